This is an optimization exercise on Yosys and OpenROAD, whose aim is small area, not a production implementation.
Where RTL was checked, it was by simulation tests only, not by an equivalence proof against the original.
The runs stand in the order in which they began. Some may have run side by side, so a run need not build on the results above it, and the first need not be the original design.
Some runs may be left out. An edit can pass the tests and still lose a function that they never use.
Function not checked in runs 3 and 4: the RTL went through the layout flow alone.

==> flow/design.v <==
module spy_chan #(
    parameter L  = 32,   
    parameter DW = 32    
) (
    input  wire           clk,
    input  wire           rst,       
    input  wire           clr,       
    input  wire           push,      
    input  wire [7:0]     b,
    output wire           emit,      
    output wire           drop,      
    output wire           warn,      
    output wire [8*L-1:0] window,    
    output reg            have_sync,
    output reg            resync_pending,
    output reg  [15:0]    fill,
    output reg  [15:0]    drop_run,
    output reg  [15:0]    desync_cnt
);
    reg [8*(L-1)-1:0] buf_q;
    wire        full_win = (fill == L - 1);
    assign      window   = {b, buf_q};
    wire [15:0] mt       = window[15:0];
    wire        valid    = (mt == 16'hFFFF) || (mt <= 16'd11);
    assign emit = push && full_win && valid;
    assign drop = push && full_win && !valid;
    assign warn = drop && (drop_run == DW - 1);
    always @(posedge clk) begin
        if (push) begin
            if (!full_win)
                buf_q[8*fill +: 8] <= b;
            else if (!valid)
                buf_q <= {b, buf_q[8*(L-1)-1:8]};
        end
    end
    always @(posedge clk) begin
        if (rst || clr) begin
            fill           <= 16'd0;
            have_sync      <= 1'b0;
            resync_pending <= 1'b0;
            drop_run       <= 16'd0;
            desync_cnt     <= 16'd0;
        end else if (push) begin
            if (!full_win) begin
                fill <= fill + 16'd1;
            end else if (valid) begin
                fill           <= 16'd0;
                have_sync      <= 1'b1;
                resync_pending <= 1'b0;
                drop_run       <= 16'd0;
            end else begin
                have_sync      <= 1'b0;
                resync_pending <= 1'b1;
                if (drop_run == DW - 1) begin
                    drop_run <= 16'd0;
                    if (desync_cnt != 16'hFFFF)
                        desync_cnt <= desync_cnt + 16'd1;
                end else begin
                    drop_run <= drop_run + 16'd1;
                end
            end
        end
    end
endmodule
module spy_sync (
    input  wire         clk,
    input  wire         rst,          
    input  wire [3:0]   op,           
    input  wire [1:0]   op_ch,        
    input  wire [7:0]   op_arg,       
    output reg          res_valid,
    output reg  [7:0]   res_err,
    output reg  [1:0]   res_status,
    output reg  [15:0]  res_value,
    output reg          ev_kind,
    output reg  [1:0]   ev_channel,
    output reg          ev_resync,
    output reg  [15:0]  ev_mtype,
    output reg  [255:0] ev_frame
);
    localparam L     = 32;            
    localparam NCH   = 2;             
    localparam QD    = 4;             
    localparam QAW   = 2;
    localparam RW    = 1 + 2 + 1 + 16 + 8 * L;   
    localparam OP_NOP     = 4'h0;
    localparam OP_SPYBYTE = 4'h8;
    localparam OP_SPYPOP  = 4'h9;
    localparam OP_SPYRST  = 4'hA;
    localparam OP_RDSTAT  = 4'hF;
    localparam ERR_OK          = 8'h00;
    localparam ERR_BAD_CHANNEL = 8'h50;
    localparam ERR_ILLEGAL_OP  = 8'h5F;
    wire is_byte = (op == OP_SPYBYTE);
    wire ch_ok   = (op_ch < NCH);
    wire is_pop  = (op == OP_SPYPOP);
    wire is_rst  = (op == OP_SPYRST);
    wire is_stat = (op == OP_RDSTAT);
    wire legal   = (op == OP_NOP) || is_byte || is_pop || is_rst || is_stat;
    wire           emit   [0:NCH-1];
    wire           drop   [0:NCH-1];
    wire           warn   [0:NCH-1];
    wire [8*L-1:0] window [0:NCH-1];
    wire           have_sync      [0:NCH-1];
    wire           resync_pending [0:NCH-1];
    wire [15:0]    fill           [0:NCH-1];
    wire [15:0]    drop_run       [0:NCH-1];
    wire [15:0]    desync_cnt     [0:NCH-1];
    genvar c;
    generate
        for (c = 0; c < NCH; c = c + 1) begin : g_ch
            spy_chan #(.L(L), .DW(L)) u_chan (
                .clk            (clk),
                .rst            (rst),
                .clr            (is_rst),
                .push           (is_byte && (op_ch == c)),
                .b              (op_arg),
                .emit           (emit[c]),
                .drop           (drop[c]),
                .warn           (warn[c]),
                .window         (window[c]),
                .have_sync      (have_sync[c]),
                .resync_pending (resync_pending[c]),
                .fill           (fill[c]),
                .drop_run       (drop_run[c]),
                .desync_cnt     (desync_cnt[c])
            );
        end
    endgenerate
    wire           sel      = op_ch[0];
    wire           ch_emit  = ch_ok && emit[sel];
    wire           ch_drop  = ch_ok && drop[sel];
    wire           ch_warn  = ch_ok && warn[sel];
    wire           new_ev   = ch_emit || ch_warn;
    wire [RW-1:0]  new_rec  = ch_warn
                            ? {1'b1, op_ch, 1'b1, 16'h0000, window[sel]}
                            : {1'b0, op_ch, resync_pending[sel], window[sel][15:0], window[sel]};
    reg [RW-1:0]  q_mem [0:QD-1];
    reg [QAW-1:0] head, tail;
    reg [15:0]    ev_count;
    reg [15:0]    ev_dropped;
    wire q_full  = (ev_count == QD);
    wire q_empty = (ev_count == 16'd0);
    always @(posedge clk) begin
        if (!rst && new_ev)
            q_mem[tail] <= new_rec;
    end
    always @(posedge clk) begin
        if (rst || is_rst) begin
            head       <= {QAW{1'b0}};
            tail       <= {QAW{1'b0}};
            ev_count   <= 16'd0;
            ev_dropped <= 16'd0;
        end else if (new_ev) begin
            tail <= tail + 1'b1;
            if (q_full) begin
                head <= head + 1'b1;
                if (ev_dropped != 16'hFFFF)
                    ev_dropped <= ev_dropped + 16'd1;
            end else begin
                ev_count <= ev_count + 16'd1;
            end
        end else if (is_pop && !q_empty) begin
            head     <= head + 1'b1;
            ev_count <= ev_count - 16'd1;
        end
    end
    reg [15:0] stat;
    always @(*) begin
        case (op_arg)
            8'd7:    stat = ev_count;
            8'd8:    stat = ev_dropped;
            8'd16:   stat = {14'd0, resync_pending[0], have_sync[0]};
            8'd17:   stat = fill[0];
            8'd18:   stat = drop_run[0];
            8'd19:   stat = desync_cnt[0];
            8'd20:   stat = {14'd0, resync_pending[1], have_sync[1]};
            8'd21:   stat = fill[1];
            8'd22:   stat = drop_run[1];
            8'd23:   stat = desync_cnt[1];
            default: stat = 16'h0000;
        endcase
    end
    wire [RW-1:0] head_rec = q_mem[head];
    always @(posedge clk) begin
        if (rst)
            res_valid <= 1'b0;
        else
            res_valid <= (op != OP_NOP);
        res_err    <= ERR_OK;
        res_status <= 2'd0;
        res_value  <= 16'h0000;
        if (!legal)
            res_err <= ERR_ILLEGAL_OP;
        else if (is_byte && !ch_ok)
            res_err <= ERR_BAD_CHANNEL;
        else if (is_byte)
            res_status <= ch_emit ? 2'd1 : (ch_drop ? 2'd2 : 2'd0);
        else if (is_pop)
            res_status <= q_empty ? 2'd0 : 2'd1;
        else if (is_stat)
            res_value <= stat;
        if (is_pop && !q_empty)
            {ev_kind, ev_channel, ev_resync, ev_mtype, ev_frame} <= head_rec;
    end
endmodule
==> flow/run.sh <==
#!/bin/bash
# synth_recipe.tcl (not shown) runs the flow's synth.tcl, then flattens the netlist and writes it again
# the make line also repeats each setting of config.mk as NAME=value (left out here)
make -C /OpenROAD-flow-scripts/flow DESIGN_CONFIG=/design/flow/config.mk WORK_HOME=/design/flow/orfs CLKGATE_MAP_FILE= SYNTH_SCRIPT=/design/flow/synth_recipe.tcl finish
==> flow/config.mk <==
export PLATFORM = sky130hd
export DESIGN_NAME = spy_sync
export DESIGN_NICKNAME = spy_sync
export VERILOG_FILES = /design/flow/design.v
export SDC_FILE = /design/flow/constraint.sdc
export NUM_CORES = 4
export LEC_CHECK = 0
export CAP_MARGIN = 20
export CORE_MARGIN = 2
export CORE_UTILIZATION = 40
export SLEW_MARGIN = 20
==> flow/constraint.sdc <==
create_clock -name core_clock -period 10.0 [get_ports {clk}]
set_input_delay 2.0000 -clock core_clock [delete_from_list [all_inputs] [get_ports {clk}]]
set_output_delay 2.0000 -clock core_clock [all_outputs]
set_load 0.01 [all_outputs]
==> key figures, run 1 <==
Floorplanning
  – Die ar.: 222000 um^2
  – # IOs: 319
  – Starting Density: 40.2%
  – Core Area: 217000 um^2
  – Die H: 471 um
  – Die width: 471 um
  – FP Rows: 171

Placement
  – DP Wirelength: 137 mm
  – Placer Congestion: 0.908
  – Inst Count DP: 8465
  – Number of buffers added on ports: 316

CTS
  – Clock Latency Late Sink: 0.88 ns
  – Hold buffers post-CTS: 0
  – CTS Buffer Depth: 3
  – Total CTS buffers: 209
  – Clock net sink count: 2033
  – Worst-path clk slew: 0.06 ns
  – Post-cts sizing count: 0
  – CTS root buf: clkbuf_16
  – H-tree depth: 4
  – Post-CTS Repair Setup Buffers: 0
  – CTS tree: built

Timing
  – Relative slew slack: 23.2%
  – Hold Vio Cnt, Final: 0
  – Unrepaired setup endpoints after global routing: no
  – F_max: 139 MHz
  – Worst Max-Slew Pin Slew: 1.15 ns
  – Final setup viols: 0
  – Final Max Slew Viols: 0
  – Skew final: 0.0795 ns
  – Final critical-path share of the clock period: 72.0%
  – Fin crit period: 7.20 ns

Flow run
  – Max cap viols: 0

Route
  – DRT iter0 DRCs: 5516
  – Vias/cell: 5.63
  – Final routed DRC violation total: 0
  – DRT Pass-1 Iters: 11
  – Vias: 49869
  – Antenna Nets Post-Route: 0
  – Avg WL per Cell: 25.1 um
  – Routed WL: 222 mm

Final layout
  – Nets: 5866
  – Commonest non-fill, non-tap cells in the layout: 1876 x edfxtp_1, 566 x nand2_1, 481 x mux2i_1, 307 x clkdlybuf4s50_1, 276 x mux4_2
  – Layout area overhead: 15.0%
  – Commonest non-fill, non-tap cell in the layout: edfxtp_1
  – Fraction of layout cells with a size suffix above 1: 17.0%
  – Final Non-Filler Cells: 8851

Critical path
  – Slowest CP cell: or4_4
  – Setup crit start kind: input pin
  – CP arrival: 8.02 ns
  – Slowest stage delay, CP: 0.73 ns
  – Cells on worst reg2reg path: 16
  – R2R setup slack: 4.13 ns
  – Cell chain of the critical path: clkdlybuf4s50_1 -> or4b_4 -> or3_1 -> or4_4 -> a21oi_1 -> o21bai_1 -> inv_1 -> ha_1 -> a211oi_1 -> o21ai_0 -> a211oi_1 -> nor4_1 -> o31a_1 -> or3_1 -> a31o_2 -> nand2_1
  – Worst Setup SP: op[1]
  – Worst Path Max Fanout: 20
  – Crit path required time: 10.83 ns
  – Critical path type: input pin to register
  – CP endpoint: ev_count[15]
  – R2R Path End: ev_count[15]
  – Reg2Reg Launch Point: g_ch[1].u_chan.fill[5]
  – CP endpoint kind: register

Outcome
  – Status: timing/DRC/antenna clean

Yosys
  – Post-Syn Area per Cell: 15.5 um^2
  – Mux contribution to synthesized area: 16.2%
  – Cell Area, Synth: 87100 um^2
  – Post-synthesis compound-gate area fraction: 5.56%
  – Post-synth EDFFs: 1876
  – Post-synthesis simple-gate area fraction: 6.89%
  – Sequential share of the synthesized area: 68.3%
  – Synth top area cells: edfxtp_1 65%, mux4_2 7.1%, mux2i_1 5.5%, dfxtp_1 3.6%, mux2_2 3.6%
  – Synthesis-stage register bit count: 2033
  – Prevailing post-synth register cell: edfxtp_1
  – Yosys top cell area share: 64.6%
  – Main combinational cell family by area after synthesis: multiplexers
  – Xor and xnor area share after synthesis: 0.754%
  – Synth Warn #: 2
  – Post-synth top area cell: edfxtp_1
  – Post-Syn Instances: 5614
  – Adder-cell share of the synthesized area: 0.422%
  – Synth async-reset ratio: 0%
  – Netlist cell types: 81

GRT
  – Vias in the first global route: 48582
  – Tot GR Track Use: 19.6%
  – Antenna violations before repair: 14
  – Global-route wire length before repair: 329 mm
  – GR Overflow Total: 0
  – Largest net degree at the start of global routing: 229

Min path
  – Critical hold path startpoint: g_ch[0].u_chan.drop_run[1]
  – Hold Path Class: register to register
-- worst max-delay path: cells and delay by family --
family                     cells  cell delay [ns]
buffers and inverters          2             0.98
adders and majority gates      1             0.43
AOI/OAI and AO/OA              7             2.18
and+or+nand+nor                6             2.41
-- flip-flops by register name, summed over array words and instances, names as in the netlist, 16 cells and up --
signal / count
g_ch.u_chan.desync_cnt: 32
ev_mtype: 16
res_value: 16
q_mem: 1104
ev_dropped: 16
g_ch.u_chan.buf_q: 496
g_ch.u_chan.fill: 32
ev_count: 16
g_ch.u_chan.drop_run: 32
ev_frame: 256
-- per-stage QoR --
stage                     TNS [ns]  hold slack [ns]  worst slack, ns  area (um^2)  util, %
after global routing             0            0.519             2.56       100000     46.2
after floorplan            -962.68            0.447            -1.57        87200        -
after detailed placement         0            0.477             1.96        93300     43.0
after CTS                        0            0.493             2.93       100000     46.2
final                            0            0.502             2.80       100000     46.2
after global placement           0            0.477             2.09        93300     43.0
-- final cells by class --
| class | instances | area, um^2 |
|---|---|---|
| flip-flops and latches | 2033 | 59500 |
| well taps | 2854 | 3570 |
| fillers | 18769 | 117000 |
| multi-input cells | 3156 | 26200 |
| diodes | 3 | 7.51 |
| inverters | 36 | 143 |
| clock buffers | 258 | 5510 |
| clock inverters | 125 | 1430 |
| repair buffers | 386 | 3950 |
-- synth_stat cells, types with 15 or more instances --
master,n
edfxtp_1,1876
a21oi_1,94
dfxtp_1,157
nand3b_1,15
ha_1,27
nor2_1,184
nor4_1,33
o21ai_0,244
nor3_1,61
nand4_1,32
a21o_1,220
or3_1,64
mux2_2,275
nand2_1,574
nor2b_1,26
nand2b_1,19
clkbuf_1,304
and3_1,19
o21ai_1,79
nand4b_1,19
or2_2,19
a22oi_1,23
or4_1,32
xor2_1,25
nand3_1,89
a222oi_1,20
inv_1,36
mux2i_1,481
buf_1,55
xnor2_1,50
a31oi_1,19
buf_2,24
mux4_2,276
-- metal layers --
layer  track usage, %  up-vias  wire length (um)
met5                0        -                32
met4             4.71        6              4370
met3             3.08      278             13000
met2             30.1     1612            102000
met1             29.3    25716            102000
li1                 -    22257                 -
-- how the worst min path moves through the flow --
| stage | slack (ns) | depth (start not counted) | endpoint |
|---|---|---|---|
| after CTS | 0.49 | 2 | g_ch[1].u_chan.resync_pending |
| after global placement | 0.48 | 2 | g_ch[0].u_chan.drop_run[1] |
| after global routing | 0.52 | 2 | g_ch[1].u_chan.resync_pending |
| after floorplan | 0.45 | 2 | g_ch[1].u_chan.resync_pending |
| after detailed placement | 0.48 | 2 | g_ch[1].u_chan.resync_pending |
| final | 0.50 | 2 | g_ch[0].u_chan.drop_run[1] |
-- kinds of logic after synthesis --
family | Yosys count
compound gates | 774
xor+xnor | 75
fa+ha+maj | 29
buf+inv | 426
flops | 2033
mux | 1032
other cells | 1
simple gates | 1244
Power of run 1 is not shown: the default activity estimate is doubtful for this run.
==> run 2: changes to the inputs <==
==> flow/design.v (replaced) <==
module spy_chan (
    input  wire         clk,
    input  wire         rst,       
    input  wire         clr,       
    input  wire         push,      
    input  wire [7:0]   b,
    output wire         emit,      
    output wire         drop,      
    output wire         warn,      
    output wire [247:0] buf_o,     
    output reg          have_sync,
    output reg          resync_pending,
    output wire [4:0]   fill,
    output wire [4:0]   drop_run,
    output reg  [15:0]  desync_cnt
);
    reg [247:0] buf_q;
    reg         full;      
    reg [4:0]   x;         
    assign buf_o = buf_q;
    wire [15:0] mt    = buf_q[15:0];
    wire        valid = (&mt) || (mt <= 16'd11);
    assign emit = push && full && valid;
    assign drop = push && full && !valid;
    assign warn = drop && (&x);
    assign fill     = full ? 5'd31 : x;
    assign drop_run = full ? x : 5'd0;
    always @(posedge clk) begin
        if (push)
            buf_q <= {b, buf_q[247:8]};
    end
    always @(posedge clk) begin
        if (rst || clr) begin
            full           <= 1'b0;
            x              <= 5'd0;
            have_sync      <= 1'b0;
            resync_pending <= 1'b0;
            desync_cnt     <= 16'd0;
        end else if (push) begin
            if (!full) begin
                if (x == 5'd30) begin
                    full <= 1'b1;
                    x    <= 5'd0;
                end else begin
                    x    <= x + 5'd1;
                end
            end else if (valid) begin
                full           <= 1'b0;
                x              <= 5'd0;
                have_sync      <= 1'b1;
                resync_pending <= 1'b0;
            end else begin
                x              <= x + 5'd1;
                have_sync      <= 1'b0;
                resync_pending <= 1'b1;
                if ((&x) && !(&desync_cnt))
                    desync_cnt <= desync_cnt + 16'd1;
            end
        end
    end
endmodule
module spy_sync (
    input  wire         clk,
    input  wire         rst,          
    input  wire [3:0]   op,           
    input  wire [1:0]   op_ch,        
    input  wire [7:0]   op_arg,       
    output reg          res_valid,
    output wire [7:0]   res_err,
    output reg  [1:0]   res_status,
    output reg  [15:0]  res_value,
    output wire         ev_kind,
    output wire [1:0]   ev_channel,
    output wire         ev_resync,
    output wire [15:0]  ev_mtype,
    output wire [255:0] ev_frame
);
    localparam OP_NOP     = 4'h0;
    localparam OP_SPYBYTE = 4'h8;
    localparam OP_SPYPOP  = 4'h9;
    localparam OP_SPYRST  = 4'hA;
    localparam OP_RDSTAT  = 4'hF;
    wire is_byte = (op == OP_SPYBYTE);
    wire ch_ok   = !op_ch[1];
    wire is_pop  = (op == OP_SPYPOP);
    wire is_rst  = (op == OP_SPYRST);
    wire is_stat = (op == OP_RDSTAT);
    wire legal   = (op == OP_NOP) || is_byte || is_pop || is_rst || is_stat;
    wire sel     = op_ch[0];
    wire         emit0, drop0, warn0, hs0, rp0;
    wire         emit1, drop1, warn1, hs1, rp1;
    wire [247:0] buf0, buf1;
    wire [4:0]   fill0, fill1, dr0, dr1;
    wire [15:0]  dc0, dc1;
    spy_chan u_ch0 (
        .clk(clk), .rst(rst), .clr(is_rst),
        .push(is_byte && ch_ok && !sel), .b(op_arg),
        .emit(emit0), .drop(drop0), .warn(warn0), .buf_o(buf0),
        .have_sync(hs0), .resync_pending(rp0),
        .fill(fill0), .drop_run(dr0), .desync_cnt(dc0)
    );
    spy_chan u_ch1 (
        .clk(clk), .rst(rst), .clr(is_rst),
        .push(is_byte && ch_ok && sel), .b(op_arg),
        .emit(emit1), .drop(drop1), .warn(warn1), .buf_o(buf1),
        .have_sync(hs1), .resync_pending(rp1),
        .fill(fill1), .drop_run(dr1), .desync_cnt(dc1)
    );
    wire ch_emit = emit0 | emit1;
    wire ch_drop = drop0 | drop1;
    wire ch_warn = warn0 | warn1;
    wire new_ev  = ch_emit | ch_warn;
    reg [255:0] q_frame [0:3];
    reg [3:0]   q_kind, q_ch, q_rs;
    reg [1:0]   head;
    reg [2:0]   cnt;
    reg [15:0]  ev_dropped;
    wire       q_full  = cnt[2];
    wire       q_empty = (cnt == 3'd0);
    wire [1:0] widx    = head + cnt[1:0];
    wire [255:0] win   = {op_arg, sel ? buf1 : buf0};
    always @(posedge clk) begin
        if (new_ev) begin
            q_frame[widx] <= win;
            q_kind[widx]  <= ch_warn;
            q_ch[widx]    <= sel;
            q_rs[widx]    <= ch_warn | (sel ? rp1 : rp0);
        end
    end
    always @(posedge clk) begin
        if (rst || is_rst) begin
            head       <= 2'd0;
            cnt        <= 3'd0;
            ev_dropped <= 16'd0;
        end else if (new_ev) begin
            if (q_full) begin
                head <= head + 2'd1;
                if (!(&ev_dropped))
                    ev_dropped <= ev_dropped + 16'd1;
            end else begin
                cnt <= cnt + 3'd1;
            end
        end else if (is_pop && !q_empty) begin
            head <= head + 2'd1;
            cnt  <= cnt - 3'd1;
        end
    end
    wire [1:0] pidx = head - 2'd1;
    assign ev_frame   = q_frame[pidx];
    assign ev_kind    = q_kind[pidx];
    assign ev_channel = {1'b0, q_ch[pidx]};
    assign ev_resync  = q_rs[pidx];
    assign ev_mtype   = ev_kind ? 16'h0000 : ev_frame[15:0];
    reg e_any, e_ill;
    assign res_err = {1'b0, e_any, 1'b0, e_any, {4{e_ill}}};
    reg       s_q;      
    reg       s_c;      
    reg [2:0] s_a;      
    always @(posedge clk) begin
        if (rst)
            res_valid <= 1'b0;
        else
            res_valid <= (op != OP_NOP);
        e_ill <= !legal;
        e_any <= !legal || (is_byte && !ch_ok);
        res_status <= is_pop ? {1'b0, !q_empty} : {ch_drop, ch_emit};
        s_q <= (op_arg == 8'd7) || (op_arg == 8'd8);
        s_c <= (op_arg[7:3] == 5'b00010);
        s_a <= op_arg[2:0];
    end
    always @(*) begin
        res_value = 16'h0000;
        if (s_q)
            res_value = s_a[0] ? {13'd0, cnt} : ev_dropped;
        else if (s_c) begin
            case ({s_a[2], s_a[1:0]})
                3'd0: res_value = {14'd0, rp0, hs0};
                3'd1: res_value = {11'd0, fill0};
                3'd2: res_value = {11'd0, dr0};
                3'd3: res_value = dc0;
                3'd4: res_value = {14'd0, rp1, hs1};
                3'd5: res_value = {11'd0, fill1};
                3'd6: res_value = {11'd0, dr1};
                default: res_value = dc1;
            endcase
        end
    end
endmodule
==> key figures, run 2 <==
Final layout
  – Fraction of layout cells with a size suffix above 1: 24.3%
  – Fillers: 12371
  – Post-layout instance area: 71200 um^2
  – Commonest non-fill, non-tap cell in the layout: edfxtp_1
  – Commonest non-fill, non-tap cells in the layout: 1532 x edfxtp_1, 314 x clkdlybuf4s50_1, 259 x mux4_2, 255 x mux2_2, 169 x clkbuf_16
  – Layout area overhead: 18.2%
  – Top reg by flops: q_frame
  – Nets: 3207
  – Ant. Diodes: 0
  – Max reg flops: 1024

Placement
  – Placer Congestion: 0.818
  – DP Wirelength: 76.1 mm
  – DP Worst Slack: 3.44 ns
  – Cell Area, Placed: 65700 um^2
  – Number of buffers added on ports: 315

Yosys
  – Synth top area cells: edfxtp_1 76%, mux4_2 9.7%, mux2_2 4.8%, dfxtp_1 2.6%, clkbuf_1 0.45%
  – Netlist cell types: 70
  – Post-Syn Instances: 2780
  – Cell Area, Synth: 60200 um^2
  – Post-synth EDFFs: 1532
  – Synth Warn #: 2
  – Count leader, synth: edfxtp_1
  – Most frequent cells after synthesis: 1532 x edfxtp_1, 259 x mux4_2, 255 x mux2_2, 79 x dfxtp_1, 72 x clkbuf_1
  – Post-Syn Area per Cell: 21.7 um^2
  – Sequential share of the synthesized area: 79.1%
  – Synth async-reset ratio: 0%
  – Post-synth top area cell: edfxtp_1
  – Prevailing post-synth register cell: edfxtp_1
  – Synthesis-stage register bit count: 1611
  – Yosys top cell area share: 76.4%

Timing
  – Final setup viols: 0
  – Fin crit period: 6.14 ns
  – Final critical-path share of the clock period: 61.4%
  – Skew final: 0.0293 ns
  – Hold Vio Cnt, Final: 0
  – Final WS setup: 3.86 ns
  – F_max: 163 MHz
  – Relative slew slack: 26.8%
  – Setup TNS: 0 ns
  – Final Max Slew Viols: 0
  – Worst Max-Slew Pin Slew: 1.10 ns
  – Unrepaired setup endpoints after global routing: no
  – Final hold slack: 0.429 ns

Critical path
  – Worst Path Max Fanout: 119
  – CP endpoint kind: output pin
  – Critical path type: register to output pin
  – Slowest stage delay, CP: 0.78 ns
  – Crit path required time: 8.00 ns
  – Cell chain of the critical path: buf_12 -> buf_4 -> mux4_2 -> clkdlybuf4s50_1
  – Slowest CP cell: dfxtp_4
  – Setup crit start kind: register
  – CP bufs+invs: 3
  – CP top delay family: buffers and inverters
  – CP arrival: 4.14 ns

GRT
  – Largest net degree at the start of global routing: 124
  – GR Overflow Total: 0
  – Tot GR Track Use: 16.7%
  – Vias in the first global route: 27873
  – Antenna violations before repair: 3
  – Global-route wire length before repair: 189 mm

Floorplanning
  – Die width: 392 um
  – Die H: 392 um
  – Core Area: 150000 um^2
  – FP Rows: 142
  – Die ar.: 154000 um^2
  – # IOs: 319
  – Starting Density: 40.2%

Min path
  – Hold Path Class: register to register

CTS
  – Total CTS buffers: 166
  – CTS tree: built
  – CTS Buffer Depth: 3
  – Post-cts sizing count: 0
  – H-tree depth: 4
  – CTS root buf: clkbuf_16
  – Clock net sink count: 1611
  – Clock Latency Late Sink: 0.79 ns
  – Worst-path clk slew: 0.06 ns
  – Post-CTS Repair Setup Buffers: 0
  – Hold buffers post-CTS: 0

Route
  – Vias: 27821
  – Final routed DRC violation total: 0
  – Vias/cell: 5.22
  – Antenna Nets Post-Route: 0
  – DRT iter0 DRCs: 2277
  – Routed WL: 129 mm
  – Avg WL per Cell: 24.2 um
  – DRT Pass-1 Iters: 5

Flow run
  – Max cap viols: 0

Outcome
  – Status: timing/DRC/antenna clean
-- run 2: metrics by stage --
step | util [%] | cells
after floorplan | - | 2782
after global placement | 43.9 | 5019
after detailed placement | 43.9 | 5019
after CTS | 47.6 | 5328
after global routing | 47.6 | 5328
final | 47.6 | 5328
-- run 2: final timing paths --
kind	cells past startpoint	start	slack (ns)	endpoint
worst min-delay path	0	u_ch1.buf_q[109]	0.43	u_ch1.buf_q[101]
worst max register to register	6	u_ch1.buf_q[10]	5.53	q_frame[1][155]
worst min register to register	0	u_ch1.buf_q[109]	0.43	u_ch1.buf_q[101]
worst max-delay path	4	head[1]	3.86	ev_frame[143]
-- run 2: cells by family after synthesis --
group | share of synthesized area (%)
xor+xnor | 0.597
simple gates | 2.64
fa+ha+maj | 0.416
mux | 14.7
other cells | 0.00623
compound gates | 1.44
flops | 79.1
buf+inv | 1.14
-- run 2: final cells by class --
class / count / area (um^2) / share of cell area, %
clock inverters: 99 / 1040 / 1.47
well taps: 2016 / 2520 / 3.54
inverters: 40 / 165 / 0.232
repair buffers: 344 / 3510 / 4.94
flip-flops and latches: 1611 / 47600 / 66.9
clock buffers: 210 / 4380 / 6.16
multi-input cells: 1008 / 12000 / 16.8
-- run 2: routing by layer --
layer | part of all wire [%] | GRT usage [%] | vias up
li1 | - | - | 12236
met1 | 44 | 23.8 | 14685
met2 | 48 | 26.4 | 733
met3 | 5.4 | 3.27 | 167
met4 | 2.0 | 4.43 | 0
met5 | 0 | 0 | -
Power of run 2 is not shown: the default activity estimate is doubtful for this run.
==> run 3: changes to the inputs <==
--- a/flow/design.v
+++ b/flow/design.v
@@ -112,4 +112,5 @@
     wire new_ev  = ch_emit | ch_warn;
-    reg [255:0] q_frame [0:3];
-    reg [3:0]   q_kind, q_ch, q_rs;
+    reg [239:0] q_frame [0:3];    
+    reg [3:0]   q_code  [0:3];
+    reg [3:0]   q_ch, q_rs;
     reg [1:0]   head;
@@ -117,10 +118,10 @@
     reg [15:0]  ev_dropped;
-    wire       q_full  = cnt[2];
-    wire       q_empty = (cnt == 3'd0);
-    wire [1:0] widx    = head + cnt[1:0];
-    wire [255:0] win   = {op_arg, sel ? buf1 : buf0};
+    wire         q_full  = cnt[2];
+    wire         q_empty = (cnt == 3'd0);
+    wire [1:0]   widx    = head + cnt[1:0];
+    wire [247:0] wbuf    = sel ? buf1 : buf0;
     always @(posedge clk) begin
         if (new_ev) begin
-            q_frame[widx] <= win;
-            q_kind[widx]  <= ch_warn;
+            q_frame[widx] <= {op_arg, wbuf[247:16]};
+            q_code[widx]  <= ch_warn ? 4'hC : wbuf[3:0];
             q_ch[widx]    <= sel;
@@ -147,8 +148,10 @@
     end
-    wire [1:0] pidx = head - 2'd1;
-    assign ev_frame   = q_frame[pidx];
-    assign ev_kind    = q_kind[pidx];
+    wire [1:0] pidx  = head - 2'd1;
+    wire [3:0] pcode = q_code[pidx];
+    wire       ffff  = &pcode;
+    assign ev_kind    = (pcode == 4'hC);
     assign ev_channel = {1'b0, q_ch[pidx]};
     assign ev_resync  = q_rs[pidx];
-    assign ev_mtype   = ev_kind ? 16'h0000 : ev_frame[15:0];
+    assign ev_mtype   = {{12{ffff}}, pcode[3:2] & {2{!ev_kind}}, pcode[1:0]};
+    assign ev_frame   = {q_frame[pidx], {12{ffff}}, pcode};
     reg e_any, e_ill;
--- a/flow/config.mk
+++ b/flow/config.mk
@@ -7,2 +7,3 @@
 export LEC_CHECK = 0
+export ABC_AREA = 1
 export CAP_MARGIN = 20
==> key figures, run 3 <==
Floorplanning
  – Starting Density: 40.4%
  – FP Rows: 140
  – Die width: 388 um
  – Die ar.: 151000 um^2
  – # IOs: 319
  – Core Area: 146000 um^2
  – Die H: 388 um

GRT
  – Antenna violations before repair: 3
  – Tot GR Track Use: 19.3%
  – Largest net degree at the start of global routing: 209
  – GR Overflow Total: 0
  – Vias in the first global route: 32909
  – Global-route wire length before repair: 218 mm

Placement
  – Placer Congestion: 0.858
  – Cell Area, Placed: 63900 um^2
  – Number of buffers added on ports: 315
  – DP Wirelength: 87.5 mm
  – Inst Count DP: 6227

Outcome
  – Status: timing/DRC/antenna clean

CTS
  – Worst-path clk slew: 0.06 ns
  – Post-CTS Repair Setup Buffers: 0
  – Total CTS buffers: 161
  – CTS root buf: clkbuf_16
  – CTS tree: built
  – Clock Latency Late Sink: 0.79 ns
  – CTS Buffer Depth: 3
  – Post-cts sizing count: 0
  – H-tree depth: 4
  – Clock net sink count: 1559
  – Hold buffers post-CTS: 0

Timing
  – Skew final: 0.0283 ns
  – Relative slew slack: 23.1%
  – Final setup viols: 0
  – Unrepaired setup endpoints after global routing: no
  – Worst Max-Slew Pin Slew: 1.15 ns
  – Final hold slack: 0.442 ns
  – F_max: 147 MHz
  – Hold Vio Cnt, Final: 0
  – Final critical-path share of the clock period: 68.1%
  – Fin crit period: 6.81 ns
  – Final Max Slew Viols: 0

Critical path
  – CP arrival: 4.81 ns
  – Worst Path Max Fanout: 144
  – CP endpoint kind: output pin
  – Crit path required time: 8.00 ns
  – Critical path type: register to output pin
  – Setup crit start kind: register

Yosys
  – Most frequent cells after synthesis: 1480 x edfxtp_1, 1342 x nand2_1, 306 x a21oi_1, 242 x a221o_1, 171 x clkbuf_1
  – Synth top area cells: edfxtp_1 75%, nand2_1 8.5%, a221o_1 4.1%, dfxtp_1 2.7%, a21oi_1 2.6%
  – Post-synth EDFFs: 1480
  – Netlist cell types: 51
  – Sequential share of the synthesized area: 78.0%
  – Yosys top cell area share: 75.3%
  – Post-synth top area cell: edfxtp_1
  – Post-Syn Instances: 4199
  – Synth Warn #: 2
  – Prevailing post-synth register cell: edfxtp_1
  – Synthesis-stage register bit count: 1559
  – Post-Syn Area per Cell: 14.0 um^2
  – Synth async-reset ratio: 0%
  – Cell Area, Synth: 59000 um^2
  – Count leader, synth: edfxtp_1

Final layout
  – Commonest non-fill, non-tap cell in the layout: edfxtp_1
  – Fraction of layout cells with a size suffix above 1: 6.62%
  – Layout area overhead: 17.4%
  – Ant. Diodes: 0
  – Fillers: 12712
  – Commonest non-fill, non-tap cells in the layout: 1480 x edfxtp_1, 1342 x nand2_1, 314 x clkdlybuf4s50_1, 306 x a21oi_1, 242 x a221o_1
  – Final Non-Filler Cells: 6523
  – Nets: 4512
  – Top reg by flops: q_frame
  – Fin util: 47.4%
  – Max reg flops: 960
  – Post-layout instance area: 69300 um^2

Route
  – Final routed DRC violation total: 0
  – Met2 Routed Length: 69.6 mm
  – Met1 WL: 66.1 mm
  – DRT iter0 DRCs: 3753
  – DR top layer: met4
  – Vias/cell: 5.32
  – Vias: 34702
  – Met3 wire len: 9.95 mm
  – Routed WL: 149 mm
  – Antenna Nets Post-Route: 0
  – Avg WL per Cell: 22.8 um
  – DRT Pass-1 Iters: 6

Flow run
  – Max cap viols: 0

Min path
  – Hold Path Class: register to register
run 3: cell count changes after synthesis, sizes merged, moves of 21 or more:
cell,previous run,this run
edfxtp,1532,1480
nand3,33,65
clkbuf,72,171
mux2,255,0
inv,40,114
a221o,1,242
nand2,54,1345
a21oi,24,306
mux4,259,0
buf,51,75
nor2b,21,0
run 3: through the flow:
stage           TNS, ns  setup WS [ns]
3_3_place_gp          0           3.71
4_1_cts               0           3.16
2_1_floorplan  -3765.12          -3.86
3_5_place_dp          0           3.64
6_report              0           3.19
5_1_grt               0           3.00
run 3: kinds of logic (layout without fill, tap and decap cells):
kind of cell	after synthesis	in the layout	synth area share [%]
adders and majority gates	20	20	0.424
xor gates and xnor gates	41	41	0.609
and+or+nand+nor	1575	1575	10.6
buffers and inverters	363	768	2.62
other	1	3	0.00636
AOI/OAI and AO/OA	640	640	7.69
DFF	1559	1559	78.0
run 3: critical path, stage by stage (launching register included):
cell             delay [ns]
dfxtp_1                0.41
inv_8                  0.75
buf_4                  0.70
buf_4                  0.70
nand2_1                0.13
a21oi_1                0.18
a221o_1                0.37
clkdlybuf4s50_1        0.61
run 3: area by class of cell:
cell class              count  area, um^2  share of cell area (%)
repair buffers            358        3640                    5.26
multi-input cells        2279       11500                    16.6
clock buffers             197        4260                    6.15
inverters                 117         469                   0.677
flip-flops and latches   1559       46000                    66.5
well taps                1917        2400                    3.46
clock inverters            96         990                    1.43
run 3: routing by layer:
| layer | vias to the layer above | track usage (%) |
|---|---|---|
| li1 | 15897 | - |
| met1 | 17412 | 27.7 |
| met2 | 1187 | 30.1 |
| met3 | 206 | 3.65 |
| met4 | 0 | 5.04 |
| met5 | - | 0 |
run 3: path summary, 6_finish.rpt:
path	from	endpoint	slack, ns	depth (start not counted)
setup / recovery	head[1]	ev_frame[158]	3.19	7
hold / removal	u_ch0.buf_q[108]	u_ch0.buf_q[100]	0.44	0
setup reg to reg	head[0]	q_frame[3][227]	5.50	11
hold reg to reg	u_ch0.buf_q[108]	u_ch0.buf_q[100]	0.44	0
Power of run 3 is not shown: the default activity estimate is doubtful for this run.
==> run 4: changes to the inputs <==
--- a/flow/config.mk
+++ b/flow/config.mk
@@ -11,2 +11,3 @@
 export CORE_UTILIZATION = 40
+export CTS_BUF_LIST = sky130_fd_sc_hd__clkbuf_4 sky130_fd_sc_hd__clkbuf_8
 export SLEW_MARGIN = 20
==> key figures, run 4 <==
Placement
  – DP Worst Slack: 3.64 ns
  – Number of buffers added on ports: 315
  – Cell Area, Placed: 63900 um^2
  – Placer Congestion: 0.858
  – DP Wirelength: 87.5 mm

Critical path
  – CP top delay family: buffers and inverters
  – CP most frequent cell: buf_4
  – R2R setup slack: 5.46 ns
  – Critical path type: register to output pin
  – WP depth: 7
  – Worst Setup SP: head[1]
  – CP bufs+invs: 4
  – Setup crit start kind: register
  – Cell chain of the critical path: inv_8 -> buf_4 -> buf_4 -> nand2_1 -> a21oi_1 -> a221o_1 -> clkdlybuf4s50_1
  – Crit path required time: 8.00 ns
  – Worst Path Max Fanout: 144
  – Cells on worst reg2reg path: 11
  – Slowest CP cell: inv_8
  – R2R Path End: q_frame[3][152]
  – CP endpoint kind: output pin
  – Slowest stage delay, CP: 0.75 ns
  – CP arrival: 4.94 ns
  – Reg2Reg Launch Point: head[0]

Timing
  – Worst Max-Slew Pin Slew: 1.07 ns
  – Final setup viols: 0
  – Final WS setup: 3.06 ns
  – Final Max Slew Viols: 0
  – Hold Vio Cnt, Final: 0
  – Unrepaired setup endpoints after global routing: no
  – Relative slew slack: 29.0%
  – Setup TNS: 0 ns
  – Skew final: 0.0632 ns
  – F_max: 144 MHz
  – Final critical-path share of the clock period: 69.4%
  – Fin crit period: 6.94 ns

Final layout
  – Layout area overhead: 17.0%
  – Nets: 4625
  – Fin util: 47.3%
  – Top reg by flops: q_frame
  – Post-layout instance area: 69000 um^2
  – Commonest non-fill, non-tap cell in the layout: edfxtp_1
  – Max reg flops: 960
  – Fraction of layout cells with a size suffix above 1: 10.1%
  – Commonest non-fill, non-tap cells in the layout: 1480 x edfxtp_1, 1342 x nand2_1, 314 x clkdlybuf4s50_1, 306 x a21oi_1, 282 x clkbuf_8

Min path
  – Critical hold path startpoint: u_ch0.buf_q[77]
  – Hold Path Class: register to register
  – WHS Path Cells: 0
  – Hold EP: u_ch0.buf_q[69]

Floorplanning
  – FP Rows: 140
  – Core Area: 146000 um^2
  – Die H: 388 um
  – # IOs: 319
  – Starting Density: 40.4%
  – Die width: 388 um
  – Die ar.: 151000 um^2

CTS
  – Clock Latency Late Sink: 0.99 ns
  – Post-cts sizing count: 0
  – CTS tree: built
  – Post-CTS Repair Setup Buffers: 0
  – Total CTS buffers: 274
  – CTS Buffer Depth: 4
  – Worst-path clk slew: 0.06 ns
  – Hold buffers post-CTS: 0
  – CTS root buf: clkbuf_8
  – H-tree depth: 5
  – Clock net sink count: 1559

Route
  – DRT iter0 DRCs: 3584
  – Routed WL: 150 mm
  – Final routed DRC violation total: 0
  – DRT Pass-1 Iters: 5
  – Vias: 35173
  – Vias/cell: 5.26
  – Avg WL per Cell: 22.5 um
  – Antenna Nets Post-Route: 0

Yosys
  – Synth async-reset ratio: 0%
  – Synth Warn #: 2
  – Synth top area cells: edfxtp_1 75%, nand2_1 8.5%, a221o_1 4.1%, dfxtp_1 2.7%, a21oi_1 2.6%
  – Prevailing post-synth register cell: edfxtp_1
  – Post-synth top area cell: edfxtp_1
  – Count leader, synth: edfxtp_1
  – Post-Syn Area per Cell: 14.0 um^2
  – Synthesis-stage register bit count: 1559
  – Post-Syn Instances: 4199
  – Most frequent cells after synthesis: 1480 x edfxtp_1, 1342 x nand2_1, 306 x a21oi_1, 242 x a221o_1, 171 x clkbuf_1
  – Yosys top cell area share: 75.3%
  – Netlist cell types: 51
  – Post-synth EDFFs: 1480
  – Sequential share of the synthesized area: 78.0%
  – Cell Area, Synth: 59000 um^2

GRT
  – GR Overflow Total: 0
  – Tot GR Track Use: 19.5%
  – Global-route wire length before repair: 220 mm
  – Vias in the first global route: 33827
  – Largest net degree at the start of global routing: 209
  – Antenna violations before repair: 5

Outcome
  – Status: timing/DRC/antenna clean

Flow run
  – Max cap viols: 0
[run 4: how the worst max path moves through the flow]
stage	endpoint	slack, ns
after floorplan	q_code[0][0]	-3.86
after global placement	q_frame[3][237]	3.71
after detailed placement	q_frame[3][213]	3.64
after CTS	ev_frame[158]	2.96
after global routing	ev_frame[157]	2.79
final	ev_frame[158]	3.06
[run 4: metal layers]
layer,wire length (um),vias to the layer above,share of wire [%],global-route usage [%]
met5,0,-,0,0
met4,3750,0,2.5,6.18
met2,69300,1290,46,29.7
li1,-,16130,-,-
met1,65200,17514,43,26.9
met3,12200,239,8.1,5.44
[run 4: layout make-up]
cell class | count | area [um^2]
Antenna cell | 3 | 7.51
Clock buffer | 374 | 4570
Clock inverter | 75 | 438
Fill cell | 12841 | 77100
Inverter | 117 | 469
Multi-Input combinational cell | 2279 | 11500
Sequential cell | 1559 | 46000
Tap cell | 1917 | 2400
Timing Repair Buffer | 358 | 3640
[run 4: cell families after synthesis]
logic type,after synthesis,synth area share (%)
AOI/OAI and AO/OA,640,7.69
xor gates and xnor gates,41,0.609
adders and majority gates,20,0.424
buffers and inverters,363,2.62
DFF,1559,78.0
other,1,0.00636
and+or+nand+nor,1575,10.6
[run 4: per-stage QoR]
stage	hold WS, ns	std cells
floorplan	0.427	4201
detailed placement	0.432	6227
finish	0.403	6682
global placement	0.427	6225
CTS	0.402	6676
global route	0.418	6681
Power of run 4 is not shown: the default activity estimate is doubtful for this run.
==> run 5: changes to the inputs <==
--- a/flow/design.v
+++ b/flow/design.v
@@ -112,19 +112,38 @@
     wire new_ev  = ch_emit | ch_warn;
-    reg [239:0] q_frame [0:3];    
-    reg [3:0]   q_code  [0:3];
-    reg [3:0]   q_ch, q_rs;
-    reg [1:0]   head;
-    reg [2:0]   cnt;
-    reg [15:0]  ev_dropped;
-    wire         q_full  = cnt[2];
-    wire         q_empty = (cnt == 3'd0);
-    wire [1:0]   widx    = head + cnt[1:0];
+    localparam RW = 240 + 4 + 1 + 1;    
+    reg [RW-1:0] ring [0:2];
+    reg [RW-1:0] h;
+    reg          hv;
+    reg [2:0]    rhead;      
+    reg [1:0]    rcnt;       
+    reg [15:0]   ev_dropped;
+    wire [2:0]   total   = {2'b00, hv} + {1'b0, rcnt};
+    wire         q_empty = !hv && (rcnt == 2'd0);
+    wire         q_full  = hv && (rcnt == 2'd3);
+    wire         refill  = (!hv && (rcnt != 2'd0)) || (new_ev && q_full);
     wire [247:0] wbuf    = sel ? buf1 : buf0;
-    always @(posedge clk) begin
-        if (new_ev) begin
-            q_frame[widx] <= {op_arg, wbuf[247:16]};
-            q_code[widx]  <= ch_warn ? 4'hC : wbuf[3:0];
-            q_ch[widx]    <= sel;
-            q_rs[widx]    <= ch_warn | (sel ? rp1 : rp0);
-        end
+    wire [RW-1:0] new_rec = {op_arg, wbuf[247:16],
+                             ch_warn ? 4'hC : wbuf[3:0],
+                             sel, ch_warn | (sel ? rp1 : rp0)};
+    reg [2:0] wsel;
+    always @(*) begin
+        case (rcnt)
+            2'd1:    wsel = {rhead[1:0], rhead[2]};
+            2'd2:    wsel = {rhead[0], rhead[2:1]};
+            default: wsel = rhead;
+        endcase
+    end
+    genvar k;
+    generate
+        for (k = 0; k < 3; k = k + 1) begin : g_q
+            always @(posedge clk) begin
+                if (new_ev && wsel[k])
+                    ring[k] <= new_rec;
+            end
+        end
+    endgenerate
+    wire [2:0] hs = {3{refill}} & rhead;
+    always @(posedge clk) begin
+        h <= ({RW{hs[0]}} & ring[0]) | ({RW{hs[1]}} & ring[1])
+           | ({RW{hs[2]}} & ring[2]) | ({RW{!refill}} & h);
     end
@@ -132,26 +151,22 @@
         if (rst || is_rst) begin
-            head       <= 2'd0;
-            cnt        <= 3'd0;
+            hv         <= 1'b0;
+            rhead      <= 3'b001;
+            rcnt       <= 2'd0;
             ev_dropped <= 16'd0;
-        end else if (new_ev) begin
-            if (q_full) begin
-                head <= head + 2'd1;
-                if (!(&ev_dropped))
-                    ev_dropped <= ev_dropped + 16'd1;
-            end else begin
-                cnt <= cnt + 3'd1;
-            end
-        end else if (is_pop && !q_empty) begin
-            head <= head + 2'd1;
-            cnt  <= cnt - 3'd1;
-        end
-    end
-    wire [1:0] pidx  = head - 2'd1;
-    wire [3:0] pcode = q_code[pidx];
+        end else begin
+            hv    <= !is_pop && (hv || refill);
+            if (refill)
+                rhead <= {rhead[1:0], rhead[2]};
+            rcnt  <= rcnt - {1'b0, refill} + {1'b0, new_ev};
+            if (new_ev && q_full && !(&ev_dropped))
+                ev_dropped <= ev_dropped + 16'd1;
+        end
+    end
+    wire [3:0] pcode = h[5:2];
     wire       ffff  = &pcode;
     assign ev_kind    = (pcode == 4'hC);
-    assign ev_channel = {1'b0, q_ch[pidx]};
-    assign ev_resync  = q_rs[pidx];
+    assign ev_channel = {1'b0, h[1]};
+    assign ev_resync  = h[0];
     assign ev_mtype   = {{12{ffff}}, pcode[3:2] & {2{!ev_kind}}, pcode[1:0]};
-    assign ev_frame   = {q_frame[pidx], {12{ffff}}, pcode};
+    assign ev_frame   = {h[RW-1:6], {12{ffff}}, pcode};
     reg e_any, e_ill;
@@ -176,3 +191,3 @@
         if (s_q)
-            res_value = s_a[0] ? {13'd0, cnt} : ev_dropped;
+            res_value = s_a[0] ? {13'd0, total} : ev_dropped;
         else if (s_c) begin
==> flow/flow/run.sh (new file) <==
#!/bin/bash
# Standard layout, with two changes to how it is built:
#  - ports are buffered with the smallest buffer (buf_1) instead of the
#    cell buffer_ports picks by default;
#  - CTS uses clkbuf_4 leaf clusters and inserts no dummy loads.
# Every tool's output goes to a log in this folder (and ORFS's own logs
# under orfs/logs).
set -euo pipefail
export BUFFER_PORTS_ARGS="-buffer_cell sky130_fd_sc_hd__buf_1"
export CTS_ARGS="-sink_clustering_enable -repair_clock_nets -dont_use_dummy_load -buf_list sky130_fd_sc_hd__clkbuf_4 -sink_clustering_size 10 -sink_clustering_max_diameter 40"
bash standard.sh > flow_make.log 2>&1
==> flow/standard.sh (new file) <==
#!/bin/bash
# synth_recipe.tcl (not shown) runs the flow's synth.tcl, then flattens the netlist and writes it again
# the make line also repeats each setting of config.mk as NAME=value (left out here)
make -C /OpenROAD-flow-scripts/flow DESIGN_CONFIG=/design/flow/config.mk WORK_HOME=/design/flow/orfs CLKGATE_MAP_FILE= SYNTH_SCRIPT=/design/flow/synth_recipe.tcl "${@:-finish}"
--- a/flow/config.mk
+++ b/flow/config.mk
@@ -7,3 +7,2 @@
 export LEC_CHECK = 0
-export ABC_AREA = 1
 export CAP_MARGIN = 20
@@ -11,3 +10,2 @@
 export CORE_UTILIZATION = 40
-export CTS_BUF_LIST = sky130_fd_sc_hd__clkbuf_4 sky130_fd_sc_hd__clkbuf_8
 export SLEW_MARGIN = 20
removed: flow/run.sh
==> key figures, run 5 <==
Outcome
  – Status: timing/DRC/antenna clean

Placement
  – Placer Congestion: 0.795
  – Number of buffers added on ports: 315
  – DP Wirelength: 66.7 mm

Yosys
  – Sequential share of the synthesized area: 79.3%
  – Cell Area, Synth: 55000 um^2
  – Synth Warn #: 3
  – Synth async-reset ratio: 0%
  – Adder-cell share of the synthesized area: 0.405%
  – Main combinational cell family by area after synthesis: compound AO/OA/AOI/OAI gates
  – Synth top area cells: edfxtp_1 67%, dfxtp_1 12%, mux2_2 4.8%, a222oi_1 4.5%, a21oi_1 2.5%
  – Post-Syn Instances: 3246
  – Post-synth EDFFs: 1234
  – Netlist cell types: 62
  – Xor and xnor area share after synthesis: 0.526%
  – Prevailing post-synth register cell: edfxtp_1
  – Most frequent cells after synthesis: 1234 x edfxtp_1, 326 x dfxtp_1, 315 x nor2_1, 276 x a21oi_1, 246 x a222oi_1
  – Post-synthesis compound-gate area fraction: 8.10%
  – Post-synthesis simple-gate area fraction: 4.39%
  – Post-Syn Area per Cell: 16.9 um^2
  – Mux contribution to synthesized area: 5.26%
  – Post-synth top area cell: edfxtp_1
  – Yosys top cell area share: 67.4%
  – Count leader, synth: edfxtp_1
  – Synthesis-stage register bit count: 1560

GRT
  – Largest net degree at the start of global routing: 205
  – Tot GR Track Use: 16.4%
  – Antenna violations before repair: 3
  – Vias in the first global route: 28113
  – GR Overflow Total: 0
  – Global-route wire length before repair: 176 mm

Timing
  – Skew final: 0.163 ns
  – Worst Max-Slew Pin Slew: 1.27 ns
  – Relative slew slack: 15.5%
  – Final setup viols: 0
  – Setup TNS: 0 ns
  – Final hold slack: 0.375 ns
  – Unrepaired setup endpoints after global routing: no
  – F_max: 170 MHz
  – Hold Vio Cnt, Final: 0
  – Fin crit period: 5.89 ns
  – Final Max Slew Viols: 0
  – Final critical-path share of the clock period: 58.9%

CTS
  – Post-cts sizing count: 0
  – Hold buffers post-CTS: 0
  – CTS tree: built
  – H-tree depth: 4
  – Clock Latency Late Sink: 1.22 ns
  – CTS root buf: clkbuf_4
  – Total CTS buffers: 205
  – Worst-path clk slew: 0.10 ns
  – Clock net sink count: 1560
  – Post-CTS Repair Setup Buffers: 0
  – CTS Buffer Depth: 3

Floorplanning
  – Die ar.: 140000 um^2
  – # IOs: 319
  – Core Area: 137000 um^2
  – Die width: 375 um
  – Die H: 375 um
  – Starting Density: 40.1%
  – FP Rows: 136

Critical path
  – Worst Path Max Fanout: 21
  – Critical path type: register to output pin
  – CP endpoint kind: output pin
  – Crit path required time: 8.00 ns
  – Setup crit start kind: register
  – CP arrival: 3.89 ns

Final layout
  – Multi-input gate area in the final layout: 10300 um^2
  – Commonest non-fill, non-tap cells in the layout: 1234 x edfxtp_1, 323 x dfxtp_1, 314 x nor2_1, 314 x buf_1, 276 x a21oi_1
  – Commonest non-fill, non-tap cell in the layout: edfxtp_1
  – Max reg flops: 738
  – Fillers: 12162
  – FF+latch area: 43600 um^2
  – Fraction of layout cells with a size suffix above 1: 13.7%
  – Nets: 3606
  – Layout area overhead: 7.91%
  – Top reg by flops: ring

Route
  – Final routed DRC violation total: 0
  – Vias: 28964
  – Vias/cell: 5.39
  – Avg WL per Cell: 22.0 um
  – DRT iter0 DRCs: 3140
  – DRT Pass-1 Iters: 8
  – Routed WL: 118 mm
  – Antenna Nets Post-Route: 0

Min path
  – Hold Path Class: register to register

Flow run
  – Max cap viols: 0
run 5: changes by cell type after synthesis, sizes merged, moves of 40 or more:
| cell | previous run | this run |
|---|---|---|
| nor2 | 89 | 315 |
| inv | 114 | 15 |
| edfxtp | 1480 | 1234 |
| nand2 | 1345 | 64 |
| dfxtp | 79 | 326 |
| a222oi | 0 | 246 |
| a221o | 242 | 3 |
| clkbuf | 171 | 131 |
| mux2 | 0 | 236 |
| nand3 | 65 | 18 |
run 5: final cells by class:
type	count	area share, %
Inverter	15	0.120
Multi-Input combinational cell	1448	17.4
Antenna cell	6	0.0253
Timing Repair Buffer	343	2.57
Clock buffer	205	2.60
Sequential cell	1560	73.5
Tap cell	1794	3.79
run 5: metal layers:
| layer | global-route usage (%) | vias up | share of wire, % |
|---|---|---|---|
| met5 | 0 | - | 0 |
| met4 | 5.01 | 0 | 2.1 |
| met3 | 3.15 | 177 | 5.6 |
| met2 | 26.4 | 843 | 48 |
| met1 | 22.6 | 14499 | 44 |
| li1 | - | 13445 | - |
run 5: final timing paths:
kind / cells past startpoint / start / slack, ns / endpoint
worst max-delay path: 6 / s_a[2] / 4.11 / res_value[0]
worst min-delay path: 0 / u_ch0.buf_q[153] / 0.37 / u_ch0.buf_q[145]
worst max register to register: 7 / u_ch1.buf_q[14] / 6.35 / h[143]
worst min register to register: 0 / u_ch0.buf_q[153] / 0.37 / u_ch0.buf_q[145]
run 5: cell families (layout without fill, tap and decap cells):
family          Yosys count  in the layout
compound gates          611            611
xor+xnor                 33             33
fa+ha+maj                18             18
buf+inv                 240            563
flops                  1560           1560
mux                     259            259
other cells               1              9
simple gates            524            524
run 5: metrics by stage:
| step | cells | area, um^2 | setup WS, ns | utilization [%] |
|---|---|---|---|---|
| floorplan | 3248 | 55000 | -3.39 | - |
| CTS | 5365 | 59300 | 3.88 | 43.3 |
| finish | 5371 | 59300 | 4.11 | 43.3 |
| detailed placement | 5160 | 57700 | 4.25 | 42.2 |
| global route | 5370 | 59300 | 3.64 | 43.3 |
| global placement | 5160 | 57700 | 4.25 | 42.2 |
run 5: worst max-delay path, cell delays in order (launching register included):
cell and delay [ns]:
dfxtp_1 0.99, o21ai_0 0.26, a21boi_0 0.56, a311o_1 0.22, a221oi_1 0.07, o31ai_1 0.42
buf_1 0.19
Power of run 5 is not shown: the default activity estimate is doubtful for this run.
==> run 6: changes to the inputs <==
==> flow/run.sh (new file) <==
#!/bin/bash
# synth_recipe.tcl (not shown) runs the flow's synth.tcl, then flattens the netlist and writes it again
# the make line also repeats each setting of config.mk as NAME=value (left out here)
make -C /OpenROAD-flow-scripts/flow DESIGN_CONFIG=/design/flow/config.mk WORK_HOME=/design/flow/orfs CLKGATE_MAP_FILE= SYNTH_SCRIPT=/design/flow/synth_recipe.tcl finish
--- a/flow/config.mk
+++ b/flow/config.mk
@@ -10,2 +10,5 @@
 export CORE_UTILIZATION = 40
+export CTS_BUF_LIST = sky130_fd_sc_hd__clkbuf_8
+export CTS_CLUSTER_DIAMETER = 50
+export CTS_CLUSTER_SIZE = 16
 export SLEW_MARGIN = 20
removed: flow/flow/run.sh
removed: flow/standard.sh
==> key figures, run 6 <==
Timing
  – Relative slew slack: 24.0%
  – Unrepaired setup endpoints after global routing: no
  – Final Max Slew Viols: 0
  – Skew final: 0.0462 ns
  – Final setup viols: 0
  – Worst Max-Slew Pin Slew: 1.14 ns
  – Final critical-path share of the clock period: 55.6%
  – F_max: 180 MHz
  – Hold Vio Cnt, Final: 0
  – Fin crit period: 5.56 ns

Critical path
  – Worst Path Max Fanout: 10
  – Worst Setup SP: s_a[1]
  – Cells on worst reg2reg path: 6
  – Crit path required time: 8.00 ns
  – Setup crit start kind: register
  – Critical path type: register to output pin
  – Reg2Reg Launch Point: u_ch1.buf_q[11]
  – R2R Path End: ring[0][128]
  – CP endpoint: res_value[1]
  – CP endpoint kind: output pin
  – R2R setup slack: 6.18 ns
  – CP arrival: 3.56 ns

Yosys
  – Synthesis-stage register bit count: 1560
  – Count leader, synth: edfxtp_1
  – Yosys top cell area share: 67.4%
  – Most frequent cells after synthesis: 1234 x edfxtp_1, 326 x dfxtp_1, 315 x nor2_1, 276 x a21oi_1, 246 x a222oi_1
  – Netlist cell types: 62
  – Xor and xnor area share after synthesis: 0.526%
  – Post-synth EDFFs: 1234
  – Synth top area cells: edfxtp_1 67%, dfxtp_1 12%, mux2_2 4.8%, a222oi_1 4.5%, a21oi_1 2.5%
  – Adder-cell share of the synthesized area: 0.405%
  – Prevailing post-synth register cell: edfxtp_1
  – Mux contribution to synthesized area: 5.26%
  – Post-synthesis compound-gate area fraction: 8.10%
  – Synth Warn #: 3
  – Cell Area, Synth: 55000 um^2
  – Post-synth top area cell: edfxtp_1
  – Post-synthesis simple-gate area fraction: 4.39%
  – Post-Syn Area per Cell: 16.9 um^2
  – Synth async-reset ratio: 0%
  – Post-Syn Instances: 3246
  – Sequential share of the synthesized area: 79.3%
  – Main combinational cell family by area after synthesis: compound AO/OA/AOI/OAI gates

Placement
  – Number of buffers added on ports: 315
  – Placer Congestion: 0.805
  – DP Wirelength: 67.1 mm

Route
  – Antenna Nets Post-Route: 0
  – Avg WL per Cell: 21.8 um
  – DRT Pass-1 Iters: 9
  – Vias/cell: 5.31
  – Routed WL: 119 mm
  – Vias: 28847
  – DRT iter0 DRCs: 3205
  – Final routed DRC violation total: 0

GRT
  – Antenna violations before repair: 2
  – Tot GR Track Use: 16.5%
  – Vias in the first global route: 28046
  – Global-route wire length before repair: 177 mm
  – GR Overflow Total: 0
  – Largest net degree at the start of global routing: 212

Final layout
  – Fin util: 45.9%
  – Commonest non-fill, non-tap cells in the layout: 1234 x edfxtp_1, 323 x dfxtp_1, 314 x nor2_1, 314 x clkdlybuf4s50_1, 276 x a21oi_1
  – Top reg by flops: ring
  – Commonest non-fill, non-tap cell in the layout: edfxtp_1
  – Nets: 3547
  – Layout area overhead: 14.4%
  – Max reg flops: 738
  – Fraction of layout cells with a size suffix above 1: 14.3%

CTS
  – CTS tree: built
  – CTS root buf: clkbuf_8
  – Post-cts sizing count: 0
  – Clock Latency Late Sink: 0.90 ns
  – Clock net sink count: 1560
  – CTS Buffer Depth: 3
  – Total CTS buffers: 145
  – Hold buffers post-CTS: 0
  – Post-CTS Repair Setup Buffers: 0
  – H-tree depth: 4
  – Worst-path clk slew: 0.10 ns

Floorplanning
  – FP Rows: 136
  – Starting Density: 40.1%
  – # IOs: 319
  – Core Area: 137000 um^2
  – Die ar.: 140000 um^2
  – Die H: 375 um
  – Die width: 375 um

Flow run
  – Max cap viols: 0

Min path
  – Hold Path Class: register to register

Outcome
  – Status: timing/DRC/antenna clean
## run 6: cell counts after synthesis
No cell type changed its count.
## run 6: worst min-delay path by stage
stage,to,depth (start not counted),from
final,u_ch0.buf_q[82],0,u_ch0.buf_q[90]
after global routing,u_ch1.buf_q[82],0,u_ch1.buf_q[90]
after CTS,u_ch1.buf_q[82],0,u_ch1.buf_q[90]
after detailed placement,u_ch1.buf_q[84],0,u_ch1.buf_q[92]
after global placement,u_ch1.buf_q[110],0,u_ch1.buf_q[118]
after floorplan,u_ch1.buf_q[100],0,u_ch1.buf_q[108]
## run 6: routing by layer
layer,vias up,track usage [%],share of wire (%)
li1,13370,-,-
met5,-,0,0
met2,841,26.4,48
met4,0,5.24,2.4
met1,14459,22.9,44
met3,177,2.97,5.5
## run 6: area by class of cell
cell class,instances,area [um^2]
clock inverters,111,1000
inverters,15,71.3
well taps,1794,2240
diodes,1,2.50
fillers,11818,74100
clock buffers,155,2130
flip-flops and latches,1560,43600
multi-input cells,1448,10300
repair buffers,344,3520
## run 6: cells by family (layout without fill, tap and decap cells)
family	count (synthesis)	count (layout)
flip-flops	1560	1560
AO/OA/AOI/OAI	611	611
AND/OR/NAND/NOR	524	524
multiplexers	259	259
buffers and inverters	240	625
XOR/XNOR	33	33
adder cells (fa/ha/maj)	18	18
other	1	4
## run 6: through the flow
step / hold slack (ns) / instances / area, um^2 / setup TNS (ns) / setup WS, ns
floorplan: 0.420 / 3248 / 55000 / -2504.58 / -3.39
global placement: 0.423 / 5160 / 59700 / 0 / 4.18
detailed placement: 0.427 / 5160 / 59700 / 0 / 4.13
CTS: 0.425 / 5426 / 62900 / 0 / 4.34
global route: 0.438 / 5428 / 62900 / 0 / 4.20
finish: 0.425 / 5428 / 62900 / 0 / 4.44
## run 6: worst max-delay path, stage by stage, from the launching register on
cell and delay [ns]:
dfxtp_1 0.58, nor2b_1 0.27, nand2_1 0.07, a21boi_0 0.46, a221oi_1 0.16, o31ai_1 0.48
clkdlybuf4s50_1 0.63
Power of run 6 is not shown: the default activity estimate is doubtful for this run.
==> run 7: changes to the inputs <==
==> flow/flow/run.sh (new file) <==
#!/bin/bash
# Standard layout, with two changes to how it is built:
#  - ports are buffered with the smallest buffer (buf_1) instead of the
#    cell buffer_ports picks by default;
#  - CTS uses clkbuf_4 leaf clusters and inserts no dummy loads.
# Every tool's output goes to a log in this folder (and ORFS's own logs
# under orfs/logs).
set -euo pipefail
export BUFFER_PORTS_ARGS="-buffer_cell sky130_fd_sc_hd__buf_1"
export CTS_ARGS="-sink_clustering_enable -repair_clock_nets -dont_use_dummy_load -buf_list sky130_fd_sc_hd__clkbuf_4 -sink_clustering_size 10 -sink_clustering_max_diameter 40"
bash standard.sh > flow_make.log 2>&1
==> flow/standard.sh (new file) <==
#!/bin/bash
# synth_recipe.tcl (not shown) runs the flow's synth.tcl, then flattens the netlist and writes it again
# the make line also repeats each setting of config.mk as NAME=value (left out here)
make -C /OpenROAD-flow-scripts/flow DESIGN_CONFIG=/design/flow/config.mk WORK_HOME=/design/flow/orfs CLKGATE_MAP_FILE= SYNTH_SCRIPT=/design/flow/synth_recipe.tcl "${@:-finish}"
--- a/flow/config.mk
+++ b/flow/config.mk
@@ -10,5 +10,3 @@
 export CORE_UTILIZATION = 40
-export CTS_BUF_LIST = sky130_fd_sc_hd__clkbuf_8
-export CTS_CLUSTER_DIAMETER = 50
-export CTS_CLUSTER_SIZE = 16
+export PLACE_DENSITY = 0.85
 export SLEW_MARGIN = 20
removed: flow/run.sh
==> key figures, run 7 <==
GRT
  – Global-route wire length before repair: 173 mm
  – Tot GR Track Use: 16.0%
  – Largest net degree at the start of global routing: 225
  – Vias in the first global route: 29111
  – Antenna violations before repair: 3
  – GR Overflow Total: 0

Placement
  – Placer Congestion: 0.845
  – DP Wirelength: 70.5 mm
  – Inst Count DP: 5163
  – DP Worst Slack: 3.93 ns
  – Number of buffers added on ports: 315

Final layout
  – Max reg flops: 738
  – Layout area overhead: 7.63%
  – Fin util: 43.2%
  – Fraction of layout cells with a size suffix above 1: 13.4%
  – Final Non-Filler Cells: 5352
  – Commonest non-fill, non-tap cell in the layout: edfxtp_1
  – Commonest non-fill, non-tap cells in the layout: 1234 x edfxtp_1, 323 x dfxtp_1, 314 x nor2_1, 314 x buf_1, 276 x a21oi_1
  – Nets: 3591
  – Fillers: 11512
  – Top reg by flops: ring

Timing
  – Final hold slack: 0.352 ns
  – Unrepaired setup endpoints after global routing: no
  – Relative slew slack: 24.0%
  – Hold Vio Cnt, Final: 0
  – Final setup viols: 0
  – Worst Max-Slew Pin Slew: 1.14 ns
  – Fin crit period: 5.94 ns
  – Skew final: 0.197 ns
  – Final Max Slew Viols: 0
  – Final critical-path share of the clock period: 59.4%
  – Final WS setup: 4.06 ns
  – F_max: 168 MHz

Yosys
  – Yosys top cell area share: 67.4%
  – Post-synth top area cell: edfxtp_1
  – Post-Syn Instances: 3246
  – Post-synth EDFFs: 1234
  – Count leader, synth: edfxtp_1
  – Sequential share of the synthesized area: 79.3%
  – Netlist cell types: 62
  – Synthesis-stage register bit count: 1560
  – Synth async-reset ratio: 0%
  – Cell Area, Synth: 55000 um^2
  – Synth Warn #: 3
  – Prevailing post-synth register cell: edfxtp_1
  – Synth top area cells: edfxtp_1 67%, dfxtp_1 12%, mux2_2 4.8%, a222oi_1 4.5%, a21oi_1 2.5%
  – Post-Syn Area per Cell: 16.9 um^2
  – Most frequent cells after synthesis: 1234 x edfxtp_1, 326 x dfxtp_1, 315 x nor2_1, 276 x a21oi_1, 246 x a222oi_1

Critical path
  – Reg2Reg Launch Point: u_ch0.buf_q[11]
  – Setup crit start kind: register
  – Critical path type: register to output pin
  – CP endpoint kind: output pin
  – CP arrival: 3.94 ns
  – Worst Setup SP: s_a[2]
  – Crit path required time: 8.00 ns
  – Worst Path Max Fanout: 21

Floorplanning
  – Die width: 375 um
  – Core Area: 137000 um^2
  – FP Rows: 136
  – Die ar.: 140000 um^2
  – # IOs: 319
  – Starting Density: 40.1%
  – Die H: 375 um

Route
  – Vias/cell: 5.55
  – Vias: 29715
  – DRT iter0 DRCs: 3889
  – DRT Pass-1 Iters: 9
  – Avg WL per Cell: 21.7 um
  – Final routed DRC violation total: 0
  – Routed WL: 116 mm
  – Antenna Nets Post-Route: 0

CTS
  – Post-cts sizing count: 0
  – Hold buffers post-CTS: 0
  – Post-CTS Repair Setup Buffers: 0
  – CTS Buffer Depth: 3
  – H-tree depth: 4
  – Total CTS buffers: 187
  – Clock Latency Late Sink: 1.18 ns
  – CTS root buf: clkbuf_4
  – CTS tree: built
  – Clock net sink count: 1560
  – Worst-path clk slew: 0.11 ns

Flow run
  – Max cap viols: 0

Outcome
  – Status: timing/DRC/antenna clean

Min path
  – Hold Path Class: register to register
  – Critical hold path startpoint: u_ch0.buf_q[16]
[run 7: cell counts after synthesis]
Identical to the previous run, type by type.
[run 7: per-layer routing]
layer	GRT usage, %	vias up	part of all wire (%)
met1	19.6	14763	38
met2	26.9	1315	50
met4	7.07	0	3.7
met5	0	-	0
met3	3.86	232	8.1
li1	-	13405	-
[run 7: critical path, stage by stage, from the launching register on]
cell and delay [ns]:
dfxtp_1 1.02, o21ai_0 0.27, a21boi_0 0.51, a311o_1 0.20, a221oi_1 0.08, o31ai_1 0.47
buf_1 0.20
[run 7: through the flow]
step | TNS, ns | instance area (um^2)
6_report | 0 | 59100
5_1_grt | 0 | 59100
4_1_cts | 0 | 59100
3_5_place_dp | 0 | 57700
3_3_place_gp | 0 | 57700
2_1_floorplan | -2504.58 | 55000
[run 7: worst paths after layout]
check / cells past startpoint / slack, ns / end
worst min-delay path: 0 / 0.35 / u_ch0.buf_q[8]
worst max register to register: 7 / 5.91 / ring[2][141]
worst min register to register: 0 / 0.35 / u_ch0.buf_q[8]
worst max-delay path: 6 / 4.06 / res_value[0]
[run 7: final cells by class]
cell class                      count  area (um^2)  share of cell area, %
Sequential cell                  1560        43600                   73.7
Clock buffer                      187         1400                   2.37
Multi-Input combinational cell   1448        10300                   17.4
Tap cell                         1794         2240                   3.80
Antenna cell                        2         5.00                0.00846
Inverter                           15         71.3                  0.121
Timing Repair Buffer              346         1510                   2.55
[run 7: cell families (layout without fill, tap and decap cells)]
kind of cell / Yosys count / in the layout / synth area share [%]
compound gates: 611 / 611 / 8.10
xor+xnor: 33 / 33 / 0.526
fa+ha+maj: 18 / 18 / 0.405
buf+inv: 240 / 548 / 2.01
flops: 1560 / 1560 / 79.3
mux: 259 / 259 / 5.26
other cells: 1 / 5 / 0.00682
simple gates: 524 / 524 / 4.39
Power of run 7 is not shown: the default activity estimate is doubtful for this run.
==> run 8: changes to the inputs <==
--- a/flow/config.mk
+++ b/flow/config.mk
@@ -9,3 +9,3 @@
 export CORE_MARGIN = 2
-export CORE_UTILIZATION = 40
+export CORE_UTILIZATION = 70
 export PLACE_DENSITY = 0.85
==> key figures, run 8 <==
Yosys
  – Synth top area cells: edfxtp_1 67%, dfxtp_1 12%, mux2_2 4.8%, a222oi_1 4.5%, a21oi_1 2.5%
  – Post-synth top area cell: edfxtp_1
  – Count leader, synth: edfxtp_1
  – Prevailing post-synth register cell: edfxtp_1
  – Cell Area, Synth: 55000 um^2
  – Post-synth EDFFs: 1234
  – Post-synthesis simple-gate area fraction: 4.39%
  – Adder-cell share of the synthesized area: 0.405%
  – Sequential share of the synthesized area: 79.3%
  – Netlist cell types: 62
  – Synthesis-stage register bit count: 1560
  – Synth Warn #: 3
  – Synth async-reset ratio: 0%
  – Most frequent cells after synthesis: 1234 x edfxtp_1, 326 x dfxtp_1, 315 x nor2_1, 276 x a21oi_1, 246 x a222oi_1
  – Mux contribution to synthesized area: 5.26%
  – Post-Syn Instances: 3246
  – Yosys top cell area share: 67.4%
  – Post-Syn Area per Cell: 16.9 um^2
  – Post-synthesis compound-gate area fraction: 8.10%
  – Xor and xnor area share after synthesis: 0.526%
  – Main combinational cell family by area after synthesis: compound AO/OA/AOI/OAI gates

Floorplanning
  – Die ar.: 80800 um^2
  – Die H: 284 um
  – Die width: 284 um
  – FP Rows: 102
  – Core Area: 77600 um^2
  – Starting Density: 70.8%
  – # IOs: 319

CTS
  – Clock net sink count: 1560
  – H-tree depth: 4
  – CTS tree: built
  – Hold buffers post-CTS: 0
  – Clock Latency Late Sink: 1.05 ns
  – Post-cts sizing count: 0
  – Post-CTS Repair Setup Buffers: 0
  – CTS root buf: clkbuf_4
  – Total CTS buffers: 181
  – CTS Buffer Depth: 3
  – Worst-path clk slew: 0.10 ns

Final layout
  – Nets: 3588
  – Fillers: 4478
  – Fraction of layout cells with a size suffix above 1: 13.3%
  – FF+latch area: 43600 um^2
  – Max reg flops: 738
  – Post-layout instance area: 58200 um^2
  – Top reg by flops: ring
  – Multi-input gate area in the final layout: 10300 um^2
  – Commonest non-fill, non-tap cell in the layout: edfxtp_1
  – Commonest non-fill, non-tap cells in the layout: 1234 x edfxtp_1, 323 x dfxtp_1, 314 x nor2_1, 314 x buf_1, 275 x a21oi_1
  – Layout area overhead: 5.89%

Critical path
  – CP bufs+invs: 1
  – Worst Path Max Fanout: 21
  – Setup crit start kind: register
  – CP endpoint kind: output pin
  – Slowest CP cell: dfxtp_1
  – CP arrival: 3.57 ns
  – Critical path type: register to output pin
  – Cell chain of the critical path: o21ai_0 -> a21boi_0 -> a311o_1 -> a221oi_1 -> o31ai_1 -> buf_1
  – Slowest stage delay, CP: 0.99 ns
  – Crit path required time: 8.00 ns
  – CP top delay family: compound AO/OA/AOI/OAI gates

Timing
  – Unrepaired setup endpoints after global routing: no
  – Worst Max-Slew Pin Slew: 1.10 ns
  – Hold Vio Cnt, Final: 0
  – Final critical-path share of the clock period: 55.7%
  – F_max: 180 MHz
  – Setup TNS: 0 ns
  – Final setup viols: 0
  – Final Max Slew Viols: 0
  – Skew final: 0.128 ns
  – Fin crit period: 5.57 ns
  – Relative slew slack: 26.8%

GRT
  – Global-route wire length before repair: 171 mm
  – Largest net degree at the start of global routing: 184
  – Vias in the first global route: 29999
  – Antenna violations before repair: 2
  – Tot GR Track Use: 27.5%
  – GR Overflow Total: 0

Route
  – DRT Pass-1 Iters: 7
  – Vias/cell: 6.55
  – Final routed DRC violation total: 0
  – Avg WL per Cell: 24.5 um
  – DRT iter0 DRCs: 4364
  – Vias: 30106
  – Antenna Nets Post-Route: 0
  – Routed WL: 112 mm

Placement
  – Placer Congestion: 0.858
  – Number of buffers added on ports: 315
  – DP Wirelength: 67.1 mm
  – Cell Area, Placed: 56800 um^2

Outcome
  – Status: timing/DRC/antenna clean

Min path
  – Hold Path Class: register to register

Flow run
  – Max cap viols: 0
run 8: path summary, 6_finish.rpt:
check | end | start | depth (start not counted) | slack (ns)
worst min register to register | u_ch0.buf_q[151] | u_ch0.buf_q[159] | 0 | 0.40
worst max register to register | ring[2][108] | u_ch1.buf_q[13] | 7 | 5.77
worst min-delay path | u_ch0.buf_q[151] | u_ch0.buf_q[159] | 0 | 0.40
worst max-delay path | res_value[0] | s_a[2] | 6 | 4.43
run 8: layout make-up:
type / count / area share [%]
well taps: 1040 / 2.24
flip-flops and latches: 1560 / 74.9
multi-input cells: 1448 / 17.7
clock buffers: 181 / 2.34
repair buffers: 349 / 2.64
inverters: 15 / 0.123
diodes: 3 / 0.0129
run 8: worst register-to-register path, stage by stage, from the launching register on:
cell and delay, ns:
edfxtp_1 0.44, nor4_1 0.34, and4_1 0.45, nor3_1 0.17, o22a_1 0.35, a211oi_4 0.48, buf_4 0.64, buf_4 0.87
run 8: per-stage QoR:
| step | setup WS [ns] | std cells | utilization (%) | hold slack, ns |
|---|---|---|---|---|
| floorplan | -3.39 | 3248 | - | 0.420 |
| global placement | 3.87 | 4410 | 73.1 | 0.425 |
| detailed placement | 3.74 | 4411 | 73.2 | 0.427 |
| CTS | 4.33 | 4592 | 74.9 | 0.390 |
| global route | 4.24 | 4596 | 75.0 | 0.403 |
| finish | 4.43 | 4596 | 75.0 | 0.398 |
run 8: metal layers:
metal / vias to the layer above / track usage [%] / wire (um)
li1: 13383 / - / -
met1: 14905 / 36.5 / 42800
met2: 1579 / 45.2 / 56100
met3: 237 / 6.14 / 10000
met4: 2 / 10.4 / 3520
met5: - / 0 / 13
run 8: kinds of logic after synthesis:
logic type               after synthesis
flip-flops                          1560
AO/OA/AOI/OAI                        611
AND/OR/NAND/NOR                      524
multiplexers                         259
buffers and inverters                240
XOR/XNOR                              33
adder cells (fa/ha/maj)               18
other                                  1
Power of run 8 is not shown: the default activity estimate is doubtful for this run.

## separate check: timing with driven ports
How much do the figures lean on ideal ports? The routed layouts below were timed once more, with nothing changed but the port constraints. Step 1, drivers: a clkbuf_16 drives clk and a buf_2 each remaining input, both assumed. Step 2 moves the port delays by t, midway between the first and last clock arrival at a register: inputs arrive t later, outputs are due t later. That takes back most of the time a late clock gives input paths. Three values: no drivers, after step 1, after step 2; two values: the first two.
run | t, ns | setup slack, ns | worst register clock-pin slew, ns | pins driven straight from the clock port
run 1 | 0.926 | 2.804 / 2.860 / 1.934 | 0.07 / 0.07 | 1
run 2 | 0.853 | 3.859 / 3.780 / 3.596 | 0.07 / 0.07 | 1
run 3 | 0.850 | 3.192 / 3.118 / 3.602 | 0.06 / 0.06 | 1
run 4 | 1.038 | 3.059 / 2.980 / 3.560 | 0.07 / 0.07 | 1
run 5 | 1.204 | 4.111 / 4.040 / 4.244 | 0.11 / 0.11 | 1
run 6 | 0.948 | 4.440 / 4.369 / 4.142 | 0.10 / 0.10 | 1
run 7 | 1.151 | 4.057 / 3.992 / 3.833 | 0.11 / 0.11 | 1
run 8 | 1.044 | 4.435 / 4.373 / 3.770 | 0.11 / 0.11 | 1
After both steps every run listed still meets setup and hold. The setup slack of run 1, which loses most, moves by +0.056 ns with the drivers and by -0.870 ns with both steps.
